Background: an optimization exercise with open tools, aiming at small area. Do not read the settings as production practice.
In this exercise RTL edits were held to simulation tests only and were not proved equivalent to the original.
The runs stand in the order in which they began. Some may have run side by side, so a run need not build on the results above it, and the first need not be the original design.
Some runs may be left out. An edit can pass the tests and still lose a function that they never use.
No activity file was given, so power comes from the tool's default toggle rates.

`design/flow/run.sh`:
```
#!/bin/bash
# synth_recipe.tcl (not shown) runs the flow's synth.tcl, then flattens the netlist and writes it again
# the make line also repeats each setting of config.mk as NAME=value (left out here)
make -C /OpenROAD-flow-scripts/flow DESIGN_CONFIG=/design/flow/config.mk WORK_HOME=/design/flow/orfs CLKGATE_MAP_FILE= SYNTH_SCRIPT=/design/flow/synth_recipe.tcl finish
```
`design/flow/config.mk`:
```
export PLATFORM = sky130hd
export DESIGN_NAME = lian_fdc
export DESIGN_NICKNAME = lian_fdc
export VERILOG_FILES = /design/flow/design.v
export SDC_FILE = /design/flow/constraint.sdc
export NUM_CORES = 4
export LEC_CHECK = 0
export CAP_MARGIN = 20
export CORE_MARGIN = 2
export CORE_UTILIZATION = 40
export SLEW_MARGIN = 20
```
`design/flow/constraint.sdc`:
```
create_clock -name core_clock -period 9.5 [get_ports {clk}]
set_input_delay 1.9000 -clock core_clock [delete_from_list [all_inputs] [get_ports {clk}]]
set_output_delay 1.9000 -clock core_clock [all_outputs]
set_load 0.01 [all_outputs]
```
`design/flow/design.v`:
```
module fdc_crc32_step (
    input  wire [31:0] crc_in,
    input  wire [7:0]  data,
    output reg  [31:0] crc_out
);
    integer k;
    always @* begin
        crc_out = crc_in ^ {24'd0, data};
        for (k = 0; k < 8; k = k + 1) begin
            if (crc_out[0])
                crc_out = (crc_out >> 1) ^ 32'hEDB88320;
            else
                crc_out = crc_out >> 1;
        end
    end
endmodule
module fdc_json_parser (
    input  wire       clk,
    input  wire       start,       
    input  wire       in_valid,    
    input  wire [7:0] in_byte,
    output wire       sx_valid,    
    output wire [5:0] sx,
    output wire       grp_done,    
    output wire       ok,
    output wire [7:0] type_val,
    output reg  [4:0] ngrp,        
    output reg  [1:0] pad          
);
    localparam [3:0] S_OPEN      = 4'd0,   
                     S_KEY_START = 4'd1,   
                     S_KEY       = 4'd2,   
                     S_COLON     = 4'd3,   
                     S_VAL       = 4'd4,   
                     S_NUM       = 4'd5,   
                     S_STR       = 4'd6,   
                     S_AFTER     = 4'd7,   
                     S_TRAIL     = 4'd8,   
                     S_FAIL      = 4'd9;
    reg [3:0] state;
    reg       have_t, have_d;
    reg       cur_is_data;  
    reg       kt, kd;       
    reg [2:0] klen;         
    reg [7:0] num;
    reg       num_zero;     
    reg       num_ovf;      
    reg [1:0] gpos;         
    wire member = have_t && have_d;
    assign ok       = (state == S_TRAIL);
    assign type_val = num;
    wire       is_ws    = (in_byte == 8'h20) || (in_byte == 8'h09) ||
                          (in_byte == 8'h0A) || (in_byte == 8'h0D);
    wire       is_digit = (in_byte >= 8'h30) && (in_byte <= 8'h39);
    wire [3:0] digit    = in_byte[3:0];
    reg       is_b64;
    reg [5:0] sextet;
    always @* begin
        is_b64 = 1'b1;
        sextet = 6'd0;
        if (in_byte >= 8'h41 && in_byte <= 8'h5A)      sextet = in_byte[5:0] - 6'h01;       
        else if (in_byte >= 8'h61 && in_byte <= 8'h7A) sextet = in_byte[5:0] - 6'h07;       
        else if (in_byte >= 8'h30 && in_byte <= 8'h39) sextet = in_byte[5:0] + 6'h04;       
        else if (in_byte == 8'h2B)                     sextet = 6'd62;
        else if (in_byte == 8'h2F)                     sextet = 6'd63;
        else                                           is_b64 = 1'b0;
    end
    reg [7:0] type_ch, data_ch;
    always @* begin
        case (klen)
            3'd0:    begin type_ch = "t"; data_ch = "d"; end
            3'd1:    begin type_ch = "y"; data_ch = "a"; end
            3'd2:    begin type_ch = "p"; data_ch = "t"; end
            3'd3:    begin type_ch = "e"; data_ch = "a"; end
            default: begin type_ch = 8'h00; data_ch = 8'h00; end
        endcase
    end
    wire [11:0] num_next = {4'd0, num} * 12'd10 + {8'd0, digit};
    reg [3:0] after_state;
    always @* begin
        if (is_ws)                               after_state = S_AFTER;
        else if (in_byte == 8'h2C && !member)    after_state = S_KEY_START;
        else if (in_byte == 8'h7D && member)     after_state = S_TRAIL;
        else                                     after_state = S_FAIL;
    end
    wire in_str  = in_valid && (state == S_STR);
    wire is_pad  = (in_byte == 8'h3D);
    wire pad_ok  = (gpos == 2'd2 && pad == 2'd0) || (gpos == 2'd3 && pad != 2'd2);
    wire b64_ok  = is_b64 && (pad == 2'd0);
    assign sx_valid = in_str && (b64_ok || (is_pad && pad_ok));
    assign sx       = is_pad ? 6'd0 : sextet;
    assign grp_done = sx_valid && (gpos == 2'd3);
    always @(posedge clk) begin
        if (start) begin
            state       <= S_OPEN;
            have_t      <= 1'b0;
            have_d      <= 1'b0;
            gpos        <= 2'd0;
            pad         <= 2'd0;
            ngrp        <= 5'd0;
        end else if (in_valid) begin
            case (state)
                S_OPEN: begin
                    if (in_byte == 8'h7B)  state <= S_KEY_START;
                    else if (!is_ws)       state <= S_FAIL;
                end
                S_KEY_START: begin
                    if (in_byte == 8'h22) begin
                        state <= S_KEY;
                        kt    <= 1'b1;
                        kd    <= 1'b1;
                        klen  <= 3'd0;
                    end else if (!is_ws) begin
                        state <= S_FAIL;
                    end
                end
                S_KEY: begin
                    if (in_byte == 8'h22) begin
                        if (kt && klen == 3'd4 && !have_t) begin
                            have_t      <= 1'b1;
                            cur_is_data <= 1'b0;
                            state       <= S_COLON;
                        end else if (kd && klen == 3'd4 && !have_d) begin
                            have_d      <= 1'b1;
                            cur_is_data <= 1'b1;
                            state       <= S_COLON;
                        end else begin
                            state <= S_FAIL;
                        end
                    end else if (in_byte == 8'h5C || in_byte < 8'h20) begin
                        state <= S_FAIL;
                    end else begin
                        kt <= kt && (in_byte == type_ch);
                        kd <= kd && (in_byte == data_ch);
                        if (klen != 3'd5) klen <= klen + 3'd1;
                    end
                end
                S_COLON: begin
                    if (in_byte == 8'h3A)  state <= S_VAL;
                    else if (!is_ws)       state <= S_FAIL;
                end
                S_VAL: begin
                    if (!is_ws) begin
                        if (!cur_is_data && is_digit) begin
                            state    <= S_NUM;
                            num      <= {4'd0, digit};
                            num_zero <= (digit == 4'd0);
                            num_ovf  <= 1'b0;
                        end else if (cur_is_data && in_byte == 8'h22) begin
                            state <= S_STR;
                        end else begin
                            state <= S_FAIL;
                        end
                    end
                end
                S_NUM: begin
                    if (is_digit) begin
                        if (num_zero) state <= S_FAIL;
                        else begin
                            num <= num_next[7:0];
                            if (num_next > 12'd255) num_ovf <= 1'b1;
                        end
                    end else begin
                        if (num_ovf) state <= S_FAIL;
                        else         state <= after_state;
                    end
                end
                S_STR: begin
                    if (in_byte == 8'h22) begin
                        if (gpos == 2'd0) state <= S_AFTER;
                        else              state <= S_FAIL;
                    end else if (sx_valid) begin
                        gpos <= gpos + 2'd1;
                        if (is_pad) pad <= pad + 2'd1;
                        if (gpos == 2'd3) ngrp <= ngrp + 5'd1;
                    end else begin
                        state <= S_FAIL;
                    end
                end
                S_AFTER: begin
                    state <= after_state;
                end
                S_TRAIL: begin
                    if (!is_ws) state <= S_FAIL;
                end
                default: state <= S_FAIL;
            endcase
        end
    end
endmodule
module lian_fdc (
    input  wire        clk,
    input  wire        rst,
    input  wire        in_valid,
    input  wire        in_end,
    input  wire [7:0]  in_data,
    output wire        in_ready,
    output wire        out0_valid,
    input  wire        out0_ready,
    output wire        out1_valid,
    input  wire        out1_ready,
    output wire        out2_valid,
    input  wire        out2_ready,
    output wire        out3_valid,
    input  wire        out3_ready,
    output wire [7:0]  out_type,
    output wire [7:0]  out_data,
    output wire        out_first,
    output wire        out_last,
    output wire        out_empty,
    input  wire        csr_req,
    input  wire        csr_we,
    input  wire [7:0]  csr_addr,
    input  wire [2:0]  csr_size,
    input  wire [31:0] csr_wdata,
    output reg  [31:0] csr_rdata,
    output reg         csr_err,
    output wire        irq
);
    localparam CAPACITY = 128;
    localparam NGRP     = 27;    
    localparam [2:0] PH_LEN = 3'd0, PH_PAYLOAD = 3'd1, PH_CSUM = 3'd2,
                     PH_EVAL = 3'd3, PH_DELIVER = 3'd4, PH_ERROR = 3'd5;
    localparam [2:0] E_NONE = 3'd0, E_INCOMPLETE = 3'd1, E_CHECKSUM = 3'd2,
                     E_MALFORMED = 3'd3, E_OVERSIZE = 3'd4;
    reg [2:0]  phase;
    reg [3:0]  len_cnt;
    reg [63:0] len_reg;
    reg [7:0]  pay_cnt;
    reg [2:0]  csum_cnt;
    reg [31:0] csum_reg;
    reg [31:0] crc_reg;
    reg [7:0]  msg_type;
    reg [1:0]  msg_route;
    reg [2:0]  err_code;
    reg [1:0]  err_seg;
    reg        err_boundary;
    reg        ctrl_en;
    reg        ctrl_ie;
    reg [31:0] cnt_ok, cnt_incomplete, cnt_checksum, cnt_malformed, cnt_oversize;
    reg [215:0] st0, st1, st2;   
    reg [1:0]   rph;             
    reg [1:0]   gslot;           
    reg [4:0]   gcnt;            
    reg [17:0]  asm_g;           
    reg [23:0]  pg;              
    reg         pend;            
    reg         have;            
    reg [1:0]   bk;              
    reg         started;         
    reg        pend_wr;
    reg        pend_en, pend_ie, pend_clear, pend_cntclr;
    assign in_ready = !rst && ctrl_en &&
                      (phase == PH_LEN || phase == PH_PAYLOAD || phase == PH_CSUM);
    wire in_fire = in_valid && in_ready;
    wire in_byte = in_fire && !in_end;
    wire in_eos  = in_fire && in_end;
    wire [31:0] crc_next;
    fdc_crc32_step u_crc (.crc_in(crc_reg), .data(in_data), .crc_out(crc_next));
    wire [63:0] len_shifted = {len_reg[55:0], in_data};
    wire       len_done  = in_byte && (phase == PH_LEN) && (len_cnt == 4'd7);
    wire       pay_byte  = in_byte && (phase == PH_PAYLOAD);
    wire       sx_valid, grp_done, parse_ok;
    wire [5:0] sx;
    wire [7:0] parse_type;
    wire [4:0] ngrp;
    wire [1:0] pad;
    fdc_json_parser u_parser (
        .clk      (clk),
        .start    (len_done),
        .in_valid (pay_byte),
        .in_byte  (in_data),
        .sx_valid (sx_valid),
        .sx       (sx),
        .grp_done (grp_done),
        .ok       (parse_ok),
        .type_val (parse_type),
        .ngrp     (ngrp),
        .pad      (pad)
    );
    wire delivering = (phase == PH_DELIVER);
    wire msg_is_empty = (ngrp == 5'd0);
    wire beat_avail = delivering && (have || msg_is_empty);
    assign out0_valid = beat_avail && (msg_route == 2'd0);
    assign out1_valid = beat_avail && (msg_route == 2'd1);
    assign out2_valid = beat_avail && (msg_route == 2'd2);
    assign out3_valid = beat_avail && (msg_route == 2'd3);
    reg sel_ready;
    always @* begin
        case (msg_route)
            2'd0: sel_ready = out0_ready;
            2'd1: sel_ready = out1_ready;
            2'd2: sel_ready = out2_ready;
            default: sel_ready = out3_ready;
        endcase
    end
    wire beat_last    = msg_is_empty || (gcnt == ngrp && bk == 2'd2 - pad);
    wire out_fire     = beat_avail && sel_ready;
    wire deliver_done = out_fire && beat_last;
    reg [7:0] pg_byte;
    always @* begin
        case (bk)
            2'd0:    pg_byte = pg[23:16];
            2'd1:    pg_byte = pg[15:8];
            default: pg_byte = pg[7:0];
        endcase
    end
    assign out_type  = msg_type;
    assign out_data  = msg_is_empty ? 8'd0 : pg_byte;
    assign out_first = !started;
    assign out_last  = beat_last;
    assign out_empty = msg_is_empty;
    assign irq = ctrl_ie && (err_code != E_NONE);
    wire eval_pass  = (phase == PH_EVAL) && (~crc_reg == csum_reg) && parse_ok;
    wire to_deliver = eval_pass && (gcnt == NGRP);
    wire slot_here = (rph == gslot);
    wire align     = (phase == PH_CSUM || phase == PH_EVAL) && (gcnt != NGRP);
    wire take      = delivering && !have && !msg_is_empty;
    wire shift_in  = slot_here && (pend || align || take);
    always @(posedge clk) begin
        st1 <= st0;
        st2 <= st1;
        st0 <= shift_in ? {st2[191:0], pg} : st2;
    end
    wire csr_mapped = (csr_addr[1:0] == 2'b00) && (csr_addr <= 8'h34);
    wire csr_legal  = (csr_size == 3'd4) && csr_mapped && (!csr_we || csr_addr == 8'h00);
    wire ctrl_wr    = csr_req && csr_legal && csr_we;
    wire wr_defer   = ctrl_wr && delivering && (started || out_fire) && !deliver_done;
    wire apply_pend = pend_wr && (deliver_done || !delivering);
    wire apply_new  = ctrl_wr && !wr_defer;
    wire w_en       = apply_new ? csr_wdata[0] : pend_en;
    wire w_ie       = apply_new ? csr_wdata[1] : pend_ie;
    wire w_clear    = (apply_new && csr_wdata[8]) || (apply_pend && pend_clear);
    wire w_cntclr   = (apply_new && csr_wdata[9]) || (apply_pend && pend_cntclr);
    wire [31:0] status_word = {12'd0, in_ready, csum_cnt, len_cnt, irq, err_boundary,
                               err_seg, 1'b0, err_code, 1'b0, phase};
    reg [31:0] rd_val;
    always @* begin
        case (csr_addr[5:2])
            4'h0: rd_val = {30'd0, ctrl_ie, ctrl_en};
            4'h1: rd_val = status_word;
            4'h2: rd_val = len_reg[31:0];
            4'h3: rd_val = len_reg[63:32];
            4'h4: rd_val = {24'd0, pay_cnt};
            4'h5: rd_val = 32'd0;
            4'h6: rd_val = csum_reg;
            4'h7: rd_val = ~crc_reg;
            4'h8: rd_val = {22'd0, msg_route, msg_type};
            4'h9: rd_val = cnt_ok;
            4'hA: rd_val = cnt_incomplete;
            4'hB: rd_val = cnt_checksum;
            4'hC: rd_val = cnt_malformed;
            4'hD: rd_val = cnt_oversize;
            default: rd_val = 32'd0;
        endcase
    end
    always @(posedge clk) begin
        if (rst) begin
            csr_rdata <= 32'd0;
            csr_err   <= 1'b0;
        end else if (csr_req) begin
            csr_rdata <= (csr_legal && !csr_we) ? rd_val : 32'd0;
            csr_err   <= !csr_legal;
        end else begin
            csr_rdata <= 32'd0;
            csr_err   <= 1'b0;
        end
    end
    always @(posedge clk) begin
        rph <= (rst || rph == 2'd2) ? 2'd0 : rph + 2'd1;
        if (sx_valid && !grp_done) asm_g <= {asm_g[11:0], sx};
        if (shift_in) begin
            gslot <= (gslot == 2'd2) ? 2'd0 : gslot + 2'd1;
            gcnt  <= gcnt + 5'd1;
            pend  <= 1'b0;
        end
        if (grp_done) begin
            pg   <= {asm_g, sx};
            pend <= 1'b1;
        end else if (take && slot_here) begin
            pg   <= st2[215:192];
            have <= 1'b1;
        end
        if (out_fire && !beat_last) begin
            started <= 1'b1;
            if (bk == 2'd2) begin
                bk   <= 2'd0;
                have <= 1'b0;
            end else begin
                bk <= bk + 2'd1;
            end
        end
        if (len_done) begin
            gslot <= 2'd0;
            gcnt  <= 5'd0;
            pend  <= 1'b0;
        end
        if (to_deliver) begin
            gcnt    <= 5'd0;
            have    <= 1'b0;
            bk      <= 2'd0;
            started <= 1'b0;
        end
    end
    always @(posedge clk) begin
        if (rst) begin
            phase          <= PH_LEN;
            len_cnt        <= 4'd0;
            len_reg        <= 64'd0;
            pay_cnt        <= 8'd0;
            csum_cnt       <= 3'd0;
            csum_reg       <= 32'd0;
            crc_reg        <= 32'hFFFFFFFF;
            msg_type       <= 8'd0;
            msg_route      <= 2'd0;
            err_code       <= E_NONE;
            err_seg        <= 2'd0;
            err_boundary   <= 1'b0;
            ctrl_en        <= 1'b1;
            ctrl_ie        <= 1'b0;
            cnt_ok         <= 32'd0;
            cnt_incomplete <= 32'd0;
            cnt_checksum   <= 32'd0;
            cnt_malformed  <= 32'd0;
            cnt_oversize   <= 32'd0;
            pend_wr        <= 1'b0;
            pend_en        <= 1'b0;
            pend_ie        <= 1'b0;
            pend_clear     <= 1'b0;
            pend_cntclr    <= 1'b0;
        end else begin
            if (in_eos) begin
                err_code       <= E_INCOMPLETE;
                err_seg        <= (phase == PH_LEN) ? 2'd0 : (phase == PH_PAYLOAD) ? 2'd1 : 2'd2;
                err_boundary   <= (phase == PH_LEN) && (len_cnt == 4'd0);
                cnt_incomplete <= cnt_incomplete + 32'd1;
                phase          <= PH_ERROR;
            end else if (in_byte) begin
                case (phase)
                    PH_LEN: begin
                        len_reg <= len_shifted;
                        crc_reg <= crc_next;
                        len_cnt <= len_cnt + 4'd1;
                        if (len_cnt == 4'd7) begin
                            if (len_shifted > CAPACITY) begin
                                err_code     <= E_OVERSIZE;
                                err_seg      <= 2'd0;
                                err_boundary <= 1'b0;
                                cnt_oversize <= cnt_oversize + 32'd1;
                                phase        <= PH_ERROR;
                            end else if (len_shifted == 64'd0) begin
                                phase <= PH_CSUM;
                            end else begin
                                phase <= PH_PAYLOAD;
                            end
                        end
                    end
                    PH_PAYLOAD: begin
                        crc_reg <= crc_next;
                        pay_cnt <= pay_cnt + 8'd1;
                        if (pay_cnt + 8'd1 == len_reg[7:0]) phase <= PH_CSUM;
                    end
                    default: begin  
                        csum_reg <= {csum_reg[23:0], in_data};
                        csum_cnt <= csum_cnt + 3'd1;
                        if (csum_cnt == 3'd3) phase <= PH_EVAL;
                    end
                endcase
            end
            if (phase == PH_EVAL) begin
                if (~crc_reg != csum_reg) begin
                    err_code     <= E_CHECKSUM;
                    err_seg      <= 2'd0;
                    err_boundary <= 1'b0;
                    cnt_checksum <= cnt_checksum + 32'd1;
                    phase        <= PH_ERROR;
                end else if (!parse_ok) begin
                    err_code      <= E_MALFORMED;
                    err_seg       <= 2'd0;
                    err_boundary  <= 1'b0;
                    cnt_malformed <= cnt_malformed + 32'd1;
                    phase         <= PH_ERROR;
                end else if (to_deliver) begin
                    msg_type  <= parse_type;
                    msg_route <= (parse_type == 8'd0) ? 2'd0 :
                                 (parse_type == 8'd1) ? 2'd1 :
                                 (parse_type == 8'd2) ? 2'd2 : 2'd3;
                    phase     <= PH_DELIVER;
                end
            end
            if (deliver_done) begin
                cnt_ok <= cnt_ok + 32'd1;
                phase    <= PH_LEN;
                len_cnt  <= 4'd0;
                len_reg  <= 64'd0;
                pay_cnt  <= 8'd0;
                csum_cnt <= 3'd0;
                csum_reg <= 32'd0;
                crc_reg  <= 32'hFFFFFFFF;
            end
            if (wr_defer) begin
                pend_wr     <= 1'b1;
                pend_en     <= csr_wdata[0];
                pend_ie     <= csr_wdata[1];
                pend_clear  <= csr_wdata[8] || (pend_wr && pend_clear);
                pend_cntclr <= csr_wdata[9] || (pend_wr && pend_cntclr);
            end else if (apply_pend || apply_new) begin
                pend_wr     <= 1'b0;
                pend_clear  <= 1'b0;
                pend_cntclr <= 1'b0;
                ctrl_en     <= w_en;
                ctrl_ie     <= w_ie;
                if (w_clear) begin
                    phase        <= PH_LEN;
                    len_cnt      <= 4'd0;
                    len_reg      <= 64'd0;
                    pay_cnt      <= 8'd0;
                    csum_cnt     <= 3'd0;
                    csum_reg     <= 32'd0;
                    crc_reg      <= 32'hFFFFFFFF;
                    err_code     <= E_NONE;
                    err_seg      <= 2'd0;
                    err_boundary <= 1'b0;
                end
                if (w_cntclr) begin
                    cnt_ok         <= 32'd0;
                    cnt_incomplete <= 32'd0;
                    cnt_checksum   <= 32'd0;
                    cnt_malformed  <= 32'd0;
                    cnt_oversize   <= 32'd0;
                end
            end
        end
    end
endmodule
```
==> metrics.md, run 1 <==
| Metric | Value |
|---|---|
| Synth Register Bits | about 1.1k |
| RSZ-0062 raised after global routing | no |
| Die X | 316 um |
| GP Congestion | roughly 0.96 |
| Largest family of logic cells by synthesized area | simple AND/OR/NAND/NOR gates |
| Post-DRT Antenna Nets | 0 |
| Leakage power | between 15 and 20 nW |
| Congestion Overflow GR | 0 |
| Share of cells above drive strength 1 | 13.6% |
| Top cells by count, synth | dfxtp_1 (1039), nand2_1 (377), a21oi_1 (238), mux2_2 (238), nor2_1 (219) |
| Setup Viol. Count Final | 0 |
| # Post-CTS Setup Buffers | 0 |
| Crit-path cells | clkdlybuf4s50_1 > nor4_1 > nand4_1 > a211oi_2 > a2111o_2 > buf_4 > a21oi_1 |
| Maximum fanout along the worst path | 79 |
| Fin crit share | between 60% and 70% |
| Vias after detailed routing | 27.3k |
| Simple-gate area share of the yosys netlist | 13.5% |
| FF+latch area | roughly 23000 um2 |
| Largest regs | st0: 216 flops, st1: 216 flops, st2: 216 flops |
| Required @ worst endpoint | 10010 ps |
| CP Data Arrival Time | 6230 ps |
| CTS resizes | 0 |
| Multiplexer share of the synthesized area | about 7.9% |
| H-tree Lvls | 3 |
| HP Class | reg2reg |
| Met3 WL post-DR | 8690 um |
| Vias per cell | approximately 5.4 |
| Slew @ Worst Pin | roughly 1000 ps |
| Setup crit end kind | register |
| Top sig layer | met5 |
| Root buf cell | clkbuf_16 |
| Met2 wire length | 42900 um |
| Maximum buffer depth of the clock tree | 3 |
| Vias in the first global route | approximately 26k |
| Area Overhead vs Synth | 15.0% |
| Net count after synthesis | between 3k and 4k |
| Drt pass-1 iters | 6 |
| Cts hold-fix bufs | 0 |
| Critical path's largest stage delay | around 830 ps |
| Yosys top cell by area | dfxtp_1 |
| Drc violations | 0 |
| Post-synth EDFFs | 58 |
| Yosys warnings | 3 |
| CTS Sinks | roughly 1.1k |
| Largest net degree at the start of global routing | 185 |
| Placement Cell Area | roughly 41000 um2 |
| Design Area, Final | around 45000 um2 |
| Tmin final | ~5700 ps |
| Max-Cap Viols | 0 |
| Post-DP HPWL | 69800 um |
| Synth top area cells | dfxtp_1 (54%), mux2_2 (6.9%), edfxtp_1 (4.5%) |
| # IOs | 119 |
| Pwr dens | roughly 220 nW/um2 |
| Final hold violation count | 0 |
| CTS Buf Count | roughly 110 |
| Most common cell in the synthesized netlist | dfxtp_1 |
| Post-Syn Area | between 30000 and 40000 um2 |
| 1st-iter DRT viols | 2720 |
| Filler cell count | 8986 |
| Rel. slew slack | between 20 and 30% |
| Slowest-stage cell, CP | buf_4 |
| Die area | between 90000 and 100000 um2 |
| CP Class | in2reg |
| Sequential share of the synthesized area | roughly three fifths |
| GRT Total Usage | between 20% and 30% |
| Footprint of the multi-input gates | between 15000 and 20000 um2 |
| Placeable Area | just under 100000 um2 |
| Clk_skew | roughly 43 ps |
| WL per Instance | 20.3 um |
| Cells after Synth | 3613 |
| Total wire length | slightly above 100000 um |
| Final nets | 3780 |
| Clock slew at reported path FFs | around 60 ps |
| Clk Latency, worst-skew pair | between 700 and 800 ps |
| Area share of the largest cell type after synthesis | a little over half |
| Final Max Slew Viols | 0 |
| First-pass GRT wire length | 156000 um |
| Antenna violations before repair | 6 |
| Status | no timing/DRC/antenna violations |
| Fmax | around 180 MHz |
| CP Launch Type | primary input |
| Initial Util | between 40% and 50% |
| Port Buffer Count | 90 |
| Setup tns final | 0 ps |
| Metal-1 WL | approximately 47000 um |
| Compound-Gate Fraction of Synth Area | around 11% |
| Main flop type after synthesis | dfxtp_1 |
| TritonCTS clock tree | built |
| Synth cell types | a little under 90 |
| XOR/XNOR Fraction of Synth Area | between 5 and 6% |
| Hold WS | around 300 ps |
| Num rows | 114 |
| Synth Area per Inst | between 10 and 15 um2 |
| Post-synth ARST share | 0% |
| Area share of fa/ha/maj cells after synthesis | approximately 1.6% |
| DIE HEIGHT | 316 um |
| Maximum vdd drop | ~0.16 mV |
report_power, final:
part | total [W] | internal [W] | switching [W]
combinational | 0.000536 | 0.000226 | 0.000310
sequential | 0.00499 | 0.00487 | 0.000126
clock | 0.00423 | 0.00241 | 0.00182
total | 0.00976 | 0.00751 | 0.00226
cell type report:
class / count / area share (%)
Antenna cell: 1 / 0.00561
Clock buffer: 159 / 7.10
Clock inverter: 38 / 0.944
Inverter: 56 / 0.471
Multi-Input combinational cell: 2262 / 34.4
Sequential cell: 1097 / 50.5
Tap cell: 1276 / 3.58
Timing Repair Buffer: 145 / 2.98
cell usage in the layout, fill, tap and decap left out, drive strengths merged, types with 55 or more instances in the layout:
cell type / n
a21oi: 238
clkbuf: 159
clkdlybuf4s50: 90
dfxtp: 1039
edfxtp: 58
inv: 60
mux2: 238
nand2: 377
nand3: 88
nand4: 55
nor2: 220
nor4: 64
o21ai: 75
xnor2: 172
xor2: 71
metrics by stage:
stage / power [W] / std cells / setup slack [ps] / utilization, %
after global routing: 0.0101 / 5033 / 3520 / 46.3
after CTS: 0.00985 / 5032 / 3870 / 46.3
after global placement: 0.00561 / 4835 / 3250 / 42.6
after floorplan: 0.00543 / 3613 / 5090 / -
final: 0.00976 / 5034 / 3790 / 46.3
after detailed placement: 0.00562 / 4835 / 3170 / 42.6
kinds of logic (layout without fill, tap and decap cells):
kind of cell             after synthesis  after routing
flip-flops                          1097           1097
AND/OR/NAND/NOR                     1065           1065
AO/OA/AOI/OAI                        631            631
multiplexers                         274            274
buffers and inverters                254            398
XOR/XNOR                             243            243
adder cells (fa/ha/maj)               49             49
other                                  0              1
worst max-delay path: cells and delay by family:
family / cells / cell delay (ps)
AND/OR/NAND/NOR: 2 / 1180
AO/OA/AOI/OAI: 3 / 1610
buffers and inverters: 2 / 1470
routing by layer:
metal / vias to the layer above / global-route usage (%)
met4: 6 / 8.12
met3: 226 / 4.37
met1: 13100 / 29.1
li1: 13000 / -
met2: 1039 / 29.5
met5: - / 0
final timing paths:
path / start / endpoint / slack [ps] / cells past startpoint
worst min register to register: st1[65] / st2[65] / 300 / 0
worst min-delay path: st1[65] / st2[65] / 300 / 0
worst max-delay path: csr_addr[3] / csum_reg[16] / 3790 / 7
worst max register to register: bk[1] / csum_reg[16] / 5040 / 7
==> run 2, diff against run 1 <==
--- a/design/flow/design.v
+++ b/design/flow/design.v
@@ -29,22 +29,22 @@
 );
     localparam [3:0] S_OPEN      = 4'd0,   
                      S_KEY_START = 4'd1,   
-                     S_KEY       = 4'd2,   
-                     S_COLON     = 4'd3,   
-                     S_VAL       = 4'd4,   
-                     S_NUM       = 4'd5,   
-                     S_STR       = 4'd6,   
-                     S_AFTER     = 4'd7,   
-                     S_TRAIL     = 4'd8,   
-                     S_FAIL      = 4'd9;
+                     S_K0        = 4'd2,   
+                     S_K1        = 4'd3,   
+                     S_K2        = 4'd4,   
+                     S_K3        = 4'd5,   
+                     S_K4        = 4'd6,   
+                     S_COLON     = 4'd7,   
+                     S_VAL       = 4'd8,   
+                     S_NUM       = 4'd9,   
+                     S_STR       = 4'd10,  
+                     S_AFTER     = 4'd11,  
+                     S_TRAIL     = 4'd12,  
+                     S_FAIL      = 4'd13;
     reg [3:0] state;
     reg       have_t, have_d;
     reg       cur_is_data;  
-    reg       kt, kd;       
-    reg [2:0] klen;         
-    reg [7:0] num;
-    reg       num_zero;     
-    reg       num_ovf;      
+    reg [7:0] num;          
     reg [1:0] gpos;         
     wire member = have_t && have_d;
     assign ok       = (state == S_TRAIL);
@@ -65,17 +65,9 @@
         else if (in_byte == 8'h2F)                     sextet = 6'd63;
         else                                           is_b64 = 1'b0;
     end
-    reg [7:0] type_ch, data_ch;
-    always @* begin
-        case (klen)
-            3'd0:    begin type_ch = "t"; data_ch = "d"; end
-            3'd1:    begin type_ch = "y"; data_ch = "a"; end
-            3'd2:    begin type_ch = "p"; data_ch = "t"; end
-            3'd3:    begin type_ch = "e"; data_ch = "a"; end
-            default: begin type_ch = 8'h00; data_ch = 8'h00; end
-        endcase
-    end
-    wire [11:0] num_next = {4'd0, num} * 12'd10 + {8'd0, digit};
+    wire [7:0] num_next = {num[4:0], 3'd0} + {num[6:0], 1'b0} + {4'd0, digit};
+    wire       num_bad  = (num == 8'd0) || (num > 8'd25) ||
+                          (num == 8'd25 && digit > 4'd5);
     reg [3:0] after_state;
     always @* begin
         if (is_ws)                               after_state = S_AFTER;
@@ -105,34 +97,33 @@
                     else if (!is_ws)       state <= S_FAIL;
                 end
                 S_KEY_START: begin
-                    if (in_byte == 8'h22) begin
-                        state <= S_KEY;
-                        kt    <= 1'b1;
-                        kd    <= 1'b1;
-                        klen  <= 3'd0;
-                    end else if (!is_ws) begin
-                        state <= S_FAIL;
-                    end
+                    if (in_byte == 8'h22)  state <= S_K0;
+                    else if (!is_ws)       state <= S_FAIL;
                 end
-                S_KEY: begin
-                    if (in_byte == 8'h22) begin
-                        if (kt && klen == 3'd4 && !have_t) begin
-                            have_t      <= 1'b1;
-                            cur_is_data <= 1'b0;
-                            state       <= S_COLON;
-                        end else if (kd && klen == 3'd4 && !have_d) begin
-                            have_d      <= 1'b1;
-                            cur_is_data <= 1'b1;
-                            state       <= S_COLON;
-                        end else begin
-                            state <= S_FAIL;
-                        end
-                    end else if (in_byte == 8'h5C || in_byte < 8'h20) begin
+                S_K0: begin
+                    cur_is_data <= (in_byte == "d");
+                    if (in_byte == "t" || in_byte == "d") state <= S_K1;
+                    else                                  state <= S_FAIL;
+                end
+                S_K1: begin
+                    if (in_byte == (cur_is_data ? "a" : "y")) state <= S_K2;
+                    else                                     state <= S_FAIL;
+                end
+                S_K2: begin
+                    if (in_byte == (cur_is_data ? "t" : "p")) state <= S_K3;
+                    else                                     state <= S_FAIL;
+                end
+                S_K3: begin
+                    if (in_byte == (cur_is_data ? "a" : "e")) state <= S_K4;
+                    else                                     state <= S_FAIL;
+                end
+                S_K4: begin
+                    if (in_byte != 8'h22 || (cur_is_data ? have_d : have_t)) begin
                         state <= S_FAIL;
                     end else begin
-                        kt <= kt && (in_byte == type_ch);
-                        kd <= kd && (in_byte == data_ch);
-                        if (klen != 3'd5) klen <= klen + 3'd1;
+                        if (cur_is_data) have_d <= 1'b1;
+                        else             have_t <= 1'b1;
+                        state <= S_COLON;
                     end
                 end
                 S_COLON: begin
@@ -144,8 +135,6 @@
                         if (!cur_is_data && is_digit) begin
                             state    <= S_NUM;
                             num      <= {4'd0, digit};
-                            num_zero <= (digit == 4'd0);
-                            num_ovf  <= 1'b0;
                         end else if (cur_is_data && in_byte == 8'h22) begin
                             state <= S_STR;
                         end else begin
@@ -155,14 +144,10 @@
                 end
                 S_NUM: begin
                     if (is_digit) begin
-                        if (num_zero) state <= S_FAIL;
-                        else begin
-                            num <= num_next[7:0];
-                            if (num_next > 12'd255) num_ovf <= 1'b1;
-                        end
+                        if (num_bad) state <= S_FAIL;
+                        else         num   <= num_next;
                     end else begin
-                        if (num_ovf) state <= S_FAIL;
-                        else         state <= after_state;
+                        state <= after_state;
                     end
                 end
                 S_STR: begin
@@ -218,7 +203,7 @@
     output wire        irq
 );
     localparam CAPACITY = 128;
-    localparam NGRP     = 27;    
+    localparam NRING    = 24;    
     localparam [2:0] PH_LEN = 3'd0, PH_PAYLOAD = 3'd1, PH_CSUM = 3'd2,
                      PH_EVAL = 3'd3, PH_DELIVER = 3'd4, PH_ERROR = 3'd5;
     localparam [2:0] E_NONE = 3'd0, E_INCOMPLETE = 3'd1, E_CHECKSUM = 3'd2,
@@ -238,9 +223,10 @@
     reg        ctrl_en;
     reg        ctrl_ie;
     reg [31:0] cnt_ok, cnt_incomplete, cnt_checksum, cnt_malformed, cnt_oversize;
-    reg [215:0] st0, st1, st2;   
+    reg [191:0] st0, st1, st2;   
     reg [1:0]   rph;             
     reg [1:0]   gslot;           
+    reg         ins_q, ins_qn;   
     reg [4:0]   gcnt;            
     reg [17:0]  asm_g;           
     reg [23:0]  pg;              
@@ -312,15 +298,24 @@
     assign out_empty = msg_is_empty;
     assign irq = ctrl_ie && (err_code != E_NONE);
     wire eval_pass  = (phase == PH_EVAL) && (~crc_reg == csum_reg) && parse_ok;
-    wire to_deliver = eval_pass && (gcnt == NGRP);
-    wire slot_here = (rph == gslot);
-    wire align     = (phase == PH_CSUM || phase == PH_EVAL) && (gcnt != NGRP);
-    wire take      = delivering && !have && !msg_is_empty;
-    wire shift_in  = slot_here && (pend || align || take);
+    wire to_deliver = eval_pass && (gcnt == NRING);
+    wire grp_ring = grp_done && (ngrp >= 5'd2) && (ngrp <= 5'd25);
+    wire grp_ext0 = grp_done && (ngrp == 5'd0);
+    wire grp_ext1 = grp_done && (ngrp == 5'd1);
+    wire grp_last = grp_done && (ngrp == 5'd26);
+    wire slot_next = (rph == 2'd2) ? (gslot == 2'd0) : (gslot == rph + 2'd1);
+    wire align     = (phase == PH_CSUM || phase == PH_EVAL) && (gcnt != NRING);
+    wire next_due  = delivering && !have && !ins_q && !msg_is_empty;
+    wire next_ext  = (gcnt[4:1] == 4'd0) || (gcnt == 5'd26);
+    wire take      = next_due && !next_ext;     
+    wire xload     = next_due && next_ext;      
+    wire shift_dec = slot_next && (pend || align || take);
     always @(posedge clk) begin
+        ins_q  <= shift_dec;
+        ins_qn <= !shift_dec;
         st1 <= st0;
         st2 <= st1;
-        st0 <= shift_in ? {st2[191:0], pg} : st2;
+        st0 <= ({192{ins_q}} & {st2[167:0], pg}) | ({192{ins_qn}} & st2);
     end
     wire csr_mapped = (csr_addr[1:0] == 2'b00) && (csr_addr <= 8'h34);
     wire csr_legal  = (csr_size == 3'd4) && csr_mapped && (!csr_we || csr_addr == 8'h00);
@@ -334,13 +329,15 @@
     wire w_cntclr   = (apply_new && csr_wdata[9]) || (apply_pend && pend_cntclr);
     wire [31:0] status_word = {12'd0, in_ready, csum_cnt, len_cnt, irq, err_boundary,
                                err_seg, 1'b0, err_code, 1'b0, phase};
+    wire len_err  = (err_code == E_OVERSIZE) || (err_code == E_INCOMPLETE && err_seg == 2'd0);
+    wire len_hide = (phase != PH_LEN) && !(phase == PH_ERROR && len_err);
     reg [31:0] rd_val;
     always @* begin
         case (csr_addr[5:2])
             4'h0: rd_val = {30'd0, ctrl_ie, ctrl_en};
             4'h1: rd_val = status_word;
-            4'h2: rd_val = len_reg[31:0];
-            4'h3: rd_val = len_reg[63:32];
+            4'h2: rd_val = {len_reg[31:8] & {24{!len_hide}}, len_reg[7:0]};
+            4'h3: rd_val = len_reg[63:32] & {32{!len_hide}};
             4'h4: rd_val = {24'd0, pay_cnt};
             4'h5: rd_val = 32'd0;
             4'h6: rd_val = csum_reg;
@@ -369,16 +366,20 @@
     always @(posedge clk) begin
         rph <= (rst || rph == 2'd2) ? 2'd0 : rph + 2'd1;
         if (sx_valid && !grp_done) asm_g <= {asm_g[11:0], sx};
-        if (shift_in) begin
+        if (shift_dec) begin
             gslot <= (gslot == 2'd2) ? 2'd0 : gslot + 2'd1;
-            gcnt  <= gcnt + 5'd1;
             pend  <= 1'b0;
         end
-        if (grp_done) begin
+        if (shift_dec || xload) gcnt <= gcnt + 5'd1;
+        if (grp_ring) begin
             pg   <= {asm_g, sx};
             pend <= 1'b1;
-        end else if (take && slot_here) begin
-            pg   <= st2[215:192];
+        end else if (ins_q && delivering) begin
+            pg   <= st2[191:168];
+            have <= 1'b1;
+        end else if (xload) begin
+            pg   <= (gcnt[4:1] != 4'd0) ? {asm_g, len_reg[13:8]} :
+                    gcnt[0] ? len_reg[39:16] : len_reg[63:40];
             have <= 1'b1;
         end
         if (out_fire && !beat_last) begin
@@ -402,6 +403,29 @@
             started <= 1'b0;
         end
     end
+    wire len_over = in_byte && (phase == PH_LEN) && (len_cnt == 4'd7) &&
+                    (len_shifted > CAPACITY);
+    wire ev_check = (phase == PH_EVAL) && (~crc_reg != csum_reg);
+    wire ev_malf  = (phase == PH_EVAL) && (~crc_reg == csum_reg) && !parse_ok;
+    wire cnt_zero = rst || (!wr_defer && w_cntclr);
+    function [31:0] cnt_step(input [31:0] c, input inc);
+        integer i;
+        reg     t;
+        begin
+            t = inc;
+            for (i = 0; i < 32; i = i + 1) begin
+                cnt_step[i] = c[i] ^ t;
+                t = t & c[i];
+            end
+        end
+    endfunction
+    always @(posedge clk) begin
+        cnt_ok         <= {32{!cnt_zero}} & cnt_step(cnt_ok, deliver_done);
+        cnt_incomplete <= {32{!cnt_zero}} & cnt_step(cnt_incomplete, in_eos);
+        cnt_checksum   <= {32{!cnt_zero}} & cnt_step(cnt_checksum, ev_check);
+        cnt_malformed  <= {32{!cnt_zero}} & cnt_step(cnt_malformed, ev_malf);
+        cnt_oversize   <= {32{!cnt_zero}} & cnt_step(cnt_oversize, len_over);
+    end
     always @(posedge clk) begin
         if (rst) begin
             phase          <= PH_LEN;
@@ -418,11 +442,6 @@
             err_boundary   <= 1'b0;
             ctrl_en        <= 1'b1;
             ctrl_ie        <= 1'b0;
-            cnt_ok         <= 32'd0;
-            cnt_incomplete <= 32'd0;
-            cnt_checksum   <= 32'd0;
-            cnt_malformed  <= 32'd0;
-            cnt_oversize   <= 32'd0;
             pend_wr        <= 1'b0;
             pend_en        <= 1'b0;
             pend_ie        <= 1'b0;
@@ -433,7 +452,6 @@
                 err_code       <= E_INCOMPLETE;
                 err_seg        <= (phase == PH_LEN) ? 2'd0 : (phase == PH_PAYLOAD) ? 2'd1 : 2'd2;
                 err_boundary   <= (phase == PH_LEN) && (len_cnt == 4'd0);
-                cnt_incomplete <= cnt_incomplete + 32'd1;
                 phase          <= PH_ERROR;
             end else if (in_byte) begin
                 case (phase)
@@ -446,7 +464,6 @@
                                 err_code     <= E_OVERSIZE;
                                 err_seg      <= 2'd0;
                                 err_boundary <= 1'b0;
-                                cnt_oversize <= cnt_oversize + 32'd1;
                                 phase        <= PH_ERROR;
                             end else if (len_shifted == 64'd0) begin
                                 phase <= PH_CSUM;
@@ -456,6 +473,9 @@
                         end
                     end
                     PH_PAYLOAD: begin
+                        if (grp_ext0) len_reg[63:40] <= {asm_g, sx};
+                        if (grp_ext1) len_reg[39:16] <= {asm_g, sx};
+                        if (grp_last) len_reg[13:8]  <= sx;
                         crc_reg <= crc_next;
                         pay_cnt <= pay_cnt + 8'd1;
                         if (pay_cnt + 8'd1 == len_reg[7:0]) phase <= PH_CSUM;
@@ -472,13 +492,11 @@
                     err_code     <= E_CHECKSUM;
                     err_seg      <= 2'd0;
                     err_boundary <= 1'b0;
-                    cnt_checksum <= cnt_checksum + 32'd1;
                     phase        <= PH_ERROR;
                 end else if (!parse_ok) begin
                     err_code      <= E_MALFORMED;
                     err_seg       <= 2'd0;
                     err_boundary  <= 1'b0;
-                    cnt_malformed <= cnt_malformed + 32'd1;
                     phase         <= PH_ERROR;
                 end else if (to_deliver) begin
                     msg_type  <= parse_type;
@@ -489,7 +507,6 @@
                 end
             end
             if (deliver_done) begin
-                cnt_ok <= cnt_ok + 32'd1;
                 phase    <= PH_LEN;
                 len_cnt  <= 4'd0;
                 len_reg  <= 64'd0;
@@ -522,13 +539,6 @@
                     err_seg      <= 2'd0;
                     err_boundary <= 1'b0;
                 end
-                if (w_cntclr) begin
-                    cnt_ok         <= 32'd0;
-                    cnt_incomplete <= 32'd0;
-                    cnt_checksum   <= 32'd0;
-                    cnt_malformed  <= 32'd0;
-                    cnt_oversize   <= 32'd0;
-                end
             end
         end
     end
--- a/design/flow/config.mk
+++ b/design/flow/config.mk
@@ -8,4 +8,7 @@
 export CAP_MARGIN = 20
 export CORE_MARGIN = 2
 export CORE_UTILIZATION = 40
+export CTS_BUF_LIST = sky130_fd_sc_hd__clkbuf_16
+export CTS_CLUSTER_DIAMETER = 72
+export CTS_CLUSTER_SIZE = 30
 export SLEW_MARGIN = 20
==> metrics.md, run 2 <==
| Metric | Value |
|---|---|
| Post-synth EDFFs | 51 |
| Initial Util | 40.4% |
| Status | no timing/DRC/antenna violations |
| Maximum fanout along the worst path | 2 |
| Vias in the first global route | around 23k |
| Synth cell types | 95 |
| Die area | 93400 um2 |
| Compound-Gate Fraction of Synth Area | 15.6% |
| RSZ-0062 raised after global routing | no |
| Tmin final | about 8800 ps |
| Antenna violations before repair | 1 |
| CP Class | in2reg |
| Post-synth ARST share | 0% |
| Placement Setup Slack | 38.0 ps |
| CTS resizes | 0 |
| CP Launch Type | primary input |
| Post-Syn Area | roughly 36000 um2 |
| Num rows | 110 |
| Congestion Overflow GR | 0 |
| Placeable Area | around 90000 um2 |
| Synth top area cells | dfxtp_1 (53%), ha_1 (6.6%), a22o_1 (4.7%) |
| Power, Total | roughly 0.0085 W |
| Post-route setup slack | 693 ps |
| Multiplexer share of the synthesized area | under 10% |
| Port Buffer Count | 90 |
| Die X | ~300 um |
| Most common cell in the synthesized netlist | dfxtp_1 |
| Net count after synthesis | 3556 |
| Slowest-stage cell, CP | clkdlybuf4s50_1 |
| Slew @ Worst Pin | 1090 ps |
| Largest regs | st0: 192 flops, st1: 192 flops, st2: 192 flops |
| Placed Instances | between 4k and 5k |
| Max-Cap Viols | 0 |
| Fmax | 114 MHz |
| Final hold violation count | 0 |
| Leakage power | between 15 and 20 nW |
| First-pass GRT wire length | approximately 140000 um |
| CTS Buf Count | 49 |
| Post-DRT Antenna Nets | 0 |
| Drt pass-1 iters | 7 |
| H-tree Lvls | 2 |
| DIE HEIGHT | around 310 um |
| GRT Total Usage | around a fifth |
| Cts hold-fix bufs | 0 |
| WL per Instance | between 20 and 25 um |
| Clk_skew | ~65 ps |
| Root buf cell | clkbuf_16 |
| Vias per cell | between 5 and 6 |
| Synth Register Bits | ~1.0k |
| # IOs | 119 |
| Setup tns final | 0 ps |
| Clk Latency, worst-skew pair | about 660 ps |
| Total wire length | 91800 um |
| Final Max Slew Viols | 0 |
| Cells after Synth | between 3k and 4k |
| Commonest cells after routing, fill and taps aside | dfxtp_1 (967), nand2_1 (280), a22o_1 (197) |
| Area share of fa/ha/maj cells after synthesis | 6.67% |
| Yosys warnings | 3 |
| # Post-CTS Setup Buffers | 0 |
| 1st-iter DRT viols | 2280 |
| Clock slew at reported path FFs | 110 ps |
| Required @ worst endpoint | between 10000 and 15000 ps |
| Sequential share of the synthesized area | 57.5% |
| Area share of the largest cell type after synthesis | roughly 53% |
| CP top delay family | adder cells |
| Maximum buffer depth of the clock tree | 3 |
| Largest net degree at the start of global routing | slightly below 200 |
| Simple-gate area share of the yosys netlist | around an eighth |
| CP bufs+invs | 3 |
| Fin cells | 4499 |
| HP Class | reg2reg |
| Post-DP HPWL | 63200 um |
| Setup Viol. Count Final | 0 |
| CTS Sinks | 1020 |
| GP Congestion | 0.893 |
| Fin crit share | 92.7% |
| Critical path's largest stage delay | ~420 ps |
| Top cells by count, synth | dfxtp_1 (969), nand2_1 (280), a22o_1 (197) |
| TritonCTS clock tree | built |
| Pwr dens | approximately 210 nW/um2 |
| Synth Area per Inst | around 11 um2 |
| Area Overhead vs Synth | 10.0% |
| Main flop type after synthesis | dfxtp_1 |
| Maximum vdd drop | about 0.19 mV |
| Share of cells above drive strength 1 | under 10% |
| Most common cell after layout, fill and taps aside | dfxtp_1 |
| Rel. slew slack | 26.8% |
| XOR/XNOR Fraction of Synth Area | under 10% |
| Drc violations | 0 |
| Setup crit end kind | register |
| Largest family of logic cells by synthesized area | compound AO/OA/AOI/OAI gates |
| Vias after detailed routing | roughly 24k |
| CP Data Arrival Time | 9320 ps |
| Final nets | 3546 |
| CP most frequent cell | ha_1 |
| Yosys top cell by area | dfxtp_1 |
==> run 2: cell type report <==
cell class | count | area, um2
Timing Repair Buffer | 145 | 1330
Tap cell | 1176 | 1470
Clock buffer | 49 | 1230
Antenna cell | 1 | 2.50
Clock inverter | 32 | 400
Fill cell | 8389 | 50100
Inverter | 34 | 128
Multi-Input combinational cell | 2042 | 14600
Sequential cell | 1020 | 20900
==> run 2: stage by stage <==
| step | cell area [um2] | hold slack, ps | util [%] |
|---|---|---|---|
| after detailed placement | 38400 | 312 | 42.6 |
| after global placement | 38400 | 309 | 42.6 |
| after floorplan | 36400 | 310 | - |
| after global routing | 40000 | 326 | 44.4 |
| final | 40000 | 312 | 44.4 |
| after CTS | 40000 | 308 | 44.4 |
==> run 2: report_power, final <==
part           internal, W  switching (W)  leakage (nW)  total [W]
Combinational     0.000475       0.000655          6.59    0.00113
Clock              0.00102        0.00150         0.794    0.00252
Sequential         0.00469       0.000200          8.31    0.00489
==> run 2: logic make-up (layout without fill, tap and decap cells) <==
family / Yosys count / after routing
flip-flops: 1020 / 1020
AND/OR/NAND/NOR: 869 / 869
AO/OA/AOI/OAI: 769 / 769
buffers and inverters: 240 / 260
adder cells (fa/ha/maj): 193 / 193
XOR/XNOR: 156 / 156
multiplexers: 55 / 55
other: 0 / 1
==> run 2: final timing paths <==
check	cells past startpoint	slack, ps	to	start
hold reg to reg	0	310	st1[166]	st0[166]
setup reg to reg	37	1310	cnt_checksum[30]	crc_reg[10]
setup / recovery	41	690	cnt_oversize[31]	in_data[1]
hold / removal	0	310	st1[166]	st0[166]
==> run 2: metal layers <==
layer | part of all wire (%) | vias up | GRT usage (%)
li1 | - | 11800 | -
met1 | 47 | 11900 | 27.5
met2 | 45 | 674 | 30.5
met3 | 5.0 | 126 | 2.63
met4 | 2.5 | 2 | 4.97
met5 | 0.015 | - | 0
==> run 3, diff against run 2 <==
--- a/design/flow/design.v
+++ b/design/flow/design.v
@@ -223,7 +223,7 @@
     reg        ctrl_en;
     reg        ctrl_ie;
     reg [31:0] cnt_ok, cnt_incomplete, cnt_checksum, cnt_malformed, cnt_oversize;
-    reg [191:0] st0, st1, st2;   
+    reg [143:0] st0, st1, st2, st3;   
     reg [1:0]   rph;             
     reg [1:0]   gslot;           
     reg         ins_q, ins_qn;   
@@ -303,19 +303,20 @@
     wire grp_ext0 = grp_done && (ngrp == 5'd0);
     wire grp_ext1 = grp_done && (ngrp == 5'd1);
     wire grp_last = grp_done && (ngrp == 5'd26);
-    wire slot_next = (rph == 2'd2) ? (gslot == 2'd0) : (gslot == rph + 2'd1);
+    wire slot_next = (gslot == rph + 2'd1);
     wire align     = (phase == PH_CSUM || phase == PH_EVAL) && (gcnt != NRING);
     wire next_due  = delivering && !have && !ins_q && !msg_is_empty;
     wire next_ext  = (gcnt[4:1] == 4'd0) || (gcnt == 5'd26);
     wire take      = next_due && !next_ext;     
     wire xload     = next_due && next_ext;      
-    wire shift_dec = slot_next && (pend || align || take);
+    wire shift_dec = slot_next && (pend || grp_ring || align || take);
     always @(posedge clk) begin
         ins_q  <= shift_dec;
         ins_qn <= !shift_dec;
         st1 <= st0;
         st2 <= st1;
-        st0 <= ({192{ins_q}} & {st2[167:0], pg}) | ({192{ins_qn}} & st2);
+        st3 <= st2;
+        st0 <= ({144{ins_q}} & {st3[119:0], pg}) | ({144{ins_qn}} & st3);
     end
     wire csr_mapped = (csr_addr[1:0] == 2'b00) && (csr_addr <= 8'h34);
     wire csr_legal  = (csr_size == 3'd4) && csr_mapped && (!csr_we || csr_addr == 8'h00);
@@ -364,18 +365,15 @@
         end
     end
     always @(posedge clk) begin
-        rph <= (rst || rph == 2'd2) ? 2'd0 : rph + 2'd1;
+        rph <= rst ? 2'd0 : rph + 2'd1;
         if (sx_valid && !grp_done) asm_g <= {asm_g[11:0], sx};
-        if (shift_dec) begin
-            gslot <= (gslot == 2'd2) ? 2'd0 : gslot + 2'd1;
-            pend  <= 1'b0;
-        end
+        if (shift_dec) gslot <= gslot + 2'd1;
+        pend <= (pend || grp_ring) && !shift_dec;
         if (shift_dec || xload) gcnt <= gcnt + 5'd1;
         if (grp_ring) begin
             pg   <= {asm_g, sx};
-            pend <= 1'b1;
         end else if (ins_q && delivering) begin
-            pg   <= st2[191:168];
+            pg   <= st3[143:120];
             have <= 1'b1;
         end else if (xload) begin
             pg   <= (gcnt[4:1] != 4'd0) ? {asm_g, len_reg[13:8]} :
==> design/flow/flow/run.sh (new file) <==
#!/bin/bash
# Layout flow: the standard layout (standard.sh, unchanged synthesis,
# floorplan, power grid and routing), with two settings passed to ORFS's own
# scripts through their environment variables:
#  - clock tree: larger sink clusters of clkbuf_16 and no dummy loads;
#  - port buffers: sky130_fd_sc_hd__buf_1 on every input and output port.
# Each tool's full output stays in this folder: make's in standard.log, the
# ORFS steps' in orfs/logs/.
set -euo pipefail
export CTS_ARGS="-sink_clustering_enable -repair_clock_nets -sink_clustering_size 30 -sink_clustering_max_diameter 72 -buf_list sky130_fd_sc_hd__clkbuf_16 -dont_use_dummy_load"
export BUFFER_PORTS_ARGS="-buffer_cell sky130_fd_sc_hd__buf_1"
bash standard.sh > standard.log 2>&1
==> design/flow/standard.sh (new file) <==
#!/bin/bash
# synth_recipe.tcl (not shown) runs the flow's synth.tcl, then flattens the netlist and writes it again
# the make line also repeats each setting of config.mk as NAME=value (left out here)
make -C /OpenROAD-flow-scripts/flow DESIGN_CONFIG=/design/flow/config.mk WORK_HOME=/design/flow/orfs CLKGATE_MAP_FILE= SYNTH_SCRIPT=/design/flow/synth_recipe.tcl "${@:-finish}"
--- a/design/flow/config.mk
+++ b/design/flow/config.mk
@@ -8,7 +8,4 @@
 export CAP_MARGIN = 20
 export CORE_MARGIN = 2
 export CORE_UTILIZATION = 40
-export CTS_BUF_LIST = sky130_fd_sc_hd__clkbuf_16
-export CTS_CLUSTER_DIAMETER = 72
-export CTS_CLUSTER_SIZE = 30
 export SLEW_MARGIN = 20
removed: design/flow/run.sh
==> metrics.md, run 3 <==
| Metric | Value |
|---|---|
| Status | no timing/DRC/antenna violations |
| Tmin final | 8650 ps |
| Required @ worst endpoint | roughly 10000 ps |
| Yosys warnings | 3 |
| Maximum fanout along the worst path | 2 |
| Top cells by count, synth | dfxtp_1 (969), nand2_1 (259), ha_1 (190) |
| First-pass GRT wire length | ~140000 um |
| Drt pass-1 iters | 6 |
| Vias after detailed routing | approximately 24k |
| Synth top area cells | dfxtp_1 (54%), ha_1 (6.6%), edfxtp_1 (4.2%) |
| Fin crit share | 91.0% |
| Synth cell types | 84 |
| Design Area, Final | 38800 um2 |
| Num rows | 110 |
| TritonCTS clock tree | built |
| Yosys top cell by area | dfxtp_1 |
| GRT Total Usage | between 15 and 20% |
| # IOs | ~120 |
| Setup tns final | 0 ps |
| Setup Viol. Count Final | 0 |
| Power, Total | 0.00752 W |
| Clk_skew | 111 ps |
| Placeable Area | ~90000 um2 |
| Total wire length | around 91000 um |
| HP Class | reg2reg |
| Port Buffer Count | 90 |
| Main flop type after synthesis | dfxtp_1 |
| Die area | a little over 90000 um2 |
| Most common cell after layout, fill and taps aside | dfxtp_1 |
| Synth Register Bits | between 1k and 1.5k |
| Die X | around 300 um |
| Hold WS | about 290 ps |
| Vias in the first global route | around 23k |
| Cts hold-fix bufs | 0 |
| Placement Cell Area | between 30000 and 40000 um2 |
| Post-synth ARST share | 0% |
| Worst hold path depth | 0 |
| Synth Area per Inst | ~11 um2 |
| Net count after synthesis | roughly 3.5k |
| CTS resizes | 0 |
| Leakage power | approximately 15 nW |
| Met1 usage | 26.5% |
| Placed Instances | about 4.4k |
| Max-Cap Viols | 0 |
| Maximum vdd drop | ~0.13 mV |
| Slew @ Worst Pin | about 1100 ps |
| Worst R2R Path Depth | 39 |
| Drc violations | 0 |
| DIE HEIGHT | just over 300 um |
| Post-DRT Antenna Nets | 0 |
| CP Data Arrival Time | between 9000 and 10000 ps |
| Root buf cell | clkbuf_16 |
| CTS Sinks | just over 1k |
| Clock slew at reported path FFs | roughly 100 ps |
| GP Congestion | just over 0.9 |
| CTS Buf Count | a little under 50 |
| Share of cells above drive strength 1 | under 10% |
| Slowest-stage cell, CP | nor3_1 |
| Fmax | around 120 MHz |
| Maximum buffer depth of the clock tree | 3 |
| Final nets | about 3.5k |
| Met2 Use GR | between 30% and 40% |
| H-tree Lvls | 2 |
| Area Overhead vs Synth | 7.52% |
| Post-DP HPWL | roughly 63000 um |
| Commonest cells after routing, fill and taps aside | dfxtp_1 (967), nand2_1 (258), ha_1 (190) |
| Setup crit end kind | register |
| Congestion Overflow GR | 0 |
| Post-Syn Area | about 36000 um2 |
| CP most frequent cell | ha_1 |
| 1st-iter DRT viols | 2175 |
| Initial Util | 40.3% |
| Sequential share of the synthesized area | 57.9% |
| Fin cells | between 4k and 5k |
| CP Launch Type | primary input |
| Rel. slew slack | 28.9% |
| Vias per cell | between 5 and 6 |
| Clk Latency, worst-skew pair | 660 ps |
| Antenna violations before repair | 4 |
| Final hold violation count | 0 |
| Largest net degree at the start of global routing | approximately 110 |
| Most common cell in the synthesized netlist | dfxtp_1 |
| GRT busiest layer | met2 |
| WL per Instance | around 21 um |
| CP Class | in2reg |
| RSZ-0062 raised after global routing | no |
| Met3 usage | 2.96% |
| Final Max Slew Viols | 0 |
| Cells after Synth | 3252 |
| Pwr dens | around 190 nW/um2 |
| # Post-CTS Setup Buffers | 0 |
| Area share of the largest cell type after synthesis | a little over half |
| Critical path's largest stage delay | approximately 330 ps |
| Post-synth EDFFs | 51 |
## run 3: cell count changes in the layout (fill, tap and decap cells not counted), sizes merged, moves of 10 or more
cell	change
a22oi	-23
a2bb2oi	+17
clkdlybuf4s50	-90
a21oi	-25
nand2	-21
buf	+89
nand3	+70
inv	-15
nand2b	+10
a31oi	+15
nor2	-25
clkinv	-11
a22o	-45
## run 3: metal layers
layer / vias to the layer above / part of all wire (%)
met3: 159 / 5.6
li1: 11600 / -
met5: - / 0
met1: 11600 / 46
met4: 0 / 4.0
met2: 704 / 44
## run 3: stage by stage
stage / util (%) / setup slack, ps
floorplan: - / 733
CTS: 43.3 / 799
global route: 43.3 / 490
global placement: 41.9 / 213
finish: 43.3 / 850
detailed placement: 41.9 / 175
## run 3: area by class of cell
type / instances / area [um2]
tap: 1176 / 1470
fill: 8545 / 50900
sequential: 1020 / 20900
timing repair buffer: 144 / 751
clock buffer: 49 / 1230
multi-input combinational: 1996 / 14300
inverter: 38 / 143
antenna: 3 / 7.51
## run 3: worst paths after layout
| path | slack [ps] | startpoint | endpoint |
|---|---|---|---|
| max | 850 | in_data[2] | cnt_oversize[31] |
| min | 290 | st2[47] | st3[47] |
| max reg2reg | 1100 | len_reg[24] | cnt_oversize[31] |
| min reg2reg | 290 | st2[47] | st3[47] |
## run 3: cell families (layout without fill, tap and decap cells)
family | after synthesis | count (layout) | share of synthesized area [%]
simple gates | 885 | 885 | 12.2
other cells | 0 | 3 | 0
fa+ha+maj | 192 | 192 | 6.69
flops | 1020 | 1020 | 57.9
xor+xnor | 147 | 147 | 3.64
compound gates | 716 | 716 | 15.1
mux | 56 | 56 | 1.66
buf+inv | 236 | 231 | 2.73
## run 3: worst max-delay path: cells and delay by family
| family | cells | cell delay [ps] |
|---|---|---|
| XOR/XNOR | 1 | 140 |
| buffers and inverters | 3 | 300 |
| adder cells (fa/ha/maj) | 31 | 5720 |
| AND/OR/NAND/NOR | 5 | 830 |
| AO/OA/AOI/OAI | 1 | 230 |
## run 3: power breakdown
group / switching [W] / internal [W] / total [W]
Clock: 0.00130 / 0.000921 / 0.00222
Sequential: 0.000147 / 0.00456 / 0.00471
Combinational: 0.000357 / 0.000241 / 0.000598
Total: 0.00180 / 0.00572 / 0.00752
==> run 4, diff against run 3 <==
--- a/design/flow/design.v
+++ b/design/flow/design.v
@@ -53,19 +53,14 @@
                           (in_byte == 8'h0A) || (in_byte == 8'h0D);
     wire       is_digit = (in_byte >= 8'h30) && (in_byte <= 8'h39);
     wire [3:0] digit    = in_byte[3:0];
-    reg       is_b64;
-    reg [5:0] sextet;
-    always @* begin
-        is_b64 = 1'b1;
-        sextet = 6'd0;
-        if (in_byte >= 8'h41 && in_byte <= 8'h5A)      sextet = in_byte[5:0] - 6'h01;       
-        else if (in_byte >= 8'h61 && in_byte <= 8'h7A) sextet = in_byte[5:0] - 6'h07;       
-        else if (in_byte >= 8'h30 && in_byte <= 8'h39) sextet = in_byte[5:0] + 6'h04;       
-        else if (in_byte == 8'h2B)                     sextet = 6'd62;
-        else if (in_byte == 8'h2F)                     sextet = 6'd63;
-        else                                           is_b64 = 1'b0;
-    end
-    wire [7:0] num_next = {num[4:0], 3'd0} + {num[6:0], 1'b0} + {4'd0, digit};
+    wire       is_upper = (in_byte >= 8'h41) && (in_byte <= 8'h5A);    
+    wire       is_lower = (in_byte >= 8'h61) && (in_byte <= 8'h7A);    
+    wire       is_plus  = (in_byte == 8'h2B);                           
+    wire       is_slash = (in_byte == 8'h2F);                           
+    wire       is_b64   = is_upper || is_lower || is_digit || is_plus || is_slash;
+    wire [5:0] b64_add  = is_upper ? 6'h3F : is_lower ? 6'h39 : 6'h04;
+    wire [5:0] sextet   = is_plus ? 6'd62 : is_slash ? 6'd63 : in_byte[5:0] + b64_add;
+    wire [7:0] num_next = {num[4:0], 3'd0} + {2'd0, num[4:0], 1'b0} + {4'd0, digit};
     wire       num_bad  = (num == 8'd0) || (num > 8'd25) ||
                           (num == 8'd25 && digit > 4'd5);
     reg [3:0] after_state;
@@ -216,7 +211,9 @@
     reg [31:0] csum_reg;
     reg [31:0] crc_reg;
     reg [7:0]  msg_type;
-    reg [1:0]  msg_route;
+    wire [1:0] msg_route = (msg_type == 8'd0) ? 2'd0 :
+                           (msg_type == 8'd1) ? 2'd1 :
+                           (msg_type == 8'd2) ? 2'd2 : 2'd3;
     reg [2:0]  err_code;
     reg [1:0]  err_seg;
     reg        err_boundary;
@@ -229,7 +226,7 @@
     reg         ins_q, ins_qn;   
     reg [4:0]   gcnt;            
     reg [17:0]  asm_g;           
-    reg [23:0]  pg;              
+    wire [23:0] pg = csum_reg[31:8];   
     reg         pend;            
     reg         have;            
     reg [1:0]   bk;              
@@ -332,6 +329,8 @@
                                err_seg, 1'b0, err_code, 1'b0, phase};
     wire len_err  = (err_code == E_OVERSIZE) || (err_code == E_INCOMPLETE && err_seg == 2'd0);
     wire len_hide = (phase != PH_LEN) && !(phase == PH_ERROR && len_err);
+    wire [31:0] csum_mask = {{8{csum_cnt > 3'd3}}, {8{csum_cnt > 3'd2}},
+                             {8{csum_cnt > 3'd1}}, {8{csum_cnt > 3'd0}}};
     reg [31:0] rd_val;
     always @* begin
         case (csr_addr[5:2])
@@ -341,7 +340,7 @@
             4'h3: rd_val = len_reg[63:32] & {32{!len_hide}};
             4'h4: rd_val = {24'd0, pay_cnt};
             4'h5: rd_val = 32'd0;
-            4'h6: rd_val = csum_reg;
+            4'h6: rd_val = delivering ? ~crc_reg : (csum_reg & csum_mask);
             4'h7: rd_val = ~crc_reg;
             4'h8: rd_val = {22'd0, msg_route, msg_type};
             4'h9: rd_val = cnt_ok;
@@ -370,16 +369,7 @@
         if (shift_dec) gslot <= gslot + 2'd1;
         pend <= (pend || grp_ring) && !shift_dec;
         if (shift_dec || xload) gcnt <= gcnt + 5'd1;
-        if (grp_ring) begin
-            pg   <= {asm_g, sx};
-        end else if (ins_q && delivering) begin
-            pg   <= st3[143:120];
-            have <= 1'b1;
-        end else if (xload) begin
-            pg   <= (gcnt[4:1] != 4'd0) ? {asm_g, len_reg[13:8]} :
-                    gcnt[0] ? len_reg[39:16] : len_reg[63:40];
-            have <= 1'b1;
-        end
+        if ((ins_q && delivering) || xload) have <= 1'b1;
         if (out_fire && !beat_last) begin
             started <= 1'b1;
             if (bk == 2'd2) begin
@@ -401,6 +391,20 @@
             started <= 1'b0;
         end
     end
+    wire csum_byte = in_byte && (phase == PH_CSUM);
+    always @(posedge clk) begin
+        if (csum_byte) csum_reg[7:0] <= in_data;
+        if (csum_byte) begin
+            if (csum_cnt != 3'd0) csum_reg[31:8] <= csum_reg[23:0];
+        end else if (grp_ring) begin
+            csum_reg[31:8] <= {asm_g, sx};
+        end else if (ins_q && delivering) begin
+            csum_reg[31:8] <= st3[143:120];
+        end else if (xload) begin
+            csum_reg[31:8] <= (gcnt[4:1] != 4'd0) ? {asm_g, len_reg[13:8]} :
+                              gcnt[0] ? len_reg[39:16] : len_reg[63:40];
+        end
+    end
     wire len_over = in_byte && (phase == PH_LEN) && (len_cnt == 4'd7) &&
                     (len_shifted > CAPACITY);
     wire ev_check = (phase == PH_EVAL) && (~crc_reg != csum_reg);
@@ -431,10 +435,8 @@
             len_reg        <= 64'd0;
             pay_cnt        <= 8'd0;
             csum_cnt       <= 3'd0;
-            csum_reg       <= 32'd0;
             crc_reg        <= 32'hFFFFFFFF;
             msg_type       <= 8'd0;
-            msg_route      <= 2'd0;
             err_code       <= E_NONE;
             err_seg        <= 2'd0;
             err_boundary   <= 1'b0;
@@ -479,7 +481,6 @@
                         if (pay_cnt + 8'd1 == len_reg[7:0]) phase <= PH_CSUM;
                     end
                     default: begin  
-                        csum_reg <= {csum_reg[23:0], in_data};
                         csum_cnt <= csum_cnt + 3'd1;
                         if (csum_cnt == 3'd3) phase <= PH_EVAL;
                     end
@@ -498,9 +499,6 @@
                     phase         <= PH_ERROR;
                 end else if (to_deliver) begin
                     msg_type  <= parse_type;
-                    msg_route <= (parse_type == 8'd0) ? 2'd0 :
-                                 (parse_type == 8'd1) ? 2'd1 :
-                                 (parse_type == 8'd2) ? 2'd2 : 2'd3;
                     phase     <= PH_DELIVER;
                 end
             end
@@ -510,7 +508,6 @@
                 len_reg  <= 64'd0;
                 pay_cnt  <= 8'd0;
                 csum_cnt <= 3'd0;
-                csum_reg <= 32'd0;
                 crc_reg  <= 32'hFFFFFFFF;
             end
             if (wr_defer) begin
@@ -531,7 +528,6 @@
                     len_reg      <= 64'd0;
                     pay_cnt      <= 8'd0;
                     csum_cnt     <= 3'd0;
-                    csum_reg     <= 32'd0;
                     crc_reg      <= 32'hFFFFFFFF;
                     err_code     <= E_NONE;
                     err_seg      <= 2'd0;
==> metrics.md, run 4 <==
| Metric | Value |
|---|---|
| Simple-gate area share of the yosys netlist | approximately an eighth |
| CP most frequent cell | ha_1 |
| Drt pass-1 iters | 6 |
| Initial Util | around 41% |
| Setup tns final | 0 ps |
| Hold WS | a little under 300 ps |
| GRT Total Usage | between 10% and 20% |
| Root buf cell | clkbuf_16 |
| Maximum vdd drop | 0.181 mV |
| Area share of the largest cell type after synthesis | ~53% |
| Maximum fanout along the worst path | 2 |
| GP Congestion | ~0.93 |
| HP Class | reg2reg |
| Clk_skew | between 60 and 70 ps |
| Final Max Slew Viols | 0 |
| Area Overhead vs Synth | 7.74% |
| Multiplexer share of the synthesized area | approximately 1.6% |
| Synth Register Bits | between 900 and 1k |
| Post-DRT Antenna Nets | 0 |
| Clk Latency, worst-skew pair | roughly 640 ps |
| Cts hold-fix bufs | 0 |
| Setup Viol. Count Final | 0 |
| DIE HEIGHT | around 300 um |
| Fmax | roughly 110 MHz |
| Pwr dens | 198 nW/um2 |
| Drc violations | 0 |
| Max-Cap Viols | 0 |
| CTS Sinks | approximately 1000 |
| Critical path's largest stage delay | 540 ps |
| RSZ-0062 raised after global routing | no |
| Reg2Reg Launch Point | len_reg[21] |
| Leakage power | 15.0 nW |
| Vias per cell | 5.46 |
| CP Data Arrival Time | approximately 9000 ps |
| Clock slew at reported path FFs | around 100 ps |
| Synth Area per Inst | approximately 11 um2 |
| Total wire length | slightly above 90000 um |
| Status | no timing/DRC/antenna violations |
| H-tree Lvls | 2 |
| Min-Delay Startpoint | st2[86] |
| Final nets | 3480 |
| Rel. slew slack | approximately 23% |
| Filler cell count | around 8k |
| Maximum buffer depth of the clock tree | 3 |
| XOR/XNOR Fraction of Synth Area | about 3.8% |
| Fin crit share | 91.8% |
| TritonCTS clock tree | built |
| Yosys warnings | 3 |
| Antenna violations before repair | 1 |
| Setup crit end kind | register |
| Congestion Overflow GR | 0 |
| Post-Syn Area | between 30000 and 40000 um2 |
| Synth top area cells | dfxtp_1 (53%), ha_1 (6.7%), edfxtp_1 (5.0%) |
| Share of cells above drive strength 1 | 5.15% |
| Top cells by count, synth | dfxtp_1 (935), nand2_1 (261), nor2_1 (198) |
| WL per Instance | 20.8 um |
| CTS resizes | 0 |
| # Post-CTS Setup Buffers | 0 |
| Most common cell after layout, fill and taps aside | dfxtp_1 |
| Yosys top cell by area | dfxtp_1 |
| Slowest-stage cell, CP | or4_1 |
| Vias in the first global route | 22.4k |
| Placeable Area | about 87000 um2 |
| Die X | between 300 and 400 um |
| Most common cell in the synthesized netlist | dfxtp_1 |
| Port Buffer Count | 90 |
| Largest net degree at the start of global routing | 125 |
| Die area | 90600 um2 |
| Post-synth EDFFs | approximately 60 |
| Required @ worst endpoint | ~10000 ps |
| Slew @ Worst Pin | around 1200 ps |
| Critical path origin | in_data[4] |
| First-pass GRT wire length | approximately 140000 um |
| Sequential share of the synthesized area | between 50% and 60% |
| # IOs | 119 |
| Commonest cells after routing, fill and taps aside | dfxtp_1 (933), nand2_1 (261), nor2_1 (191) |
| Area share of fa/ha/maj cells after synthesis | between 6 and 7% |
| Net count after synthesis | about 3.5k |
| 1st-iter DRT viols | 2163 |
| CTS Buf Count | 47 |
| Largest family of logic cells by synthesized area | compound AO/OA/AOI/OAI gates |
| CP Launch Type | primary input |
| Num rows | around 110 |
| Vias after detailed routing | ~24k |
| Compound-Gate Fraction of Synth Area | between 10 and 15% |
| Tmin final | ~8700 ps |
| CP Class | in2reg |
| Final design utilization | 43.6% |
| CP bufs+invs | 3 |
| Post-synth ARST share | 0% |
| Post-DP HPWL | ~64000 um |
| Final hold violation count | 0 |
| Synth cell types | between 80 and 90 |
| CP top delay family | adder cells |
| Cells after Synth | 3215 |
| Main flop type after synthesis | dfxtp_1 |
run 4: changes by cell type in the layout (fill, tap and decap cells not counted), moves of 19 or more:
cell / before / now
o21ai_0: 42 / 101
a31oi_1: 52 / 25
dfxtp_1: 967 / 933
nand3_1: 112 / 65
xnor2_1: 110 / 74
xor2_1: 34 / 79
nor2_1: 139 / 191
a22o_1: 152 / 171
a21oi_1: 92 / 128
a22oi_1: 81 / 101
a21oi_2: 62 / 0
run 4: logic make-up (layout without fill, tap and decap cells):
family,Yosys count,count (layout)
compound gates,715,715
flops,994,994
other cells,0,1
xor+xnor,154,154
mux,57,57
buf+inv,231,242
simple gates,873,873
fa+ha+maj,191,191
run 4: power breakdown:
part	switching, W	internal (W)
Combinational	0.000526	0.000319
Sequential	0.000140	0.00443
Clock	0.00125	0.000885
run 4: stage by stage:
stage	instance area, um2	power, W	cells	worst slack [ps]
final	38000	0.00755	4382	782
after CTS	38000	0.00760	4381	800
after global routing	38000	0.00786	4381	489
after floorplan	35300	0.00523	3215	557
after detailed placement	36900	0.00550	4334	119
after global placement	36900	0.00549	4334	175
run 4: per-layer routing:
layer	vias to the layer above	wire [um]	GRT usage, %
met5	-	0	0
met4	0	2610	5.90
met3	155	6990	3.39
met2	854	39100	29.9
met1	11500	42500	29.0
li1	11400	-	-
run 4: final cells by class:
class                      instances  area, um2  share of cell area [%]
multi-input combinational       1990      13900                    36.6
clock buffer                      47       1180                    3.09
inverter                          38        143                   0.375
timing repair buffer             157        841                    2.21
antenna                            1       2.50                 0.00658
sequential                       994      20500                    53.9
tap                             1155       1450                    3.80
run 4: worst paths after layout:
path | end | slack [ps] | cells past startpoint
setup reg to reg | cnt_oversize[31] | 1060 | 39
setup / recovery | cnt_oversize[31] | 780 | 40
hold / removal | st3[86] | 290 | 0
hold reg to reg | st3[86] | 290 | 0
==> run 5, diff against run 4 <==
--- a/design/flow/design.v
+++ b/design/flow/design.v
@@ -53,14 +53,19 @@
                           (in_byte == 8'h0A) || (in_byte == 8'h0D);
     wire       is_digit = (in_byte >= 8'h30) && (in_byte <= 8'h39);
     wire [3:0] digit    = in_byte[3:0];
-    wire       is_upper = (in_byte >= 8'h41) && (in_byte <= 8'h5A);    
-    wire       is_lower = (in_byte >= 8'h61) && (in_byte <= 8'h7A);    
-    wire       is_plus  = (in_byte == 8'h2B);                           
-    wire       is_slash = (in_byte == 8'h2F);                           
-    wire       is_b64   = is_upper || is_lower || is_digit || is_plus || is_slash;
-    wire [5:0] b64_add  = is_upper ? 6'h3F : is_lower ? 6'h39 : 6'h04;
-    wire [5:0] sextet   = is_plus ? 6'd62 : is_slash ? 6'd63 : in_byte[5:0] + b64_add;
-    wire [7:0] num_next = {num[4:0], 3'd0} + {2'd0, num[4:0], 1'b0} + {4'd0, digit};
+    reg       is_b64;
+    reg [5:0] sextet;
+    always @* begin
+        is_b64 = 1'b1;
+        sextet = 6'd0;
+        if (in_byte >= 8'h41 && in_byte <= 8'h5A)      sextet = in_byte[5:0] - 6'h01;       
+        else if (in_byte >= 8'h61 && in_byte <= 8'h7A) sextet = in_byte[5:0] - 6'h07;       
+        else if (in_byte >= 8'h30 && in_byte <= 8'h39) sextet = in_byte[5:0] + 6'h04;       
+        else if (in_byte == 8'h2B)                     sextet = 6'd62;
+        else if (in_byte == 8'h2F)                     sextet = 6'd63;
+        else                                           is_b64 = 1'b0;
+    end
+    wire [7:0] num_next = {num[4:0], 3'd0} + {num[6:0], 1'b0} + {4'd0, digit};
     wire       num_bad  = (num == 8'd0) || (num > 8'd25) ||
                           (num == 8'd25 && digit > 4'd5);
     reg [3:0] after_state;
==> metrics.md, run 5 <==
| Metric | Value |
|---|---|
| HP Class | reg2reg |
| Largest net degree at the start of global routing | 100 |
| Required @ worst endpoint | 9980 ps |
| WL per Instance | approximately 21 um |
| CTS Sinks | 994 |
| Die area | 91000 um2 |
| Die X | between 300 and 400 um |
| Root buf cell | clkbuf_16 |
| Met1 usage | between 20% and 30% |
| Most common cell after layout, fill and taps aside | dfxtp_1 |
| 1st-iter DRT viols | ~2k |
| Pwr dens | about 180 nW/um2 |
| CP Launch Type | register |
| Slowest-stage cell, CP | nor4_1 |
| Status | no timing/DRC/antenna violations |
| Setup Viol. Count Final | 0 |
| Critical path's largest stage delay | 910 ps |
| Rel. slew slack | around 29% |
| Placeable Area | ~88000 um2 |
| H-tree Lvls | 2 |
| Post-Syn Area | around 35000 um2 |
| Maximum buffer depth of the clock tree | 3 |
| Setup tns final | 0 ps |
| Tmin final | around 8500 ps |
| Maximum fanout along the worst path | 5 |
| Total wire length | 92300 um |
| Met3 usage | approximately 3.2% |
| Power, Total | around 0.007 W |
| Drt pass-1 iters | 5 |
| Met2 Use GR | between 30 and 40% |
| DIE HEIGHT | just over 300 um |
| Post-synth ARST share | 0% |
| Worst R2R Path Depth | 37 |
| Final nets | between 3k and 4k |
| Initial Util | between 40 and 50% |
| Synth cell types | 81 |
| Clk Latency, worst-skew pair | ~630 ps |
| Fmax | ~120 MHz |
| Worst hold path depth | 0 |
| Yosys top cell by area | dfxtp_1 |
| RSZ-0062 raised after global routing | no |
| Post-DRT Antenna Nets | 0 |
| Vias per cell | approximately 5.4 |
| TritonCTS clock tree | built |
| Post-DP HPWL | around 64000 um |
| Max-Cap Viols | 0 |
| Port Buffer Count | 90 |
| GRT busiest layer | met2 |
| Final hold violation count | 0 |
| Leakage power | between 10 and 15 nW |
| CTS resizes | 0 |
| First-pass GRT wire length | approximately 140000 um |
| Vias after detailed routing | approximately 24k |
| Top cells by count, synth | dfxtp_1 (935), nand2_1 (262), ha_1 (194) |
| GRT Total Usage | 19.9% |
| Net count after synthesis | roughly 3.5k |
| Num rows | ~110 |
| Antenna violations before repair | 1 |
| Maximum vdd drop | approximately 0.21 mV |
| CP most frequent cell | ha_1 |
| Area Overhead vs Synth | 8.17% |
| Setup crit end kind | register |
| Fin crit share | 90.0% |
| Vias in the first global route | 22.7k |
| Post-synth EDFFs | approximately 60 |
| Synth Area per Inst | approximately 11 um2 |
| GP Congestion | 0.942 |
| Cts hold-fix bufs | 0 |
| # IOs | approximately 120 |
| Synth Register Bits | 994 |
| Yosys warnings | 3 |
| Final Max Slew Viols | 0 |
| Share of cells above drive strength 1 | ~5.7% |
| Clock slew at reported path FFs | around 110 ps |
| Drc violations | 0 |
| Most common cell in the synthesized netlist | dfxtp_1 |
| CP Data Arrival Time | around 9000 ps |
| CTS Buf Count | 47 |
| Congestion Overflow GR | 0 |
| Cells after Synth | 3235 |
| FF+latch area | about 20000 um2 |
| Synth top area cells | dfxtp_1 (53%), ha_1 (6.8%), edfxtp_1 (5.0%) |
| Slew @ Worst Pin | around 1100 ps |
| Main flop type after synthesis | dfxtp_1 |
| Clk_skew | approximately 63 ps |
| Area share of the largest cell type after synthesis | a little over half |
| Sequential share of the synthesized area | 57.8% |
| CP Class | reg2reg |
| Filler cell count | between 8k and 9k |
| Footprint of the multi-input gates | 14200 um2 |
| Commonest cells after routing, fill and taps aside | dfxtp_1 (933), nand2_1 (262), ha_1 (194) |
| # Post-CTS Setup Buffers | 0 |
==> run 5: cell count changes after synthesis, sizes merged, moves of 15 or more <==
cell     change
a21oi       +55
o22ai       +16
nor2        -23
a22oi       +21
a221oi      -32
o2111ai     +15
a22o        -23
==> run 5: worst max-delay path: cells and delay by family (launching register included) <==
kind | cells | cell delay, ps
compound gates | 1 | 320
fa+ha+maj | 31 | 5760
flops | 1 | 490
simple gates | 3 | 1250
xor+xnor | 2 | 590
==> run 5: area by class of cell <==
cell class	count	share of cell area, %
Timing Repair Buffer	162	2.29
Inverter	42	0.411
Multi-Input combinational cell	2013	37.0
Antenna cell	1	0.00653
Clock buffer	47	3.07
Sequential cell	994	53.5
Tap cell	1165	3.80
==> run 5: metal layers <==
layer	wire length (um)	vias to the layer above
met4	3340	0
met1	42700	11600
met3	5870	162
met5	0	-
li1	-	11500
met2	40400	749
==> run 5: path summary, 6_finish.rpt <==
check,from,to,slack (ps)
worst max-delay path,crc_reg[29],cnt_checksum[31],950
worst min-delay path,st0[1],st1[1],280
worst max register to register,crc_reg[29],cnt_checksum[31],950
worst min register to register,st0[1],st1[1],280
==> run 5: logic make-up (layout without fill, tap and decap cells) <==
logic type	Yosys count	count (layout)	share of synthesized area [%]
XOR/XNOR	155	155	3.83
AND/OR/NAND/NOR	813	813	11.2
buffers and inverters	228	251	2.55
flip-flops	994	994	57.8
adder cells (fa/ha/maj)	196	196	6.96
multiplexers	74	74	2.14
other	0	1	0
AO/OA/AOI/OAI	775	775	15.5
==> run 5: per-stage QoR <==
stage                     instance area [um2]  hold slack, ps  setup WS (ps)  cells  util (%)
after floorplan                         35400             310            694   3235         -
after global placement                  37200             310            377   4376      42.2
after detailed placement                37200             312            295   4376      42.2
after CTS                               38300             285            981   4423      43.5
after global routing                    38300             288            554   4423      43.5
final                                   38300             283            954   4424      43.5
==> run 5: where the power goes <==
part,internal [W],switching [W],leakage [nW]
Sequential,0.00424,0.0000555,8.05
Combinational,0.000205,0.000412,6.36
Clock,0.000886,0.00126,0.579
Total,0.00533,0.00173,15.0

[separate check: timing with driven ports]
The flow's constraints put no driver on any port. The routed layouts listed below were extracted and timed again, unchanged, in two steps.
Step 1 sets driving cells, clkbuf_16 on the clock port and buf_2 on the other inputs (assumed; they add their load-dependent delay and slew).
Step 2 times the ports against the registers' clock, not the clock port: input delays grow and output delays shrink by t, the midpoint of the rising clock arrivals with the driver on.
a / b / c = no drivers / after step 1 / after step 2; a / b = the first two.
run | t, ns | slack for setup (ns) | worst setup path at the end | latest minus earliest clock arrival (ns) | pins driven straight from the clock port
run 1 | 0.756 | 3.788 / 3.833 / 3.077 | input to register | 0.044 / 0.043 | 1
run 2 | 0.704 | 0.693 / 0.736 / 0.032 | input to register | 0.076 / 0.075 | 1
run 3 | 0.669 | 0.850 / 0.895 / 0.225 | input to register | 0.114 / 0.113 | 1
run 4 | 0.667 | 0.782 / 0.828 / 0.161 | input to register | 0.071 / 0.072 | 1
run 5 | 0.671 | 0.954 / 0.954 / 0.361 | input to register | 0.064 / 0.064 | 1
After both steps setup and hold are still met in every run listed. The setup slack of run 1, which loses most, moves by +0.045 ns with the drivers and by -0.711 ns with both steps.
